Context: an optimization exercise on an open-source flow, tuned for small area. The choices shown serve that exercise and are no tape-out recipe.
RTL that was checked went through simulation tests only; none was proved equivalent to the original.
The runs stand in the order in which they began. Some may have run side by side, so a run need not build on the results above it, and the first need not be the original design.
Not every run is shown, and edits may drop behaviour that the tests do not exercise.
The RTL of run 1 was laid out without a check of its function.
No activity file was given, so power comes from the tool's default toggle rates. The flow treats the clock pin as an ideal source, which a real chip does not have.

[config.mk]
export PLATFORM = sky130hd
export DESIGN_NAME = pwm_ppm_core
export DESIGN_NICKNAME = pwm_ppm_core
export VERILOG_FILES = /design/flow/design.v
export SDC_FILE = /design/flow/constraint.sdc
export NUM_CORES = 4
export LEC_CHECK = 0
export CAP_MARGIN = 20
export CORE_MARGIN = 2
export CORE_UTILIZATION = 40
export SLEW_MARGIN = 20
[constraint.sdc]
create_clock -name core_clock -period 10.0 [get_ports {clk}]
set_input_delay 2.0000 -clock core_clock [delete_from_list [all_inputs] [get_ports {clk}]]
set_output_delay 2.0000 -clock core_clock [all_outputs]
set_load 0.01 [all_outputs]
[design.v]
/*verilator lint_off WIDTH*/
module pwm_ppm_core #(
    parameter integer N_PWM  = 16,      
    parameter integer N_PPM  = 16,      
    parameter integer F      = 1000,    
    parameter integer OFFSET = 100,     
    parameter integer DW_MAX = 65535    
) (
    input  wire              clk,
    input  wire              rst,           
    input  wire              cmd_valid,
    input  wire [31:0]       cmd,
    output reg               rsp_valid,
    output reg  [31:0]       rsp,
    input  wire              pwm_tick,
    output wire [N_PWM-1:0]  pwm_out,
    input  wire              ppm_tick,
    input  wire [15:0]       ppm_sample
);
    localparam [3:0] OP_SETW = 4'h1;
    localparam [3:0] OP_GETW = 4'h2;
    localparam [3:0] OP_INIT = 4'h3;
    localparam [3:0] ST_OK          = 4'h0;
    localparam [3:0] ST_INVALID_CH  = 4'h1;
    localparam [3:0] ST_ILLEGAL     = 4'h2;
    localparam [31:0] ACC_MAX = 32'hFFFF_FFFF;
    reg              pwm_armed;
    reg              ppm_armed;
    reg  [15:0]      fc;
    reg  [N_PWM-1:0] out_q;
    reg  [15:0]      cw  [0:N_PWM-1];
    reg  [15:0]      cp  [0:N_PWM-1];
    reg  [31:0]      acc [0:N_PPM-1];
    reg  [15:0]      dw  [0:N_PPM-1];
    assign pwm_out = out_q;
    wire [3:0]  op  = cmd[31:28];
    wire [3:0]  rsv = cmd[27:24];
    wire [7:0]  ch  = cmd[23:16];
    wire [15:0] val = cmd[15:0];
    wire is_setw = (op == OP_SETW) && (rsv == 4'd0);
    wire is_getw = (op == OP_GETW) && (rsv == 4'd0) && (val == 16'd0);
    wire is_init = (op == OP_INIT) && (cmd[27:0] == 28'd0);
    wire setw_ch_ok = (ch < N_PWM);
    wire getw_ch_ok = (ch < N_PPM);
    wire do_setw = cmd_valid && is_setw && setw_ch_ok;
    wire do_init = cmd_valid && is_init;
    wire signed [16:0] val_s = {val[15], val};
    reg  [15:0] clamped;
    always @(*) begin
        if (val_s < 0)
            clamped = 16'd0;
        else if (val_s > F - 1)
            clamped = F - 1;
        else
            clamped = val;
    end
    reg [31:0] rsp_next;
    always @(*) begin
        if (!(is_setw || is_getw || is_init))
            rsp_next = {ST_ILLEGAL, 28'd0};
        else if (is_setw)
            rsp_next = setw_ch_ok ? {ST_OK, 28'd0} : {ST_INVALID_CH, 28'd0};
        else if (is_getw)
            rsp_next = getw_ch_ok ? {ST_OK, 12'd0, dw[ch[3:0]]} : {ST_INVALID_CH, 28'd0};
        else
            rsp_next = {ST_OK, 28'd0};
    end
    always @(posedge clk) begin
        if (rst) begin
            rsp_valid <= 1'b0;
            rsp       <= 32'd0;
        end else begin
            rsp_valid <= cmd_valid;
            if (cmd_valid)
                rsp <= rsp_next;
        end
    end
    always @(posedge clk) begin
        if (rst) begin
            pwm_armed <= 1'b0;
            ppm_armed <= 1'b0;
        end else if (do_init) begin
            pwm_armed <= 1'b1;
            ppm_armed <= 1'b1;
        end
    end
    wire pwm_act  = pwm_tick && pwm_armed;
    wire boundary = (fc == 16'd0);
    always @(posedge clk) begin
        if (rst) begin
            fc <= 16'd0;
        end else if (pwm_act) begin
            if (boundary)
                fc <= F - 1;
            else
                fc <= fc - 16'd1;
        end
    end
    genvar gp;
    generate
        for (gp = 0; gp < N_PWM; gp = gp + 1) begin : g_pwm
            always @(posedge clk) begin
                if (rst) begin
                    cw[gp]    <= 16'd0;
                    cp[gp]    <= 16'd0;
                    out_q[gp] <= 1'b0;
                end else begin
                    if (do_setw && ch == gp)
                        cw[gp] <= clamped;
                    if (pwm_act) begin
                        if (boundary) begin
                            cp[gp]    <= cw[gp];
                            out_q[gp] <= 1'b0;
                        end else if (cp[gp] != 16'd0) begin
                            cp[gp]    <= cp[gp] - 16'd1;
                            out_q[gp] <= 1'b1;
                        end else begin
                            out_q[gp] <= 1'b0;
                        end
                    end
                end
            end
        end
    endgenerate
    wire ppm_act = ppm_tick && ppm_armed;
    genvar gi;
    generate
        for (gi = 0; gi < N_PPM; gi = gi + 1) begin : g_ppm
            wire [31:0] excess = acc[gi] - OFFSET;
            always @(posedge clk) begin
                if (rst) begin
                    acc[gi] <= 32'd0;
                    dw[gi]  <= 16'd0;
                end else if (ppm_act) begin
                    if (ppm_sample[gi]) begin
                        if (acc[gi] != ACC_MAX)
                            acc[gi] <= acc[gi] + 32'd1;
                    end else begin
                        if (acc[gi] > OFFSET) begin
                            if (excess > DW_MAX)
                                dw[gi] <= DW_MAX;
                            else
                                dw[gi] <= excess[15:0];
                        end
                        acc[gi] <= 32'd0;
                    end
                end
            end
        end
    endgenerate
endmodule
[run.sh]
#!/bin/bash
# synth_recipe.tcl (not shown) runs the flow's synth.tcl, then flattens the netlist and writes it again
# the make line also repeats each setting of config.mk as NAME=value (left out here)
make -C /OpenROAD-flow-scripts/flow DESIGN_CONFIG=/design/flow/config.mk WORK_HOME=/design/flow/orfs CLKGATE_MAP_FILE= SYNTH_SCRIPT=/design/flow/synth_recipe.tcl finish
==> results of run 1 <==
-- layout make-up --
class / count / area, sq um / share of cell area, %
tap: 2189 / 2739 / 3.684
clock inverter: 62 / 803.3 / 1.081
timing repair buffer: 182 / 1634 / 2.198
antenna: 1 / 2.502 / 0.003366
multi-input combinational: 6567 / 37760 / 50.80
clock buffer: 212 / 4307 / 5.793
sequential: 1316 / 26350 / 35.44
inverter: 197 / 747.0 / 1.005
-- cell usage in the layout (no fill, tap or decap), types with 127 or more instances in the layout --
cell,n
dfxtp_1,1316
nor2_1,1108
nand2_1,915
a21oi_1,788
o21ai_0,558
xnor2_1,378
nor3_1,326
nand3_1,309
xor2_1,272
inv_1,196
nand4_1,178
nor4_1,163
and3_1,158
clkbuf_16,150
or3_1,133
a22oi_1,127
-- kinds of logic (layout without fill, tap and decap cells) --
group	Yosys count	in the layout	synth area share (%)
and+or+nand+nor	3812	3812	27.81
AOI/OAI and AO/OA	1991	1991	17.71
DFF	1316	1316	39.44
buffers and inverters	797	653	4.640
xor gates and xnor gates	650	650	8.523
adders and majority gates	98	98	1.836
muxes	2	2	0.02997
other	1	15	0.005614
-- flip-flops by register name (all words and copies together), names as in the netlist --
| signal | flops |
|---|---|
| cp | 256 |
| out_q | 16 |
| rsp | 18 |
| ppm_armed | 1 |
| fc | 16 |
| acc | 512 |
| cw | 240 |
| dw | 256 |
| rsp_valid | 1 |
-- power by group through the flow --
| stage | sequential, W | clock (W) | combinational [W] |
|---|---|---|---|
| finish | 0.00524 | 0.00571 | 0.000201 |
| global route | 0.00524 | 0.00605 | 0.000212 |
| CTS | 0.00524 | 0.00584 | 0.000200 |
| detailed placement | 0.00536 | 0 | 0.000199 |
| global placement | 0.00536 | 0 | 0.000199 |
| floorplan | 0.00536 | 0 | 0.000102 |
-- critical path, cell delays in order --
cell and delay, ns:
clkdlybuf4s50_1 0.55, nand2_4 0.30, buf_4 0.47, a31oi_1 0.72
nor3b_2 0.94, and4_1 0.69, a211oi_1 0.15
-- metal layers --
metal	up-vias	GRT usage, %	part of all wire [%]
li1	30090	-	-
met1	28880	31.00	46
met2	1667	35.46	44
met3	348	3.757	6.2
met4	0	9.023	4.0
met5	-	0	0
-- how the worst max path moves through the flow --
stage	from	endpoint
2_1_floorplan	cmd[25]	cw[12][0]
3_3_place_gp	ppm_tick	dw[3][8]
3_5_place_dp	ppm_tick	dw[3][7]
4_1_cts	ppm_tick	dw[3][8]
5_1_grt	ppm_tick	dw[3][1]
6_report	ppm_tick	dw[3][8]
-- through the flow --
| stage | hold slack, ns | cell area, sq um | utilization, % |
|---|---|---|---|
| after floorplan | 0.4242 | 66850 | - |
| after global placement | 0.4360 | 69120 | 41.80 |
| after detailed placement | 0.4431 | 69140 | 41.81 |
| after CTS | 0.4516 | 74250 | 44.90 |
| after global routing | 0.4689 | 74340 | 44.95 |
| final | 0.4476 | 74340 | 44.95 |
==> run summary, run 1 <==
# fillers=approximately 16000; worst hold path endpoint=cw[7][0]; cts hold-fix bufs=0; Critical Path Fanout Max=37; max_cap viols=0; Final WS setup=around 4.7 ns; Pre-Repair DR Iteration Count=6; most instantiated cells after synthesis=dfxtp_1, nor2_1, nand2_1; H-tree depth=4; worst-margin pin slew=about 1.1 ns; Netlist cell types=a little over 90; Die Y=just over 400 um; Final Power=between 0.01 and 0.015 W; Critical Path Sink Type=flip-flop; Buffers on Ports=a little under 90; clock power share=about half; final WL=199300 um; Tot GR Track Use=a little under a quarter; RR Startpoint=ppm_armed; Num CTS Buffers=approximately 150; Slew headroom=24.02%; TNS Setup=0 ns; Place WS=a little over 4 ns; Layout Cells excl Fill=10730; hold depth=2; dominant synthesized flop cell=dfxtp_1; Power Internal=about 0.0086 W; FF-to-FF setup slack=a little under 6 ns; switching part of the total power=22.51%; pwr/cell area=around 150 nW/um^2; hold_sp=cw[7][0]; DR iter-0 viols=approximately 5600; Sw Pwr=approximately 0.0025 W; peak supply drop=around 0.18 mV; CTS tree=built; count leader, synth=dfxtp_1; syn avg cell area=approximately 7.7 sq um; endpoints failing setup=0; period utilization=52.71%; Reg2Reg Depth=7; Final Max Slew Viols=0; Reg power frac=47.0%; Setup CP Type=in -> reg; clk buf depth=3; routed length per instance=about 19 um; crit path launch type=input port; Cells after Synth=a little under 9000; setup bufs post-CTS=0; CTS root buffer=clkbuf_16; synth-to-layout area growth=11.29%; row count=149; first-pass GRT wire length=around 310000 um; Comb power frac=approximately 1.8%; final net count=8564; worst hold path type=reg -> reg; Syn. warnings=5; Yosys reg bits=between 1000 and 1500; synth top area cells=dfxtp_1, nor2_1, a21oi_1, nand2_1, xnor2_1; # DRC=0; post-CTS resize count=0; Die X-Extent=slightly above 400 um; share of the synthesized area in the top cell type=a little under 40%; leading area contributor after synthesis=dfxtp_1; Async SR Flop Fraction=0%; worst skew pair latency=0.81 ns; Setup Skew=around 0.029 ns; RSZ-0062 raised after global routing=false; clock sinks=between 1000 and 1500; post-route ant nets=0; largest net degree at the start of global routing=210; initial antenna violation count=3; post-layout min period=between 5 and 6 ns; number of global-route vias before repair=about 56000; count of flip-flops with a built-in enable after synthesis=0; Worst Path Arrival=~5.9 ns; share of cells above drive strength 1=about 5.7%; Max Freq=0.1897 GHz; I/O pins=102; status=no timing/DRC/antenna violations; Placed Cells=roughly 10000; leak pwr=26.04 nW; initial core utilization=roughly 40%; core area=165400 sq um; WP data required=10.62 ns; final hold vios=0; RePlAce Congestion=0.9490; DR vias=roughly 61000; die area=between 150000 and 200000 sq um; grt ovf=0; mapped cell area=between 60000 and 70000 sq um; Final HPWL DP=approximately 130000 um; Vias/cell=5.685; Clock Pin Slew Worst Setup and Hold Paths=about 0.060 ns; post-synthesis sequential area ratio=approximately two fifths; R2R Path End=dw[3][8]
==> run 2, diff against run 1 <==
==> design.v (replaced) <==
module pwm_ppm_core (
    input  wire        clk,
    input  wire        rst,           
    input  wire        cmd_valid,
    input  wire [31:0] cmd,
    output wire        rsp_valid,
    output wire [31:0] rsp,
    input  wire        pwm_tick,
    output wire [15:0] pwm_out,
    input  wire        ppm_tick,
    input  wire [15:0] ppm_sample
);
    wire [3:0]  op  = cmd[31:28];
    wire [3:0]  rsv = cmd[27:24];
    wire [7:0]  ch  = cmd[23:16];
    wire [15:0] val = cmd[15:0];
    wire rsv0    = (rsv == 4'd0);
    wire is_setw = (op == 4'h1) && rsv0;
    wire is_getw = (op == 4'h2) && rsv0 && (val == 16'd0);
    wire is_init = (op == 4'h3) && rsv0 && (ch == 8'd0) && (val == 16'd0);
    wire ch_ok   = (ch[7:4] == 4'd0);
    wire illegal = !(is_setw || is_getw || is_init);
    reg         armed;
    reg         started;
    reg  [9:0]  m;
    reg  [9:0]  cw [0:15];
    reg  [9:0]  lw [0:15];
    reg  [16:0] b  [0:15];
    reg  [15:0] d  [0:15];
    reg  [15:0] dv;
    reg         rsp_valid_q;
    reg         rsp_st1_q;
    reg         rsp_st2_q;
    reg  [15:0] rsp_data_q;
    wire [15:0] sel = 16'd1 << ch[3:0];
    wire [16:0] rd_x [0:15];
    genvar gr;
    generate
        for (gr = 0; gr < 16; gr = gr + 1) begin : g_rd
            assign rd_x[gr] = {dv[gr], d[gr]};
        end
    endgenerate
    wire [16:0] rd = rd_x[ch[3:0]];
    wire [15:0] rd_d = rd[15:0];
    wire        rd_v = rd[16];
    always @(posedge clk) begin
        rsp_valid_q <= cmd_valid && !rst;
        rsp_st2_q   <= illegal;
        rsp_st1_q   <= !illegal && !is_init && !ch_ok;
        rsp_data_q  <= (is_getw && ch_ok && rd_v) ? rd_d + 16'd1 : 16'd0;
    end
    assign rsp_valid = rsp_valid_q;
    assign rsp       = {2'b00, rsp_st2_q, rsp_st1_q, 12'd0, rsp_data_q};
    wire do_init = cmd_valid && is_init;
    always @(posedge clk) begin
        if (rst)
            armed <= 1'b0;
        else if (do_init)
            armed <= 1'b1;
    end
    wire pwm_act  = pwm_tick && armed;
    wire boundary = !started || (&m[9:5] && m[2] && m[1] && !m[0]);
    always @(posedge clk) begin
        if (rst) begin
            started <= 1'b0;
            m       <= 10'h3FF;
        end else if (pwm_act) begin
            started <= 1'b1;
            m       <= boundary ? 10'h3FF : m + 10'd1;
        end
    end
    wire [9:0] clamped = val[15] ? 10'd0 :
                         (val[14:0] > 15'd999) ? 10'd999 : val[9:0];
    wire       do_setw = cmd_valid && is_setw && ch_ok;
    wire [9:0] cw_data = rst ? 10'd0 : clamped;
    genvar gp, gq;
    generate
        for (gp = 0; gp < 16; gp = gp + 1) begin : g_pwm
            always @(posedge clk) begin
                if (rst || (do_setw && sel[gp]))
                    cw[gp] <= cw_data;
                if (pwm_act && boundary)
                    lw[gp] <= cw[gp];
            end
            wire [10:0] gt;
            assign gt[0] = 1'b0;
            for (gq = 0; gq < 10; gq = gq + 1) begin : g_cmp
                assign gt[gq+1] = m[gq] ? (lw[gp][gq] && gt[gq])
                                        : (lw[gp][gq] || gt[gq]);
            end
            assign pwm_out[gp] = gt[10];
        end
    endgenerate
    wire ppm_act = ppm_tick && armed;
    localparam [16:0] B_CLR = 17'h1FF9B;    
    genvar gi, gb;
    generate
        for (gi = 0; gi < 16; gi = gi + 1) begin : g_ppm
            wire        sat = !b[gi][16] && (&b[gi][15:1]);
            wire        clr = rst || (ppm_act && !ppm_sample[gi]);
            wire [17:0] c;
            assign c[0] = ppm_act && ppm_sample[gi] && !sat;
            for (gb = 0; gb < 17; gb = gb + 1) begin : g_bit
                assign c[gb+1] = c[gb] && b[gi][gb];
                always @(posedge clk)
                    b[gi][gb] <= clr ? B_CLR[gb] : (b[gi][gb] ^ c[gb]);
            end
            always @(posedge clk) begin
                if (rst)
                    dv[gi] <= 1'b0;
                else if (ppm_act && !ppm_sample[gi] && !b[gi][16])
                    dv[gi] <= 1'b1;
                if (!rst && ppm_act && !ppm_sample[gi] && !b[gi][16])
                    d[gi] <= b[gi][15:0];
            end
        end
    endgenerate
endmodule
==> run 2 against run 1 <==
Setup slack got worse by 0.99 ns. Synthesized cell count decreased by 70%. Wire length decreased by 55%. Critical endpoint is now b[2][15]. Die area decreased by 46%. Cell area decreased by 44%. Cell count decreased by 63%. Still clean on timing, DRC and antenna. Power decreased by 30%. Highest routed layer is now met5.
==> run summary, run 2 <==
count leader, synth=edfxtp_1 (was dfxtp_1); clock power share=45.7% (was 51.2%); period utilization=62.65% (was 52.71%); worst-margin pin slew=1.063 ns (was 1.140 ns); Fin Hold WS=0.4080 ns (was 0.4476 ns); Final Max Slew Viols=0 (unchanged); cts hold-fix bufs=0 (unchanged); RR Startpoint=armed (was ppm_armed); Critical Path Sink Type=flip-flop (unchanged); switching part of the total power=20.71% (was 22.51%); post-route ant nets=0 (unchanged); Largest Register=b (was acc); RSZ-0062 raised after global routing=false (unchanged); DR vias=20820 (was 60980); Setup Skew=0.02529 ns (was 0.02878 ns); core area=89600 sq um (was 165400 sq um); Comb power frac=3.1% (was 1.8%); Final Power=0.007778 W (was 0.01116 W); leak pwr=14.59 nW (was 26.04 nW); Setup crit end=b[2][15] (was dw[3][8]); RePlAce Congestion=0.9404 (was 0.9490); Syn. warnings=5 (unchanged); Async SR Flop Fraction=0% (unchanged); grt ovf=0 (unchanged); most instantiated cells after synthesis=edfxtp_1, dfxtp_1, ha_1 (was dfxtp_1, nor2_1, nand2_1); die area=92550 sq um (was 170300 sq um); Final HPWL DP=65230 um (was 134700 um); diodes inserted=0 (was 1); routed length per instance=22.74 um (was 18.58 um); Cells after Synth=2557 (was 8667); Netlist cell types=94 (was 91); synth-to-layout area growth=15.21% (was 11.29%); biggest regs=b: 272 flops, d: 256 flops (was acc: 512 flops, cp: 256 flops, dw: 256 flops); leading area contributor after synthesis=edfxtp_1 (was dfxtp_1); Die Y=304.2 um (was 412.6 um); status=no timing/DRC/antenna violations (unchanged); pwr/cell area=187.3 nW/um^2 (was 150.1 nW/um^2); post-CTS resize count=0 (unchanged); peak supply drop=0.1349 mV (was 0.1821 mV); max_cap viols=0 (unchanged); final WL=89610 um (was 199300 um); initial antenna violation count=2 (was 3); most frequent cells in the layout=edfxtp_1, dfxtp_1, ha_1 (was dfxtp_1, nor2_1, nand2_1); # fillers=7823 (was 16410); final net count=2995 (was 8564); post-layout min period=6.265 ns (was 5.271 ns); post-synthesis sequential area ratio=65.69% (was 39.44%); Die X-Extent=304.2 um (was 412.6 um); Reg2Reg Depth=20 (was 7); Slew headroom=29.06% (was 24.02%); CTS root buffer=clkbuf_16 (unchanged); final hold vios=0 (unchanged); # DRC=0 (unchanged); clk buf depth=3 (unchanged); Pre-Repair DR Iteration Count=7 (was 6); Max Freq=0.1596 GHz (was 0.1897 GHz); mapped cell area=36050 sq um (was 66800 sq um); DR iter-0 viols=1637 (was 5641); Vias/cell=5.282 (was 5.685); TNS Setup=0 ns (unchanged); Worst Path Arrival=6.79 ns (was 5.89 ns); Num CTS Buffers=94 (was 149); most common cell after layout, fill and taps aside=edfxtp_1 (was dfxtp_1); worst hold path type=reg -> reg (unchanged); I/O pins=102 (unchanged); Setup CP Type=in -> reg (unchanged); count of flip-flops with a built-in enable after synthesis=576 (was 0); crit path launch type=input port (unchanged); setup bufs post-CTS=0 (unchanged); Reg power frac=51.2% (was 47.0%); endpoints failing setup=0 (unchanged); Clock Pin Slew Worst Setup and Hold Paths=0.06 ns (about the same); synth top area cells=edfxtp_1, dfxtp_1, ha_1, or2_2, maj3_1 (was dfxtp_1, nor2_1, a21oi_1, nand2_1, xnor2_1); Buffers on Ports=87 (unchanged); dominant synthesized flop cell=edfxtp_1 (was dfxtp_1); number of global-route vias before repair=21200 (was 56140); Yosys reg bits=895 (was 1316); CTS tree=built (unchanged); Tot GR Track Use=19.36% (was 22.67%); Power Internal=0.006167 W (was 0.008644 W); largest net degree at the start of global routing=91 (was 210); Crit. Startpoint=ppm_tick (unchanged); WP data required=10.52 ns (was 10.62 ns); number of flip-flops under the largest register name=272 (was 512); FF-to-FF setup slack=4.99 ns (was 5.87 ns); worst skew pair latency=0.66 ns (was 0.81 ns); Sw Pwr=0.001611 W (was 0.002511 W); first-pass GRT wire length=134800 um (was 314700 um); share of the synthesized area in the top cell type=47.98% (was 39.44%); Critical Path Fanout Max=25 (was 37); share of cells above drive strength 1=17.72% (was 5.670%); syn avg cell area=14.10 sq um (was 7.707 sq um); R2R Path End=b[2][15] (was dw[3][8]); initial core utilization=40.24% (was 40.39%); row count=110 (was 149); clock sinks=895 (was 1316); H-tree depth=3 (was 4)
[run 2: cell count changes after synthesis, moves of 314 or more]
cell	before	now
a21oi_1	788	45
nor2_1	1116	103
nand2_1	918	64
clkbuf_1	534	61
xnor2_1	378	31
o21ai_0	572	47
edfxtp_1	0	576
dfxtp_1	1316	319
nor3_1	340	26
[run 2: cell type report]
class	instances	area, sq um	area share (%)
clock buffer	129	2575	6.200
clock inverter	48	604.3	1.455
inverter	87	326.6	0.7862
multi-input combinational	1467	11630	27.99
sequential	895	23680	57.02
tap	1176	1471	3.543
timing repair buffer	139	1249	3.006
[run 2: cell families (layout without fill, tap and decap cells)]
logic type | after synthesis | in the layout | synth area share [%]
flip-flops | 895 | 895 | 65.69
AND/OR/NAND/NOR | 725 | 725 | 11.71
adder cells (fa/ha/maj) | 346 | 346 | 11.40
AO/OA/AOI/OAI | 303 | 303 | 6.202
buffers and inverters | 208 | 403 | 2.728
multiplexers | 46 | 46 | 1.461
XOR/XNOR | 33 | 33 | 0.8017
other | 1 | 14 | 0.01040
[run 2: routing by layer]
| metal | routed length [um] | vias up | global-route usage [%] | share of wire, % |
|---|---|---|---|---|
| met5 | 29 | - | 0 | 0.032 |
| met4 | 3543 | 4 | 7.760 | 4.0 |
| met3 | 4905 | 150 | 3.531 | 5.5 |
| met2 | 44070 | 587 | 33.12 | 49 |
| met1 | 37060 | 10350 | 24.25 | 41 |
| li1 | - | 9728 | - | - |
[run 2: critical path, stage by stage]
cell and delay [ns]:
clkdlybuf4s50_1 0.44, nand2_2 0.43, buf_4 0.47, nor3b_1 0.11, ha_1 0.20, ha_1 0.18, ha_1 0.19, ha_1 0.18
ha_1 0.18, ha_1 0.18, ha_1 0.18, ha_1 0.18, ha_1 0.18, ha_1 0.18, ha_1 0.18, ha_1 0.19
ha_1 0.18, ha_1 0.18, ha_1 0.18, ha_1 0.26, or2_2 0.28
[run 2: power groups by stage]
stage                     registers, W  clock network (W)  logic, W
after global routing           0.00398            0.00377  0.000256
after CTS                      0.00398            0.00363  0.000239
after floorplan                0.00405                  0  0.000136
after detailed placement       0.00406                  0  0.000238
after global placement         0.00405                  0  0.000235
final                          0.00398            0.00356  0.000242
[run 2: metrics by stage]
stage / utilization [%] / cells / setup WS (ns) / cell area (sq um)
finish: 46.36 / 3941 / 3.735 / 41530
global route: 46.36 / 3941 / 3.529 / 41530
CTS: 46.33 / 3941 / 3.777 / 41510
detailed placement: 42.78 / 3764 / 3.105 / 38330
global placement: 42.74 / 3762 / 3.201 / 38290
floorplan: - / 2570 / 2.882 / 36100
[run 2: how the worst min path moves through the flow]
stage / start / end / slack, ns / cells past startpoint
final: cw[13][7] / lw[13][7] / 0.41 / 0
after global routing: cw[2][0] / lw[2][0] / 0.41 / 0
after CTS: cw[1][1] / lw[1][1] / 0.41 / 0
after detailed placement: cw[10][8] / lw[10][8] / 0.40 / 0
after global placement: cw[5][4] / lw[5][4] / 0.40 / 0
after floorplan: cw[0][0] / lw[0][0] / 0.40 / 0
==> run 3, diff against run 2 <==
--- a/config.mk
+++ b/config.mk
@@ -10,2 +10,4 @@
 export CORE_UTILIZATION = 40
+export CTS_CLUSTER_DIAMETER = 80
+export CTS_CLUSTER_SIZE = 25
 export SLEW_MARGIN = 20
==> run 3 against run 2 <==
Register-to-register slack better by 0.02 ns. Clock power is about 40% lower. Count of clock-buffer cells in the layout is 56 lower. Sequential share of layout area is 2.5 points higher. Fmax down 0.33%. Combinational power about the same. Largest cell class unchanged. Largest power group unchanged. Highest routed layer unchanged.
==> run summary, run 3 <==
Final Power=0.006346 W (was 0.007778 W); Syn. warnings=5 (unchanged); final net count=2946 (was 2995); worst hold path endpoint=lw[4][2] (was lw[13][7]); number of global-route vias before repair=20820 (was 21200); first-pass GRT wire length=132500 um (was 134800 um); diodes inserted=0 (unchanged); Final WS setup=3.715 ns (was 3.735 ns); peak supply drop=0.1346 mV (was 0.1349 mV); Tot GR Track Use=18.91% (was 19.36%); mapped cell area=36050 sq um (unchanged); clock sinks=895 (unchanged); Max Freq=0.1591 GHz (was 0.1596 GHz); initial core utilization=40.24% (unchanged); R2R Path End=b[2][15] (unchanged); Clock Pin Slew Worst Setup and Hold Paths=0.09 ns (was 0.06 ns); final hold vios=0 (unchanged); synth top area cells=edfxtp_1, dfxtp_1, ha_1, or2_2, maj3_1 (unchanged); # DRC=0 (unchanged); TNS Setup=0 ns (unchanged); Netlist cell types=94 (unchanged); Buffers on Ports=87 (unchanged); share of the synthesized area in the top cell type=47.98% (unchanged); syn avg cell area=14.10 sq um (unchanged); Async SR Flop Fraction=0% (unchanged); Place WS=3.105 ns (unchanged); leading area contributor after synthesis=edfxtp_1 (unchanged); Die Y=304.2 um (unchanged); routed length per instance=22.92 um (was 22.74 um); post-layout min period=6.285 ns (was 6.265 ns); Buf/Inv on CP=2 (unchanged); Pre-Repair DR Iteration Count=6 (was 7); Reg2Reg Depth=20 (unchanged); Setup CP Type=in -> reg (unchanged); pwr/cell area=159.4 nW/um^2 (was 187.3 nW/um^2); post-route ant nets=0 (unchanged); crit path launch type=input port (unchanged); max_cap viols=0 (unchanged); count leader, synth=edfxtp_1 (unchanged); largest net degree at the start of global routing=91 (unchanged); core area=89600 sq um (unchanged); Worst Path Arrival=6.78 ns (was 6.79 ns); leak pwr=13.72 nW (was 14.59 nW); initial antenna violation count=4 (was 2); worst hold path type=reg -> reg (unchanged); Final HPWL DP=65230 um (unchanged); total stage count of the critical path=21 (unchanged); clk buf depth=3 (unchanged); biggest regs=b: 272 flops, d: 256 flops (unchanged); I/O pins=102 (unchanged); CTS root buffer=clkbuf_16 (unchanged); RSZ-0062 raised after global routing=false (unchanged); dominant synthesized flop cell=edfxtp_1 (unchanged); RePlAce Congestion=0.9404 (unchanged); # fillers=7952 (was 7823); most frequent cells in the layout=edfxtp_1, dfxtp_1, ha_1 (unchanged); endpoints failing setup=0 (unchanged); Largest Register=b (unchanged); Final Max Slew Viols=0 (unchanged); H-tree depth=2 (was 3); Critical Path Sink Type=flip-flop (unchanged); DR vias=20620 (was 20820); Vias/cell=5.359 (was 5.282); worst-margin pin slew=1.065 ns (was 1.063 ns); worst skew pair latency=0.63 ns (was 0.66 ns); DR iter-0 viols=1600 (was 1637); CTS tree=built (unchanged); count of flip-flops with a built-in enable after synthesis=576 (unchanged); Critical Path Fanout Max=25 (unchanged); die area=92550 sq um (unchanged); row count=110 (unchanged); Cells after Synth=2557 (unchanged); most common cell after layout, fill and taps aside=edfxtp_1 (unchanged); share of cells above drive strength 1=15.28% (was 17.72%); Num CTS Buffers=45 (was 94); RR Startpoint=armed (unchanged); Setup Skew=0.03574 ns (was 0.02529 ns); CP most frequent cell=ha_1 (unchanged); period utilization=62.85% (was 62.65%); Yosys reg bits=895 (unchanged); post-synthesis sequential area ratio=65.69% (unchanged); post-CTS resize count=0 (unchanged); max incr delay on CP=0.47 ns (about the same); status=no timing/DRC/antenna violations (unchanged); most instantiated cells after synthesis=edfxtp_1, dfxtp_1, ha_1 (unchanged); grt ovf=0 (unchanged); final WL=88170 um (was 89610 um); fin util=44.43% (was 46.36%); Worst path top cell family by delay=adder cells (unchanged); hold_sp=cw[4][2] (was cw[13][7]); slowest cell on the critical path=buf_4 (unchanged); cts hold-fix bufs=0 (unchanged); worst-path cell chain=clkdlybuf4s50_1 -> nand2_2 -> buf_4 -> nor3b_1 -> ha_1 -> ha_1 -> ha_1 -> ha_1 -> ha_1 -> ha_1 -> ha_1 -> ha_1 -> ha_1 -> ha_1 -> ha_1 -> ha_1 -> ha_1 -> ha_1 -> ha_1 -> ha_1 -> or2_2 (unchanged); FF-to-FF setup slack=5.01 ns (was 4.99 ns); synth-to-layout area growth=10.42% (was 15.21%); number of flip-flops under the largest register name=272 (unchanged); setup bufs post-CTS=0 (unchanged); hold depth=0 (unchanged); Slew headroom=28.95% (was 29.06%); WP data required=10.50 ns (was 10.52 ns); Die X-Extent=304.2 um (unchanged)
==> run 3: cell counts after synthesis <==
Identical to the previous run, type by type.
==> run 3: per-layer routing <==
metal / share of wire [%] / up-vias / track usage, %
met5: 0.057 / - / 0
li1: - / 9567 / -
met3: 4.7 / 140 / 2.577
met4: 4.0 / 6 / 7.011
met1: 42 / 10370 / 24.19
met2: 49 / 532 / 32.72
==> run 3: logic make-up after synthesis <==
logic type               synth area share [%]
adder cells (fa/ha/maj)                 11.40
multiplexers                            1.461
flip-flops                              65.69
other                                 0.01040
XOR/XNOR                               0.8017
AND/OR/NAND/NOR                         11.71
buffers and inverters                   2.728
AO/OA/AOI/OAI                           6.202
==> run 3: worst max path at each step <==
stage / start / endpoint / slack [ns]
floorplan: pwm_tick / m[4] / 2.88
global placement: ppm_tick / b[7][15] / 3.20
detailed placement: ppm_tick / b[0][15] / 3.10
CTS: ppm_tick / b[11][15] / 3.75
global route: ppm_tick / b[11][15] / 3.49
finish: ppm_tick / b[2][15] / 3.71
==> run 3: area by class of cell <==
cell class,count,area (sq um),area share (%)
flip-flops and latches,895,23680,59.49
inverters,87,326.6,0.8203
clock buffers,73,1299,3.263
multi-input cells,1467,11630,29.21
repair buffers,139,1249,3.137
well taps,1176,1471,3.696
clock inverters,10,153.9,0.3866
==> run 3: worst register-to-register path: stages, from the launching register on <==
cell and delay, ns:
dfxtp_1 0.46, nand2_2 0.49, buf_4 0.49, nor3b_1 0.15
ha_1 0.20, ha_1 0.19, ha_1 0.19, ha_1 0.18
ha_1 0.18, ha_1 0.18, ha_1 0.18, ha_1 0.18
ha_1 0.18, ha_1 0.18, ha_1 0.18, ha_1 0.18
ha_1 0.18, ha_1 0.18, ha_1 0.18, ha_1 0.26
or2_2 0.28
==> run 3: per-stage QoR <==
| stage | instances | area, sq um | hold WS [ns] |
|---|---|---|---|
| floorplan | 2570 | 36100 | 0.4003 |
| global placement | 3762 | 38290 | 0.4001 |
| detailed placement | 3764 | 38330 | 0.4045 |
| CTS | 3847 | 39780 | 0.4217 |
| global route | 3847 | 39810 | 0.4306 |
| finish | 3847 | 39810 | 0.4214 |
==> run 3: power breakdown <==
part           total, W  switching [W]  internal, W
sequential      0.00397      0.0000111      0.00396
clock           0.00213        0.00118     0.000951
combinational  0.000242       0.000169    0.0000736
total           0.00635        0.00136      0.00499
==> run 4, diff against run 3 <==
==> flow/run.sh (new file) <==
#!/bin/bash
# Layout flow: the standard ORFS flow (standard.sh, standard synthesis
# unchanged) with two changes to how the layout is built:
#  - every input and output port is buffered with sky130_fd_sc_hd__buf_1
#    (the resizer may still upsize it) instead of the default buffer choice;
#  - clock tree synthesis clusters up to 30 sinks within 80 um per buffer and
#    inserts no dummy loads.
# The full make output goes to make.log in the work folder; ORFS keeps each
# step's own log under orfs/logs/.
set -euo pipefail
cd "$(dirname "$0")/.."
export BUFFER_PORTS_ARGS="-buffer_cell sky130_fd_sc_hd__buf_1"
export CTS_ARGS="-sink_clustering_enable -repair_clock_nets -sink_clustering_size 30 -sink_clustering_max_diameter 80 -dont_use_dummy_load"
bash standard.sh > make.log 2>&1
==> standard.sh (new file) <==
#!/bin/bash
# synth_recipe.tcl (not shown) runs the flow's synth.tcl, then flattens the netlist and writes it again
# the make line also repeats each setting of config.mk as NAME=value (left out here)
make -C /OpenROAD-flow-scripts/flow DESIGN_CONFIG=/design/flow/config.mk WORK_HOME=/design/flow/orfs CLKGATE_MAP_FILE= SYNTH_SCRIPT=/design/flow/synth_recipe.tcl "${@:-finish}"
--- a/config.mk
+++ b/config.mk
@@ -9,5 +9,3 @@
 export CORE_MARGIN = 2
-export CORE_UTILIZATION = 40
-export CTS_CLUSTER_DIAMETER = 80
-export CTS_CLUSTER_SIZE = 25
+export CORE_UTILIZATION = 65
 export SLEW_MARGIN = 20
removed: run.sh
==> run 4 against run 3 <==
Still clean on timing, DRC and antenna. Count of clock-buffer cells in the layout down 36. Wire length down 3.6%. Sequential share of layout area increased by 2.4 points. Non-clock buffer count is 3 higher. Die area down 38%. Power down 6.7%. Clock power fell by about 20%. Sequential power hardly changed. Cell area fell by 3.9%. First-iteration DRC count rose by 0.88%. Cell count fell by 12%.
==> run summary, run 4 <==
status=no timing/DRC/antenna violations (unchanged); R2R Path End=b[6][15] (was b[2][15]); RSZ-0062 raised after global routing=false (unchanged); WP data required=8.00 ns (was 10.50 ns); Syn. warnings=5 (unchanged); share of the synthesized area in the top cell type=47.98% (unchanged); row count=86 (was 110); CP most frequent cell=maj3_1 (was ha_1); syn avg cell area=14.10 sq um (unchanged); CTS tree=built (unchanged); Placed Cells=3339 (was 3764); share of cells above drive strength 1=14.69% (was 15.28%); first-pass GRT wire length=124300 um (was 132500 um); Die Y=239.5 um (was 304.2 um); DR iter-0 viols=1614 (was 1600); Die X-Extent=239.5 um (was 304.2 um); setup bufs post-CTS=0 (unchanged); TNS Setup=0 ns (unchanged); most common cell after layout, fill and taps aside=edfxtp_1 (unchanged); Async SR Flop Fraction=0% (unchanged); grt ovf=0 (unchanged); max incr delay on CP=0.96 ns (was 0.47 ns); Critical Path Sink Type=output port (was flip-flop); post-synthesis sequential area ratio=65.69% (unchanged); Setup Skew=0.05315 ns (was 0.03574 ns); synth top area cells=edfxtp_1, dfxtp_1, ha_1, or2_2, maj3_1 (unchanged); Vias/cell=6.111 (was 5.359); cts hold-fix bufs=0 (unchanged); Worst Path Arrival=3.96 ns (was 6.78 ns); leak pwr=13.30 nW (was 13.72 nW); post-CTS resize count=0 (unchanged); Yosys reg bits=895 (unchanged); Num CTS Buffers=37 (was 45); RePlAce Congestion=0.9473 (was 0.9404); largest net degree at the start of global routing=92 (was 91); period utilization=59.64% (was 62.85%); Largest Register=b (unchanged); Slew headroom=25.94% (was 28.95%); Cells after Synth=2557 (unchanged); biggest regs=b: 272 flops, d: 256 flops (unchanged); post-layout min period=5.964 ns (was 6.285 ns); endpoints failing setup=0 (unchanged); core area=54990 sq um (was 89600 sq um); Layout Cells excl Fill=3376 (was 3847); # DRC=0 (unchanged); final hold vios=0 (unchanged); GRT busiest layer=met2 (unchanged); Final Max Slew Viols=0 (unchanged); number of global-route vias before repair=20050 (was 20820); final WL=84960 um (was 88170 um); Pre-Repair DR Iteration Count=5 (was 6); Reg2Reg Depth=20 (unchanged); max_cap viols=0 (unchanged); Fin Hold WS=0.4147 ns (was 0.4214 ns); Setup CP Type=reg -> out (was in -> reg); number of flip-flops under the largest register name=272 (unchanged); synth-to-layout area growth=6.122% (was 10.42%); GR Util met3=4.725% (was 2.577%); worst-path cell chain=clkinv_1 -> maj3_1 -> maj3_1 -> maj3_1 -> buf_1 (was clkdlybuf4s50_1 -> nand2_2 -> buf_4 -> nor3b_1 -> ha_1 -> ha_1 -> ha_1 -> ha_1 -> ha_1 -> ha_1 -> ha_1 -> ha_1 -> ha_1 -> ha_1 -> ha_1 -> ha_1 -> ha_1 -> ha_1 -> ha_1 -> ha_1 -> or2_2); clock sinks=895 (unchanged); die area=57370 sq um (was 92550 sq um); Critical Path Fanout Max=17 (was 25); worst skew pair latency=0.60 ns (was 0.63 ns); FF-to-FF setup slack=5.32 ns (was 5.01 ns); worst hold path type=reg -> reg (unchanged); initial antenna violation count=1 (was 4); hold depth=0 (unchanged); worst hold path endpoint=d[9][0] (was lw[4][2]); Tot GR Track Use=29.82% (was 18.91%); Final HPWL DP=61480 um (was 65230 um); peak supply drop=0.1782 mV (was 0.1346 mV); post-route ant nets=0 (unchanged); hold_sp=b[9][0] (was cw[4][2]); clk buf depth=3 (unchanged); Netlist cell types=94 (unchanged); GR Layer Usage met2=51.36% (was 32.72%); count leader, synth=edfxtp_1 (unchanged); RR Startpoint=armed (unchanged); Buffers on Ports=87 (unchanged); dominant synthesized flop cell=edfxtp_1 (unchanged); DR vias=20630 (was 20620); met1 usage=37.31% (was 24.19%); diodes inserted=0 (unchanged); CTS root buffer=clkbuf_16 (unchanged); leading area contributor after synthesis=edfxtp_1 (unchanged); H-tree depth=2 (unchanged); Clock Pin Slew Worst Setup and Hold Paths=0.11 ns (was 0.09 ns); slowest cell on the critical path=clkinv_1 (was buf_4); I/O pins=102 (unchanged); Max Freq=0.1677 GHz (was 0.1591 GHz); routed length per instance=25.17 um (was 22.92 um); mapped cell area=36050 sq um (unchanged); pwr/cell area=154.7 nW/um^2 (was 159.4 nW/um^2); most frequent cells in the layout=edfxtp_1, dfxtp_1, ha_1 (unchanged); # fillers=3758 (was 7952); final net count=2941 (was 2946); initial core utilization=65.57% (was 40.24%); worst-margin pin slew=1.096 ns (was 1.065 ns); count of flip-flops with a built-in enable after synthesis=576 (unchanged); most instantiated cells after synthesis=edfxtp_1, dfxtp_1, ha_1 (unchanged); crit path launch type=flip-flop (was input port)
-- run 4: cell types whose count changed in the layout (fill, tap and decap cells not counted), sizes merged --
cell	delta
clkinv	-5
inv	-4
buf	+81
bufinv	-1
clkdlybuf4s50	-82
clkbuf	-32
-- run 4: routing by layer --
metal	vias up	wire, um
met5	-	0
met4	0	4035
met3	166	4816
met2	632	42260
met1	10310	33850
li1	9520	-
-- run 4: through the flow --
step | power [W] | util [%] | setup slack, ns | area [sq um]
3_3_place_gp | 0.004278 | 67.80 | 3.823 | 37280
4_1_cts | 0.005942 | 69.50 | 4.024 | 38210
2_1_floorplan | 0.004190 | - | 2.882 | 36100
6_report | 0.005919 | 69.58 | 4.036 | 38260
5_1_grt | 0.006077 | 69.58 | 3.999 | 38260
3_5_place_dp | 0.004284 | 67.82 | 3.701 | 37290
-- run 4: final cells by class --
cell class	instances	area [sq um]	share of cell area, %
flip-flops and latches	895	23680	61.90
inverters	87	326.6	0.8536
clock buffers	37	925.9	2.420
well taps	748	935.9	2.446
multi-input cells	1467	11620	30.38
repair buffers	142	764.5	1.998
-- run 4: worst max-delay path by stage --
stage | from | to | slack (ns) | cells after the start
4_1_cts | m[7] | pwm_out[4] | 4.02 | 5
3_5_place_dp | ppm_tick | b[11][15] | 3.70 | 21
2_1_floorplan | pwm_tick | m[4] | 2.88 | 5
6_report | m[7] | pwm_out[4] | 4.04 | 5
3_3_place_gp | ppm_tick | b[10][15] | 3.82 | 21
5_1_grt | m[7] | pwm_out[6] | 4.00 | 5
-- run 4: report_power, final --
part / switching (W) / internal [W] / total (W)
Sequential: 0.0000117 / 0.00396 / 0.00397
Clock: 0.00104 / 0.000671 / 0.00171
Combinational: 0.000169 / 0.0000624 / 0.000232
-- run 4: cells by family (layout without fill, tap and decap cells) --
logic type / count (synthesis) / count (layout) / share of synthesized area [%]
AOI/OAI and AO/OA: 303 / 303 / 6.202
xor gates and xnor gates: 33 / 33 / 0.8017
adders and majority gates: 346 / 346 / 11.40
buffers and inverters: 208 / 266 / 2.728
DFF: 895 / 895 / 65.69
muxes: 46 / 46 / 1.461
other: 1 / 14 / 0.01040
and+or+nand+nor: 725 / 725 / 11.71
-- run 4: worst max-delay path: cells and delay by family (launching register included) --
family                   cells  cell delay (ns)
adder cells (fa/ha/maj)      3             1.36
buffers and inverters        2             1.11
flip-flops                   1             0.89
==> run 5, diff against run 4 <==
--- a/design.v
+++ b/design.v
@@ -35,10 +35,17 @@
     wire [15:0] sel = 16'd1 << ch[3:0];
-    wire [16:0] rd_x [0:15];
-    genvar gr;
-    generate
-        for (gr = 0; gr < 16; gr = gr + 1) begin : g_rd
-            assign rd_x[gr] = {dv[gr], d[gr]};
+    wire [3:0] s_lo = 4'd1 << ch[1:0];
+    wire [3:0] s_hi = 4'd1 << ch[3:2];
+    reg  [16:0] grp [0:3];
+    reg  [16:0] rd;
+    integer     r, q;
+    always @(*) begin
+        for (q = 0; q < 4; q = q + 1) begin
+            grp[q] = 17'd0;
+            for (r = 0; r < 4; r = r + 1)
+                grp[q] = grp[q] | ({dv[4*q+r], d[4*q+r]} & {17{s_lo[r]}});
         end
-    endgenerate
-    wire [16:0] rd = rd_x[ch[3:0]];
+        rd = 17'd0;
+        for (q = 0; q < 4; q = q + 1)
+            if (ch[3:2] == q) rd = grp[q];
+    end
     wire [15:0] rd_d = rd[15:0];
@@ -112,3 +119,3 @@
                     dv[gi] <= 1'b1;
-                if (!rst && ppm_act && !ppm_sample[gi] && !b[gi][16])
+                if (ppm_act && !ppm_sample[gi] && !b[gi][16])
                     d[gi] <= b[gi][15:0];
==> run 5 against run 4 <==
Largest cell class unchanged. Setup slack got worse by 0.30 ns. Global-route usage fell by 4.4 points. Core utilization fell by 0.41 points. Largest power group unchanged. Register-to-register slack got worse by 0.44 ns. Still clean. Power fell by 1.6%. Sequential share of layout area rose by 2.1 points. Synthesized area fell by 2.9%. Cell count fell by 9.9%.
==> run summary, run 5 <==
first-pass GRT wire length=107200 um (was 124300 um); count leader, synth=edfxtp_1 (unchanged); post-layout min period=6.261 ns (was 5.964 ns); status=no timing/DRC/antenna violations (unchanged); Final Power=0.005823 W (was 0.005919 W); leak pwr=12.59 nW (was 13.30 nW); Die Y=236.1 um (was 239.5 um); mapped cell area=35020 sq um (was 36050 sq um); compound-cell area share of the yosys netlist=3.605% (was 6.202%); main combinational cell family by area after synthesis=simple AND/OR/NAND/NOR gates (unchanged); Pre-Repair DR Iteration Count=8 (was 5); post-synthesis sequential area ratio=67.63% (was 65.69%); die area=55750 sq um (was 57370 sq um); fin util=69.17% (was 69.58%); Fin Hold WS=0.4216 ns (was 0.4147 ns); leading area contributor after synthesis=edfxtp_1 (unchanged); area used by multi-input combinational logic=10940 sq um (was 11620 sq um); post-synthesis xor/xnor area fraction=0.8254% (was 0.8017%); routed length per instance=22.88 um (was 25.17 um); # fillers=3683 (was 3758); Final Max Slew Viols=0 (unchanged); biggest regs=b: 272 flops, d: 256 flops (unchanged); period utilization=62.61% (was 59.64%); largest net degree at the start of global routing=92 (unchanged); grt ovf=0 (unchanged); hold depth=0 (unchanged); most frequent cells in the layout=edfxtp_1, dfxtp_1, ha_1 (unchanged); Vias/cell=6.155 (was 6.111); hold_sp=cw[13][2] (was b[9][0]); mux cell area share after synthesis=4.502% (was 1.461%); max_cap viols=0 (unchanged); met1 usage=33.02% (was 37.31%); Reg2Reg Depth=20 (unchanged); worst skew pair latency=0.59 ns (was 0.60 ns); I/O pins=102 (unchanged); Setup Skew=0.04369 ns (was 0.05315 ns); slowest cell on the critical path=nand2_2 (was clkinv_1); row count=85 (was 86); peak supply drop=0.1452 mV (was 0.1782 mV); most common cell after layout, fill and taps aside=edfxtp_1 (unchanged); number of global-route vias before repair=18660 (was 20050); Reg power frac=68.3% (was 67.1%); GRT busiest layer=met2 (unchanged); Num CTS Buffers=37 (unchanged); worst hold path endpoint=lw[13][2] (was d[9][0]); synth-to-layout area growth=5.670% (was 6.122%); crit path launch type=input port (was flip-flop); Tot GR Track Use=25.47% (was 29.82%); Simple-Gate Fraction of Synth Area=11.03% (was 11.71%); Final WS setup=3.739 ns (was 4.036 ns); DR iter-0 viols=1406 (was 1614); final hold vios=0 (unchanged); CTS tree=built (unchanged); final net count=2658 (was 2941); cts hold-fix bufs=0 (unchanged); worst-margin pin slew=1.074 ns (was 1.096 ns); core area=53500 sq um (was 54990 sq um); CTS root buffer=clkbuf_16 (unchanged); GR Layer Usage met2=45.49% (was 51.36%); max incr delay on CP=0.56 ns (was 0.96 ns); dominant synthesized flop cell=edfxtp_1 (unchanged); clk buf depth=3 (unchanged); FF+latch area=23680 sq um (unchanged); Cells after Synth=2299 (was 2557); FF-to-FF setup slack=4.88 ns (was 5.32 ns); RSZ-0062 raised after global routing=false (unchanged); # DRC=0 (unchanged); RR Startpoint=armed (unchanged); post-CTS resize count=0 (unchanged); Die X-Extent=236.1 um (was 239.5 um); Max Freq=0.1597 GHz (was 0.1677 GHz); Yosys reg bits=895 (unchanged); GR Util met3=2.972% (was 4.725%); Place WS=3.135 ns (was 3.701 ns); endpoints failing setup=0 (unchanged); Comb power frac=2.7% (was 3.9%); switching part of the total power=19.63% (was 20.67%); Largest Register=b (unchanged); Netlist cell types=58 (was 94); Async SR Flop Fraction=0% (unchanged); Critical Path Fanout Max=26 (was 17); Clock Pin Slew Worst Setup and Hold Paths=0.11 ns (about the same); Slew headroom=28.15% (was 25.94%); post-route ant nets=0 (unchanged); Worst Path Arrival=6.69 ns (was 3.96 ns); clock sinks=895 (unchanged); synth top area cells=edfxtp_1, dfxtp_1, ha_1, mux4_2, or3_1 (was edfxtp_1, dfxtp_1, ha_1, or2_2, maj3_1); Setup CP Type=in -> reg (was reg -> out); post-synthesis adder-cell area fraction=10.67% (was 11.40%); initial core utilization=65.46% (was 65.57%); WP data required=10.43 ns (was 8.00 ns); Sw Pwr=0.001143 W (was 0.001223 W); Crit. Startpoint=ppm_tick (was m[7]); RePlAce Congestion=0.8710 (was 0.9473); Critical Path Sink Type=flip-flop (was output port); initial antenna violation count=1 (unchanged); worst-path cell chain=buf_1 -> nand2_2 -> buf_4 -> nor3b_1 -> ha_1 -> ha_1 -> ha_1 -> ha_1 -> ha_1 -> ha_1 -> ha_1 -> ha_1 -> ha_1 -> ha_1 -> ha_1 -> ha_1 -> ha_1 -> ha_1 -> ha_1 -> ha_1 -> or3_1 (was clkinv_1 -> maj3_1 -> maj3_1 -> maj3_1 -> buf_1); clock power share=29.1% (was 28.9%); Buffers on Ports=87 (unchanged); DR vias=18720 (was 20630); CP most frequent cell=ha_1 (was maj3_1); TNS Setup=0 ns (unchanged); share of cells above drive strength 1=8.273% (was 14.69%); Final HPWL DP=49730 um (was 61480 um); syn avg cell area=15.23 sq um (was 14.10 sq um); Syn. warnings=6 (was 5); most instantiated cells after synthesis=edfxtp_1, dfxtp_1, ha_1 (unchanged); share of the synthesized area in the top cell type=49.39% (was 47.98%); final WL=69600 um (was 84960 um); number of flip-flops under the largest register name=272 (unchanged); count of flip-flops with a built-in enable after synthesis=576 (unchanged); R2R Path End=b[3][15] (was b[6][15]); H-tree depth=2 (unchanged); setup bufs post-CTS=0 (unchanged); Power Internal=0.004680 W (was 0.004695 W); pwr/cell area=157.4 nW/um^2 (was 154.7 nW/um^2); worst hold path type=reg -> reg (unchanged)
==> run 5: changes by cell type in the layout (fill, tap and decap cells not counted), sizes merged, moves of 34 or more <==
cell / before / now
inv: 84 / 10
maj3: 88 / 47
mux4: 3 / 70
nand2b: 39 / 5
nor2: 106 / 140
or2: 211 / 0
or3: 5 / 211
==> run 5: logic make-up (layout without fill, tap and decap cells) <==
family	after synthesis	count (layout)
adders and majority gates	305	305
other	1	15
muxes	70	70
and+or+nand+nor	698	698
AOI/OAI and AO/OA	168	168
xor gates and xnor gates	33	33
buffers and inverters	129	162
DFF	895	895
==> run 5: worst max path at each step <==
stage	cells after the start	slack, ns	end
6_report	21	3.74	b[3][15]
5_1_grt	21	3.48	b[3][15]
3_5_place_dp	21	3.14	b[11][15]
2_1_floorplan	5	2.80	m[1]
4_1_cts	21	3.74	b[3][15]
3_3_place_gp	21	3.34	b[10][15]
==> run 5: worst max-delay path: cells and delay by family <==
kind                     cells  cell delay [ns]
adder cells (fa/ha/maj)     16             2.96
buffers and inverters        2             0.64
AND/OR/NAND/NOR              3             1.01
==> run 5: area by class of cell <==
class	instances	area share (%)
clock buffers	37	2.502
flip-flops and latches	895	64.00
inverters	12	0.1217
well taps	696	2.353
diodes	1	0.006762
multi-input cells	1288	29.57
repair buffers	113	1.444
==> run 5: layer usage <==
layer	part of all wire [%]	vias up
met3	4.9	102
li1	-	8842
met4	2.6	2
met1	41	9314
met2	52	464
met5	0.019	-
==> run 5: through the flow <==
| step | area (sq um) | std cells |
|---|---|---|
| floorplan | 35070 | 2312 |
| global placement | 36020 | 3003 |
| detailed placement | 36050 | 3004 |
| CTS | 36980 | 3041 |
| global route | 37000 | 3041 |
| finish | 37000 | 3042 |
==> run 5: power by group through the flow <==
stage | Sequential, W | Combinational, W | Clock (W)
after floorplan | 0.00405 | 0.000103 | 0
after global placement | 0.00406 | 0.000151 | 0
after detailed placement | 0.00406 | 0.000155 | 0
after CTS | 0.00397 | 0.000155 | 0.00173
after global routing | 0.00398 | 0.000166 | 0.00185
final | 0.00397 | 0.000155 | 0.00169
==> run 6, diff against run 5 <==
--- a/design.v
+++ b/design.v
@@ -35,19 +35,11 @@
     wire [15:0] sel = 16'd1 << ch[3:0];
-    wire [3:0] s_lo = 4'd1 << ch[1:0];
-    wire [3:0] s_hi = 4'd1 << ch[3:2];
-    reg  [16:0] grp [0:3];
-    reg  [16:0] rd;
-    integer     r, q;
-    always @(*) begin
-        for (q = 0; q < 4; q = q + 1) begin
-            grp[q] = 17'd0;
-            for (r = 0; r < 4; r = r + 1)
-                grp[q] = grp[q] | ({dv[4*q+r], d[4*q+r]} & {17{s_lo[r]}});
+    wire [271:0] rd_all;
+    genvar gr;
+    generate
+        for (gr = 0; gr < 16; gr = gr + 1) begin : g_rd
+            assign rd_all[gr*17 +: 17] = {dv[gr], d[gr]};
         end
-        rd = 17'd0;
-        for (q = 0; q < 4; q = q + 1)
-            if (ch[3:2] == q) rd = grp[q];
-    end
-    wire [15:0] rd_d = rd[15:0];
-    wire        rd_v = rd[16];
+    endgenerate
+    wire [16:0] rd;
+    pwm_ppm_rdmux u_rdmux (.sel(sel), .x(rd_all), .y(rd));
     always @(posedge clk) begin
@@ -55,4 +47,4 @@
         rsp_st2_q   <= illegal;
-        rsp_st1_q   <= !illegal && !is_init && !ch_ok;
-        rsp_data_q  <= (is_getw && ch_ok && rd_v) ? rd_d + 16'd1 : 16'd0;
+        rsp_st1_q   <= !illegal && !ch_ok;
+        rsp_data_q  <= (is_getw && ch_ok && rd[16]) ? rd[15:0] : 16'd0;
     end
@@ -82,3 +74,5 @@
     wire [9:0] cw_data = rst ? 10'd0 : clamped;
-    genvar gp, gq;
+    wire [159:0] lw_all;
+    pwm_ppm_outs u_outs (.lw(lw_all), .m(m), .out(pwm_out));
+    genvar gp;
     generate
@@ -91,9 +85,3 @@
             end
-            wire [10:0] gt;
-            assign gt[0] = 1'b0;
-            for (gq = 0; gq < 10; gq = gq + 1) begin : g_cmp
-                assign gt[gq+1] = m[gq] ? (lw[gp][gq] && gt[gq])
-                                        : (lw[gp][gq] || gt[gq]);
-            end
-            assign pwm_out[gp] = gt[10];
+            assign lw_all[gp*10 +: 10] = lw[gp];
         end
@@ -108,3 +96,3 @@
             wire [17:0] c;
-            assign c[0] = ppm_act && ppm_sample[gi] && !sat;
+            assign c[0] = ppm_act && !(ppm_sample[gi] && sat);
             for (gb = 0; gb < 17; gb = gb + 1) begin : g_bit
@@ -114,2 +102,3 @@
             end
+            wire        dec = ppm_act && !ppm_sample[gi] && !b[gi][16];
             always @(posedge clk) begin
@@ -117,6 +106,6 @@
                     dv[gi] <= 1'b0;
-                else if (ppm_act && !ppm_sample[gi] && !b[gi][16])
+                else if (dec)
                     dv[gi] <= 1'b1;
-                if (ppm_act && !ppm_sample[gi] && !b[gi][16])
-                    d[gi] <= b[gi][15:0];
+                if (dec)
+                    d[gi] <= b[gi][15:0] ^ c[15:0];
             end
@@ -125 +114,30 @@
 endmodule
+module pwm_ppm_rdmux (
+    input  wire [15:0]  sel,
+    input  wire [271:0] x,
+    output reg  [16:0]  y
+);
+    integer r;
+    always @(*) begin
+        y = 17'd0;
+        for (r = 0; r < 16; r = r + 1)
+            y = y | (x[r*17 +: 17] & {17{sel[r]}});
+    end
+endmodule
+module pwm_ppm_outs (
+    input  wire [159:0] lw,
+    input  wire [9:0]   m,
+    output wire [15:0]  out
+);
+    genvar c, i;
+    generate
+        for (c = 0; c < 16; c = c + 1) begin : g_ch
+            wire [10:0] g;
+            assign g[0] = 1'b0;
+            for (i = 0; i < 10; i = i + 1) begin : g_bit
+                assign g[i+1] = m[i] ? (lw[c*10+i] && g[i]) : (lw[c*10+i] || g[i]);
+            end
+            assign out[c] = g[10];
+        end
+    endgenerate
+endmodule
--- a/config.mk
+++ b/config.mk
@@ -11 +11,2 @@
 export SLEW_MARGIN = 20
+export SYNTH_HIERARCHICAL = 1
==> run 6 against run 5 <==
Combinational power fell by 12%. Sequential cell count stayed put. Hold slack worse by 0.014 ns. Critical path depth did not move. Sequential share of layout area rose by 0.53 points. Cell count is 0.92% higher. Setup slack improved by 0.19 ns. Count of clock-buffer cells in the layout unchanged. Wire length increased by 3.5%. Non-clock buffer count rose by 25. Clock skew fell by 0.018 ns. Synthesized area down 1.2%. Largest cell class unchanged.
==> run summary, run 6 <==
# DRC=0 (unchanged); Clock Pin Slew Worst Setup and Hold Paths=0.10 ns (was 0.11 ns); Yosys reg bits=895 (unchanged); most instantiated cells after synthesis=edfxtp_1, dfxtp_1, ha_1 (unchanged); WP data required=10.47 ns (was 10.43 ns); row count=84 (was 85); leading area contributor after synthesis=edfxtp_1 (unchanged); initial antenna violation count=3 (was 1); CTS tree=built (unchanged); synth top area cells=edfxtp_1, dfxtp_1, ha_1, or3_1, a22o_1 (was edfxtp_1, dfxtp_1, ha_1, mux4_2, or3_1); RSZ-0062 raised after global routing=false (unchanged); worst-margin pin slew=1.059 ns (was 1.074 ns); H-tree depth=2 (unchanged); share of the synthesized area in the top cell type=49.97% (was 49.39%); switching part of the total power=19.59% (was 19.63%); final hold vios=0 (unchanged); Reg power frac=68.5% (was 68.3%); syn avg cell area=14.95 sq um (was 15.23 sq um); number of global-route vias before repair=19250 (was 18660); worst hold path type=reg -> reg (unchanged); Critical Path Fanout Max=48 (was 26); post-CTS resize count=0 (unchanged); most frequent cells in the layout=edfxtp_1, dfxtp_1, ha_1 (unchanged); core area=52660 sq um (was 53500 sq um); Async SR Flop Fraction=0% (unchanged); clk buf depth=3 (unchanged); fin util=69.70% (was 69.17%); final net count=2691 (was 2658); Power Internal=0.004665 W (was 0.004680 W); grt ovf=0 (unchanged); post-route cell area=36700 sq um (was 37000 sq um); Netlist cell types=64 (was 58); Cells after Synth=2316 (was 2299); max_cap viols=0 (unchanged); pwr/cell area=158.1 nW/um^2 (was 157.4 nW/um^2); TNS Setup=0 ns (unchanged); peak supply drop=0.1414 mV (was 0.1452 mV); worst skew pair latency=0.59 ns (about the same); setup bufs post-CTS=0 (unchanged); routed length per instance=23.46 um (was 22.88 um); RR Startpoint=armed (unchanged); dominant synthesized flop cell=edfxtp_1 (unchanged); Num CTS Buffers=37 (unchanged); clock sinks=895 (unchanged); final WL=72010 um (was 69600 um); Die Y=234.8 um (was 236.1 um); Die X-Extent=234.8 um (was 236.1 um); count of flip-flops with a built-in enable after synthesis=576 (unchanged); largest net degree at the start of global routing=192 (was 92); first-pass GRT wire length=112100 um (was 107200 um); hold_sp=cw[2][6] (was cw[13][2]); DR iter-0 viols=1602 (was 1406); initial core utilization=65.74% (was 65.46%); CTS root buffer=clkbuf_16 (unchanged); Critical Path Sink Type=flip-flop (unchanged); Worst Path Arrival=6.54 ns (was 6.69 ns); Comb power frac=2.3% (was 2.7%); status=no timing/DRC/antenna violations (unchanged); Slew headroom=29.01% (was 28.15%); clock power share=29.2% (was 29.1%); Pre-Repair DR Iteration Count=6 (was 8); Buffers on Ports=87 (unchanged); post-synthesis sequential area ratio=68.42% (was 67.63%); crit path launch type=input port (unchanged); biggest regs=b: 272 flops, d: 256 flops (unchanged); Setup CP Type=in -> reg (unchanged); share of cells above drive strength 1=7.020% (was 8.273%); Setup Skew=0.02581 ns (was 0.04369 ns); post-layout min period=6.074 ns (was 6.261 ns); I/O pins=102 (unchanged); Fin Hold WS=0.4078 ns (was 0.4216 ns); DR vias=19280 (was 18720); Final HPWL DP=49920 um (was 49730 um); synth-to-layout area growth=6.022% (was 5.670%); Sw Pwr=0.001136 W (was 0.001143 W); die area=55110 sq um (was 55750 sq um); Final Max Slew Viols=0 (unchanged); Layout Cells excl Fill=3070 (was 3042); Largest Register=b (unchanged); cts hold-fix bufs=0 (unchanged); placed cell areas=35730 sq um (was 36050 sq um); endpoints failing setup=0 (unchanged); post-route ant nets=0 (unchanged); most common cell after layout, fill and taps aside=edfxtp_1 (unchanged); Vias/cell=6.279 (was 6.155); # fillers=3567 (was 3683); Crit. Startpoint=ppm_tick (unchanged); Syn. warnings=12 (was 6); Tot GR Track Use=26.47% (was 25.47%); Max Freq=0.1646 GHz (was 0.1597 GHz); period utilization=60.74% (was 62.61%); mapped cell area=34610 sq um (was 35020 sq um); Placed Cells=3029 (was 3004); RePlAce Congestion=0.8850 (was 0.8710); leak pwr=12.89 nW (was 12.59 nW); number of flip-flops under the largest register name=272 (unchanged); count leader, synth=edfxtp_1 (unchanged)
run 6: changes by cell type in the layout (fill, tap and decap cells not counted), moves of 16 or more:
cell	delta
mux4_2	-70
a221oi_1	+66
a22o_1	+66
nor2_1	-50
nor2b_1	-34
buf_4	+24
maj3_1	+23
a22oi_1	-21
nand2b_1	+18
nor3_1	-17
o31ai_1	+17
nand2_1	+16
run 6: Yosys stat by module, one instance, submodules excluded:
module	flops+latches	cell area, sq um
pwm_ppm_core	895	30890
pwm_ppm_outs	0	2158
pwm_ppm_rdmux	0	1561
run 6: path summary, 6_finish.rpt:
path / endpoint / slack (ns) / depth (start not counted)
worst max register to register: b[13][15] / 5.01 / 20
worst min register to register: lw[2][6] / 0.41 / 0
worst max-delay path: b[13][15] / 3.93 / 21
worst min-delay path: lw[2][6] / 0.41 / 0
run 6: routing by layer:
metal | wire [um] | track usage (%)
met1 | 30070 | 35.98
met2 | 35460 | 44.37
met3 | 4125 | 3.524
met4 | 2325 | 8.976
met5 | 27 | 0
run 6: stage by stage:
step / power [W] / worst slack [ns]
after floorplan: 0.004128 / 3.422
after global placement: 0.004186 / 3.451
after detailed placement: 0.004193 / 3.352
after CTS: 0.005849 / 3.961
after global routing: 0.005979 / 3.765
final: 0.005802 / 3.926
run 6: kinds of logic after synthesis:
| logic type | synth area share (%) |
|---|---|
| XOR/XNOR | 0.6073 |
| adder cells (fa/ha/maj) | 11.49 |
| AO/OA/AOI/OAI | 6.908 |
| flip-flops | 68.42 |
| other | 0.01083 |
| AND/OR/NAND/NOR | 10.37 |
| buffers and inverters | 2.172 |
| multiplexers | 0.02892 |
run 6: power by group through the flow:
stage	clock, W	combinational, W	sequential, W
2_1_floorplan	0	0.0000741	0.00405
3_3_place_gp	0	0.000132	0.00405
3_5_place_dp	0	0.000134	0.00406
4_1_cts	0.00174	0.000135	0.00397
5_1_grt	0.00186	0.000144	0.00398
6_report	0.00169	0.000136	0.00397
run 6: final cells by class:
cell class / count / area, sq um / share of cell area, %
Clock buffer: 37 / 925.9 / 2.523
Tap cell: 688 / 860.8 / 2.346
Multi-Input combinational cell: 1290 / 10420 / 28.40
Antenna cell: 3 / 7.507 / 0.02046
Sequential cell: 895 / 23680 / 64.53
Inverter: 19 / 71.32 / 0.1943
Timing Repair Buffer: 138 / 729.5 / 1.988
run 6: worst max-delay path, stage by stage:
cell	delay [ns]
buf_1	0.09
nand2_2	0.07
buf_4	0.67
a41oi_1	0.17
ha_1	0.25
ha_1	0.18
ha_1	0.19
ha_1	0.19
ha_1	0.18
ha_1	0.18
ha_1	0.19
ha_1	0.19
ha_1	0.18
ha_1	0.18
ha_1	0.19
ha_1	0.19
ha_1	0.18
ha_1	0.19
ha_1	0.19
ha_1	0.29
or3_1	0.35
==> run 7, diff against run 6 <==
--- a/flow/run.sh
+++ b/flow/run.sh
@@ -5,3 +5,3 @@
 #    (the resizer may still upsize it) instead of the default buffer choice;
-#  - clock tree synthesis clusters up to 30 sinks within 80 um per buffer and
+#  - clock tree synthesis clusters up to 35 sinks within 100 um per buffer and
 #    inserts no dummy loads.
@@ -12,3 +12,3 @@
 export BUFFER_PORTS_ARGS="-buffer_cell sky130_fd_sc_hd__buf_1"
-export CTS_ARGS="-sink_clustering_enable -repair_clock_nets -sink_clustering_size 30 -sink_clustering_max_diameter 80 -dont_use_dummy_load"
+export CTS_ARGS="-sink_clustering_enable -repair_clock_nets -sink_clustering_size 35 -sink_clustering_max_diameter 100 -dont_use_dummy_load"
 bash standard.sh > make.log 2>&1
--- a/config.mk
+++ b/config.mk
@@ -9,3 +9,3 @@
 export CORE_MARGIN = 2
-export CORE_UTILIZATION = 65
+export CORE_UTILIZATION = 80
 export SLEW_MARGIN = 20
==> run 7 against run 6 <==
Still clean. Die area decreased by 18%. Global-route usage is 6.5 points higher. Clock power is 11% lower. Count of clock-buffer cells in the layout down 8. Via count is 3.2% higher. Setup slack worse by 0.30 ns. Synthesized area unchanged. Highest routed layer is now met4.
==> run summary, run 7 <==
status=no timing/DRC/antenna violations (unchanged); TNS Setup=0 ns (unchanged); core area=42890 sq um (was 52660 sq um); final WL=72940 um (was 72010 um); initial antenna violation count=0 (was 3); count leader, synth=edfxtp_1 (unchanged); Clock Pin Slew Worst Setup and Hold Paths=0.12 ns (was 0.10 ns); # fillers=2056 (was 3567); Cells after Synth=2316 (unchanged); Yosys reg bits=895 (unchanged); crit path launch type=input port (unchanged); Setup crit end=b[15][15] (was b[13][15]); Setup Skew=0.05268 ns (was 0.02581 ns); RePlAce Congestion=0.9423 (was 0.8850); cts hold-fix bufs=0 (unchanged); biggest regs=b: 272 flops, d: 256 flops (unchanged); CTS root buffer=clkbuf_16 (unchanged); share of cells above drive strength 1=6.506% (was 7.020%); R2R Path End=b[15][15] (was b[13][15]); Final HPWL DP=51210 um (was 49920 um); Crit. Startpoint=ppm_tick (unchanged); syn avg cell area=14.95 sq um (unchanged); count of flip-flops with a built-in enable after synthesis=576 (unchanged); most frequent cells in the layout=edfxtp_1, dfxtp_1, ha_1 (unchanged); most common cell after layout, fill and taps aside=edfxtp_1 (unchanged); initial core utilization=80.71% (was 65.74%); worst-path cell chain=buf_1 -> nand2_2 -> buf_4 -> a41oi_1 -> ha_1 -> ha_1 -> ha_1 -> ha_1 -> ha_1 -> ha_1 -> ha_1 -> ha_1 -> ha_1 -> ha_1 -> ha_1 -> ha_1 -> ha_1 -> ha_1 -> ha_1 -> ha_1 -> or3_1 (unchanged); Layout Cells excl Fill=2953 (was 3070); mapped cell area=34610 sq um (unchanged); Largest Register=b (unchanged); leak pwr=12.80 nW (was 12.89 nW); Max Freq=0.1569 GHz (was 0.1646 GHz); synth-to-layout area growth=5.136% (was 6.022%); routed length per instance=24.70 um (was 23.46 um); FF-to-FF setup slack=4.62 ns (was 5.01 ns); RSZ-0062 raised after global routing=false (unchanged); number of global-route vias before repair=19570 (was 19250); Placed Cells=2922 (was 3029); WP data required=10.51 ns (was 10.47 ns); share of the synthesized area in the top cell type=49.97% (unchanged); Die X-Extent=212.0 um (was 234.8 um); first-pass GRT wire length=110700 um (was 112100 um); Critical Path Sink Type=flip-flop (unchanged); die area=44950 sq um (was 55110 sq um); pwr/cell area=154.4 nW/um^2 (was 158.1 nW/um^2); # DRC=0 (unchanged); H-tree depth=1 (was 2); clk buf depth=3 (unchanged); Critical Path Fanout Max=25 (was 48); Reg2Reg Depth=20 (unchanged); endpoints failing setup=0 (unchanged); DR iter-0 viols=2014 (was 1602); CP most frequent cell=ha_1 (unchanged); synth top area cells=edfxtp_1, dfxtp_1, ha_1, or3_1, a22o_1 (unchanged); worst skew pair latency=0.63 ns (was 0.59 ns); max_cap viols=0 (unchanged); most instantiated cells after synthesis=edfxtp_1, dfxtp_1, ha_1 (unchanged); row count=76 (was 84); area used by multi-input combinational logic=10440 sq um (was 10420 sq um); dominant synthesized flop cell=edfxtp_1 (unchanged); peak supply drop=0.1912 mV (was 0.1414 mV); Slew headroom=29.85% (was 29.01%); I/O pins=102 (unchanged); largest net degree at the start of global routing=102 (was 192); post-CTS resize count=0 (unchanged); leading area contributor after synthesis=edfxtp_1 (unchanged); RR Startpoint=armed (unchanged); Setup CP Type=in -> reg (unchanged); post-layout min period=6.374 ns (was 6.074 ns); Syn. warnings=12 (unchanged); post-synthesis sequential area ratio=68.42% (unchanged); hold depth=0 (unchanged); Pre-Repair DR Iteration Count=8 (was 6); clock sinks=895 (unchanged); worst-margin pin slew=1.047 ns (was 1.059 ns); slowest cell on the critical path=nand2_2 (was buf_4); Netlist cell types=64 (unchanged); FF+latch area=23680 sq um (unchanged); Num CTS Buffers=29 (was 37); number of flip-flops under the largest register name=272 (unchanged); Async SR Flop Fraction=0% (unchanged); max incr delay on CP=0.64 ns (was 0.67 ns); setup bufs post-CTS=0 (unchanged); period utilization=63.74% (was 60.74%); Vias/cell=6.735 (was 6.279); Final Max Slew Viols=0 (unchanged); worst hold path type=reg -> reg (unchanged); final net count=2679 (was 2691); Buffers on Ports=87 (unchanged); post-route ant nets=0 (unchanged); CTS tree=built (unchanged); Worst Path Arrival=6.88 ns (was 6.54 ns); grt ovf=0 (unchanged); Die Y=212.0 um (was 234.8 um); DR vias=19890 (was 19280); Tot GR Track Use=32.92% (was 26.47%); final hold vios=0 (unchanged)
## run 7: power breakdown
| group | leakage [nW] | switching, W | internal [W] | total [W] |
|---|---|---|---|---|
| registers | 7.69 | 0.0000122 | 0.00396 | 0.00398 |
| logic | 4.75 | 0.000103 | 0.0000326 | 0.000135 |
| clock network | 0.357 | 0.000983 | 0.000526 | 0.00151 |
## run 7: worst min path at each step
stage	start	endpoint	slack (ns)
3_3_place_gp	cw[10][6]	lw[10][6]	0.40
4_1_cts	cw[13][3]	lw[13][3]	0.43
5_1_grt	cw[0][5]	lw[0][5]	0.43
2_1_floorplan	cw[0][0]	lw[0][0]	0.40
6_report	cw[10][3]	lw[10][3]	0.43
3_5_place_dp	cw[0][2]	lw[0][2]	0.40
## run 7: cell families (layout without fill, tap and decap cells)
family                   Yosys count  after routing  share of synthesized area [%]
flip-flops                       895            895                          68.42
AND/OR/NAND/NOR                  633            633                          10.37
adder cells (fa/ha/maj)          329            329                          11.49
AO/OA/AOI/OAI                    289            289                          6.908
buffers and inverters            144            182                          2.172
XOR/XNOR                          24             24                         0.6073
other                              1             15                        0.01083
multiplexers                       1              1                        0.02892
## run 7: cell type report
class	instances	share of cell area (%)
clock buffers	29	1.994
well taps	585	2.011
inverters	19	0.1960
diodes	1	0.006876
multi-input cells	1290	28.67
repair buffers	134	2.042
flip-flops and latches	895	65.08
## run 7: per-stage QoR
| step | power (W) | worst slack (ns) | hold slack (ns) | area [sq um] | util, % |
|---|---|---|---|---|---|
| floorplan | 0.004128 | 3.422 | 0.4003 | 34660 | - |
| global placement | 0.004181 | 3.285 | 0.4001 | 35520 | 82.82 |
| detailed placement | 0.004190 | 3.055 | 0.4045 | 35610 | 83.03 |
| CTS | 0.005615 | 3.699 | 0.4261 | 36330 | 84.72 |
| global route | 0.005741 | 3.410 | 0.4346 | 36390 | 84.85 |
| finish | 0.005619 | 3.626 | 0.4283 | 36390 | 84.86 |
## run 7: worst max-delay path, delay by kind of cell
kind            cells  cell delay (ns)
buf+inv             2             0.62
compound gates      1             0.10
simple gates        2             0.98
fa+ha+maj          16             3.15
## run 7: per-layer routing
metal	track usage (%)	share of wire (%)	routed length, um	up-vias
met1	43.69	38	27920	9813
met4	12.34	3.9	2811	0
met2	56.37	50	36310	919
li1	-	-	-	8982
met5	0	0	0	-
met3	4.284	8.1	5899	173
## run 7: modules after synthesis, one instance, submodules excluded
| module | cells | times used |
|---|---|---|
| pwm_ppm_core | 1841 | 1 |
| pwm_ppm_outs | 290 | 1 |
| pwm_ppm_rdmux | 185 | 1 |
==> run 8, diff against run 7 <==
--- a/design.v
+++ b/design.v
@@ -35,3 +35,5 @@
     wire [15:0] sel = 16'd1 << ch[3:0];
-    wire [271:0] rd_all;
+    wire        getw_ok = is_getw && ch_ok;
+    wire [15:0] rd_sel  = sel & dv & {16{getw_ok}};
+    wire [255:0] rd_all;
     genvar gr;
@@ -39,7 +41,7 @@
         for (gr = 0; gr < 16; gr = gr + 1) begin : g_rd
-            assign rd_all[gr*17 +: 17] = {dv[gr], d[gr]};
+            assign rd_all[gr*16 +: 16] = d[gr];
         end
     endgenerate
-    wire [16:0] rd;
-    pwm_ppm_rdmux u_rdmux (.sel(sel), .x(rd_all), .y(rd));
+    wire [15:0] rd;
+    pwm_ppm_rdmux u_rdmux (.sel(rd_sel), .x(rd_all), .y(rd));
     always @(posedge clk) begin
@@ -48,3 +50,3 @@
         rsp_st1_q   <= !illegal && !ch_ok;
-        rsp_data_q  <= (is_getw && ch_ok && rd[16]) ? rd[15:0] : 16'd0;
+        rsp_data_q  <= rd;
     end
@@ -116,4 +118,4 @@
     input  wire [15:0]  sel,
-    input  wire [271:0] x,
-    output reg  [16:0]  y
+    input  wire [255:0] x,
+    output reg  [15:0]  y
 );
@@ -121,5 +123,5 @@
     always @(*) begin
-        y = 17'd0;
+        y = 16'd0;
         for (r = 0; r < 16; r = r + 1)
-            y = y | (x[r*17 +: 17] & {17{sel[r]}});
+            y = y | (x[r*16 +: 16] & {16{sel[r]}});
     end
--- a/flow/run.sh
+++ b/flow/run.sh
@@ -5,3 +5,3 @@
 #    (the resizer may still upsize it) instead of the default buffer choice;
-#  - clock tree synthesis clusters up to 35 sinks within 100 um per buffer and
+#  - clock tree synthesis clusters up to 30 sinks within 80 um per buffer and
 #    inserts no dummy loads.
@@ -12,3 +12,3 @@
 export BUFFER_PORTS_ARGS="-buffer_cell sky130_fd_sc_hd__buf_1"
-export CTS_ARGS="-sink_clustering_enable -repair_clock_nets -sink_clustering_size 35 -sink_clustering_max_diameter 100 -dont_use_dummy_load"
+export CTS_ARGS="-sink_clustering_enable -repair_clock_nets -sink_clustering_size 30 -sink_clustering_max_diameter 80 -dont_use_dummy_load"
 bash standard.sh > make.log 2>&1
==> run 8 against run 7 <==
Critical path depth unchanged. Hold slack got worse by 0.020 ns. Via count increased by 0.34%. First-iteration DRC count increased by 12%. Largest power group unchanged. Sequential cell count unchanged. Still clean on timing, DRC and antenna.
==> run summary, run 8 <==
status=no timing/DRC/antenna violations (unchanged); pwr/cell area=157.0 nW/um^2 (was 154.4 nW/um^2); period utilization=64.70% (was 63.74%); share of cells above drive strength 1=7.167% (was 6.506%); Num CTS Buffers=36 (was 29); Tot GR Track Use=33.70% (was 32.92%); core area=42890 sq um (unchanged); placed cell areas=35580 sq um (was 35610 sq um); CTS tree=built (unchanged); worst-margin pin slew=1.059 ns (was 1.047 ns); Reg2Reg Depth=20 (unchanged); Buffers on Ports=87 (unchanged); Worst path top cell family by delay=adder cells (unchanged); cts hold-fix bufs=0 (unchanged); Yosys reg bits=895 (unchanged); post-layout min period=6.470 ns (was 6.374 ns); Final Max Slew Viols=0 (unchanged); Syn. warnings=12 (unchanged); TNS Setup=0 ns (unchanged); DR iter-0 viols=2247 (was 2014); Setup CP Type=in -> reg (unchanged); Max Freq=0.1546 GHz (was 0.1569 GHz); Die Y=211.9 um (was 212.0 um); Async SR Flop Fraction=0% (unchanged); post-route ant nets=0 (unchanged); row count=76 (unchanged); setup bufs post-CTS=0 (unchanged); share of the synthesized area in the top cell type=50.03% (was 49.97%); Final HPWL DP=50480 um (was 51210 um); Critical Path Sink Type=flip-flop (unchanged); Netlist cell types=64 (unchanged); die area=44900 sq um (was 44950 sq um); post-route cell area=36530 sq um (was 36390 sq um); routed length per instance=24.98 um (was 24.70 um); WP data required=10.46 ns (was 10.51 ns); leak pwr=12.82 nW (was 12.80 nW); most common cell after layout, fill and taps aside=edfxtp_1 (unchanged); RePlAce Congestion=0.8977 (was 0.9423); post-synthesis sequential area ratio=68.50% (was 68.42%); worst skew pair latency=0.61 ns (was 0.63 ns); peak supply drop=0.1650 mV (was 0.1912 mV); DR vias=19950 (was 19890); Largest Register=b (unchanged); synth-to-layout area growth=5.660% (was 5.136%); Critical Path Fanout Max=27 (was 25); diodes inserted=0 (was 1); I/O pins=102 (unchanged); endpoints failing setup=0 (unchanged); Final Power=0.005735 W (was 0.005619 W); slowest cell on the critical path=nand2_2 (unchanged); most frequent cells in the layout=edfxtp_1, dfxtp_1, ha_1 (unchanged); Setup crit end=b[15][15] (unchanged); count leader, synth=edfxtp_1 (unchanged); Vias/cell=6.748 (was 6.735); FF-to-FF setup slack=4.56 ns (was 4.62 ns); clock sinks=895 (unchanged); initial core utilization=80.62% (was 80.71%); max_cap viols=0 (unchanged); final hold vios=0 (unchanged); CTS root buffer=clkbuf_16 (unchanged); leading area contributor after synthesis=edfxtp_1 (unchanged); # DRC=0 (unchanged); most instantiated cells after synthesis=edfxtp_1, dfxtp_1, ha_1 (unchanged); Buf/Inv on CP=2 (unchanged); final net count=2684 (was 2679); Worst Path Arrival=6.93 ns (was 6.88 ns); R2R Path End=b[15][15] (unchanged); Clock Pin Slew Worst Setup and Hold Paths=0.11 ns (was 0.12 ns); mapped cell area=34570 sq um (was 34610 sq um); syn avg cell area=14.92 sq um (was 14.95 sq um); worst-path cell chain=buf_1 -> nand2_2 -> buf_4 -> a41oi_1 -> ha_1 -> ha_1 -> ha_1 -> ha_1 -> ha_1 -> ha_1 -> ha_1 -> ha_1 -> ha_1 -> ha_1 -> ha_1 -> ha_1 -> ha_1 -> ha_1 -> ha_1 -> ha_1 -> or3_1 (unchanged); dominant synthesized flop cell=edfxtp_1 (unchanged); max incr delay on CP=0.66 ns (was 0.64 ns); number of flip-flops under the largest register name=272 (unchanged); count of flip-flops with a built-in enable after synthesis=576 (unchanged); total stage count of the critical path=21 (unchanged); Cells after Synth=2317 (was 2316); Die X-Extent=211.9 um (was 212.0 um); Pre-Repair DR Iteration Count=10 (was 8); number of global-route vias before repair=19590 (was 19570); clk buf depth=3 (unchanged); H-tree depth=2 (was 1); initial antenna violation count=0 (unchanged); first-pass GRT wire length=112200 um (was 110700 um); Setup Skew=0.06883 ns (was 0.05268 ns); CP most frequent cell=ha_1 (unchanged); Slew headroom=28.95% (was 29.85%); grt ovf=0 (unchanged); biggest regs=b: 272 flops, d: 256 flops (unchanged); crit path launch type=input port (unchanged); largest net degree at the start of global routing=129 (was 102); fin util=85.18% (was 84.86%); RSZ-0062 raised after global routing=false (unchanged); synth top area cells=edfxtp_1, dfxtp_1, ha_1, or3_1, a22o_1 (unchanged); final WL=73860 um (was 72940 um); worst hold path type=reg -> reg (unchanged); Crit. Startpoint=ppm_tick (unchanged); post-CTS resize count=0 (unchanged); RR Startpoint=armed (unchanged)
==> run 8: changes by cell type after synthesis, sizes merged, moves of 5 or more <==
cell | previous run | this run
a21o | 9 | 15
and2 | 67 | 48
nand2 | 80 | 91
nor2 | 92 | 83
nor3 | 27 | 22
nor4 | 23 | 33
o31ai | 20 | 14
==> run 8: how the worst min path moves through the flow <==
stage	startpoint	to	cells after the start
floorplan	cw[0][0]	lw[0][0]	0
global placement	cw[6][1]	lw[6][1]	0
detailed placement	cw[0][2]	lw[0][2]	0
CTS	cw[11][3]	lw[11][3]	0
global route	cw[14][3]	lw[14][3]	0
finish	cw[11][2]	lw[11][2]	0
==> run 8: layout make-up <==
class,count,area (sq um)
Clock buffer,36,900.9
Inverter,18,67.56
Fill cell,2071,6355
Sequential cell,895,23680
Tap cell,585,732.0
Timing Repair Buffer,132,705.7
Multi-Input combinational cell,1291,10440
==> run 8: through the flow <==
stage,setup WS (ns),hold slack (ns),std cells
detailed placement,2.990,0.4045,2919
global route,3.350,0.4203,2957
CTS,3.605,0.4145,2955
finish,3.530,0.4084,2957
global placement,3.239,0.4000,2919
floorplan,3.075,0.4003,2330
==> run 8: modules after synthesis (local to each module, per instance) <==
module,times used,area [sq um],flip-flops and latches
pwm_ppm_rdmux,1,1475,0
pwm_ppm_core,1,30940,895
pwm_ppm_outs,1,2158,0
==> run 8: cell families after synthesis <==
logic type / Yosys count / share of synthesized area, %
compound gates: 283 / 6.742
xor+xnor: 25 / 0.6333
fa+ha+maj: 329 / 11.50
buf+inv: 144 / 2.175
flops: 895 / 68.50
other cells: 1 / 0.01085
simple gates: 640 / 10.44
==> run 8: where the power goes <==
part	switching [W]	internal (W)
clock	0.00102	0.000653
combinational	0.0000736	0.0000155
sequential	0.0000121	0.00396
total	0.00110	0.00463
==> run 8: layer usage <==
layer	track usage [%]	wire, um
met1	44.37	28400
met2	56.72	36570
met3	4.970	5873
met4	14.55	3021
met5	0	0

-- port drivers added, routing unchanged --
Ports are ideal in the flow. The routed layouts listed here were re-timed in OpenROAD.
Step 1: set_driving_cell puts a clkbuf_16 on clk and a buf_2 on each other input, an assumption about the parent block.
Step 2, shift: input delay + t, output delay - t, t = (earliest + latest rising clock arrival at the registers) / 2. This alone moves slack from input paths to output paths.
Slacks: ideal / step 1 / step 2; pairs: ideal / step 1.
run | t (ns) | slack for setup (ns) | worst data-port slew with drivers (ns) | cell pins on the clock port's net
run 1 | 0.876 | 4.729 / 4.785 / 3.909 | 0.16 | 1
run 2 | 0.707 | 3.735 / 3.780 / 3.073 | 0.10 | 1
run 3 | 0.674 | 3.715 / 3.759 / 3.085 | 0.09 | 1
run 4 | 0.643 | 4.036 / 3.972 / 3.681 | 0.07 | 1
run 5 | 0.633 | 3.739 / 3.774 / 3.141 | 0.07 | 1
run 6 | 0.637 | 3.926 / 3.963 / 3.325 | 0.12 | 1
run 7 | 0.666 | 3.626 / 3.662 / 2.995 | 0.09 | 1
run 8 | 0.635 | 3.530 / 3.562 / 2.928 | 0.07 | 1
After both steps setup and hold are still met in every run listed. The setup slack of run 1, which loses most, moves by +0.056 ns with the drivers and by -0.820 ns with both steps.
